This design comes from an exercise in tuning for small area, a short achievable clock period and few clock cycles on the open sky130 flow, not from production work.
Where RTL was checked, it was by simulation tests only, not by an equivalence proof against the original.
The runs stand in the order in which they began. Some may have run side by side, so a run need not build on the results above it, and the first need not be the original design.
The series may have gaps, and a smaller design here may also do less where the tests do not look.
The RTL of run 1 was laid out without a check of its function.
Power figures rest on the tool's default switching activity, not on a simulated workload.

File: design.v
module hash_mix (
    input  wire [1:0]  rnd,
    input  wire [31:0] a_in,
    input  wire [31:0] b_in,
    input  wire [31:0] c_in,
    output wire [31:0] a_out,
    output wire [31:0] b_out,
    output wire [31:0] c_out
);
    reg [31:0] c_sh, a_sh, b_sh;
    wire [31:0] a1, b1, c1;
    always @(*) begin
        case (rnd)
            2'd1:    c_sh = c_in >> 12;
            2'd2:    c_sh = c_in >> 3;
            default: c_sh = c_in >> 13;
        endcase
    end
    assign a1 = (a_in - b_in - c_in) ^ c_sh;
    always @(*) begin
        case (rnd)
            2'd1:    a_sh = a1 >> 16;
            2'd2:    a_sh = a1 >> 10;
            default: a_sh = a1 >> 8;
        endcase
    end
    assign b1 = (b_in - c_in - a1) ^ a_sh;
    always @(*) begin
        case (rnd)
            2'd1:    b_sh = b1 >> 5;
            2'd2:    b_sh = b1 >> 15;
            default: b_sh = b1 >> 13;
        endcase
    end
    assign c1 = (c_in - a1 - b1) ^ b_sh;
    assign a_out = a1;
    assign b_out = b1;
    assign c_out = c1;
endmodule
module hash_engine (
    input  wire        clk,
    input  wire        rst,      
    input  wire        req,      
    input  wire        we,       
    input  wire [3:0]  addr,     
    input  wire [31:0] wdata,
    output wire        ready,    
    output reg  [31:0] rdata     
);
    localparam [31:0] ID_VALUE = 32'h4F414154;
    localparam [31:0] GOLDEN   = 32'h9E3779B9;
    localparam [3:0] REG_ID     = 4'd0;
    localparam [3:0] REG_CMD    = 4'd1;
    localparam [3:0] REG_STATUS = 4'd2;
    localparam [3:0] REG_SEED   = 4'd3;
    localparam [3:0] REG_RESULT = 4'd4;
    localparam [3:0] REG_LEN    = 4'd5;
    localparam [3:0] REG_ACC    = 4'd6;
    localparam [3:0] REG_A      = 4'd7;
    localparam [3:0] REG_B      = 4'd8;
    localparam [3:0] REG_C      = 4'd9;
    localparam [1:0] MODE_IDLE = 2'd0;
    localparam [1:0] MODE_OAAT = 2'd1;
    localparam [1:0] MODE_L2   = 2'd2;
    localparam [3:0] E_ILLEGAL_CMD  = 4'd1;
    localparam [3:0] E_BAD_SEQUENCE = 4'd2;
    localparam [3:0] E_REG_LOCKED   = 4'd3;
    reg [31:0] acc_q, a_q, b_q, c_q, len_q, seed_q, result_q;
    reg [7:0]  buf_q [0:10];
    reg [3:0]  bufcnt_q;
    reg [1:0]  mode_q;
    reg        done_q, err_q;
    reg [3:0]  errcode_q;
    reg        busy_q;       
    reg [1:0]  rnd_q;        
    reg        fin_q;        
    wire rd_hazard = (addr == REG_RESULT) || (addr == REG_A) ||
                     (addr == REG_B) || (addr == REG_C);
    wire wr_ok_busy = (addr == REG_CMD) && (wdata[31:24] == 8'h12);
    assign ready = !busy_q || (we ? wr_ok_busy : !rd_hazard);
    wire wr_access = req && we && ready;
    wire [7:0] opc  = wdata[31:24];
    wire [7:0] byte_in = wdata[7:0];
    wire       low24_zero = (wdata[23:0] == 24'd0);
    wire       low24_b_ok = (wdata[23:8] == 16'd0);
    wire       low24_s_ok = (wdata[23:1] == 23'd0);
    wire is_nop         = (opc == 8'h00) && low24_zero;
    wire is_oaat_start  = (opc == 8'h01) && low24_zero;
    wire is_oaat_byte   = (opc == 8'h02) && low24_b_ok;
    wire is_oaat_finish = (opc == 8'h03) && low24_zero;
    wire is_l2_start    = (opc == 8'h11) && low24_s_ok;
    wire is_l2_byte     = (opc == 8'h12) && low24_b_ok;
    wire is_l2_finish   = (opc == 8'h13) && low24_zero;
    wire is_mix         = (opc == 8'h20) && low24_zero;
    wire is_clr_err     = (opc == 8'h30) && low24_zero;
    wire is_legal = is_nop | is_oaat_start | is_oaat_byte | is_oaat_finish |
                    is_l2_start | is_l2_byte | is_l2_finish | is_mix | is_clr_err;
    wire [31:0] oaat_s1 = acc_q + {{24{byte_in[7]}}, byte_in};
    wire [31:0] oaat_s2 = oaat_s1 + (oaat_s1 << 10);
    wire [31:0] oaat_step = oaat_s2 ^ $unsigned($signed(oaat_s2) >>> 6);
    wire [31:0] oaat_f1 = acc_q + (acc_q << 3);
    wire [31:0] oaat_f2 = oaat_f1 ^ $unsigned($signed(oaat_f1) >>> 11);
    wire [31:0] oaat_final = oaat_f2 + (oaat_f2 << 15);
    wire [31:0] tail_a = {(bufcnt_q >= 4'd4)  ? buf_q[3]  : 8'h00,
                          (bufcnt_q >= 4'd3)  ? buf_q[2]  : 8'h00,
                          (bufcnt_q >= 4'd2)  ? buf_q[1]  : 8'h00,
                          (bufcnt_q >= 4'd1)  ? buf_q[0]  : 8'h00};
    wire [31:0] tail_b = {(bufcnt_q >= 4'd8)  ? buf_q[7]  : 8'h00,
                          (bufcnt_q >= 4'd7)  ? buf_q[6]  : 8'h00,
                          (bufcnt_q >= 4'd6)  ? buf_q[5]  : 8'h00,
                          (bufcnt_q >= 4'd5)  ? buf_q[4]  : 8'h00};
    wire [31:0] tail_c = {(bufcnt_q >= 4'd11) ? buf_q[10] : 8'h00,
                          (bufcnt_q >= 4'd10) ? buf_q[9]  : 8'h00,
                          (bufcnt_q >= 4'd9)  ? buf_q[8]  : 8'h00,
                          8'h00};
    wire [31:0] fold_a = a_q + tail_a;
    wire [31:0] fold_b = b_q + tail_b;
    wire [31:0] fin_c  = c_q + len_q + tail_c;
    wire [31:0] blk_c  = c_q + {byte_in, buf_q[10], buf_q[9], buf_q[8]};
    wire        use_fold = !busy_q && (mode_q == MODE_L2);
    wire [31:0] mix_a = use_fold ? fold_a : a_q;
    wire [31:0] mix_b = use_fold ? fold_b : b_q;
    wire [31:0] mix_c = use_fold ? fin_c  : c_q;
    wire [31:0] mixed_a, mixed_b, mixed_c;
    hash_mix u_mix (
        .rnd  (rnd_q),
        .a_in (mix_a),   .b_in (mix_b),   .c_in (mix_c),
        .a_out(mixed_a), .b_out(mixed_b), .c_out(mixed_c)
    );
    always @(posedge clk) begin
        if (rst) begin
            acc_q     <= 32'd0;
            a_q       <= 32'd0;
            b_q       <= 32'd0;
            c_q       <= 32'd0;
            len_q     <= 32'd0;
            seed_q    <= 32'd0;
            result_q  <= 32'd0;
            bufcnt_q  <= 4'd0;
            mode_q    <= MODE_IDLE;
            done_q    <= 1'b0;
            err_q     <= 1'b0;
            errcode_q <= 4'd0;
            busy_q    <= 1'b0;
            rnd_q     <= 2'd0;
            fin_q     <= 1'b0;
        end else begin
            if (busy_q) begin
                a_q <= mixed_a;
                b_q <= mixed_b;
                c_q <= mixed_c;
                if (rnd_q == 2'd2) begin
                    busy_q <= 1'b0;
                    rnd_q  <= 2'd0;
                    fin_q  <= 1'b0;
                    if (fin_q) result_q <= mixed_c;
                end else begin
                    rnd_q <= rnd_q + 2'd1;
                end
            end
            if (wr_access) begin
                case (addr)
                    REG_SEED: seed_q <= wdata;
                    REG_A, REG_B, REG_C: begin
                        if (mode_q == MODE_IDLE) begin
                            if (addr == REG_A) a_q <= wdata;
                            if (addr == REG_B) b_q <= wdata;
                            if (addr == REG_C) c_q <= wdata;
                        end else if (!err_q) begin
                            err_q     <= 1'b1;
                            errcode_q <= E_REG_LOCKED;
                        end
                    end
                    REG_CMD: begin
                        if (!is_legal) begin
                            if (!err_q) begin
                                err_q     <= 1'b1;
                                errcode_q <= E_ILLEGAL_CMD;
                            end
                        end else if (is_oaat_start) begin
                            acc_q    <= 32'd0;
                            len_q    <= 32'd0;
                            bufcnt_q <= 4'd0;
                            done_q   <= 1'b0;
                            mode_q   <= MODE_OAAT;
                        end else if (is_oaat_byte) begin
                            if (mode_q != MODE_OAAT) begin
                                if (!err_q) begin
                                    err_q     <= 1'b1;
                                    errcode_q <= E_BAD_SEQUENCE;
                                end
                            end else begin
                                acc_q <= oaat_step;
                                len_q <= len_q + 32'd1;
                            end
                        end else if (is_oaat_finish) begin
                            if (mode_q != MODE_OAAT) begin
                                if (!err_q) begin
                                    err_q     <= 1'b1;
                                    errcode_q <= E_BAD_SEQUENCE;
                                end
                            end else begin
                                acc_q    <= oaat_final;
                                result_q <= oaat_final;
                                mode_q   <= MODE_IDLE;
                                done_q   <= 1'b1;
                            end
                        end else if (is_l2_start) begin
                            a_q      <= GOLDEN;
                            b_q      <= GOLDEN;
                            c_q      <= wdata[0] ? seed_q : 32'd0;
                            bufcnt_q <= 4'd0;
                            len_q    <= 32'd0;
                            done_q   <= 1'b0;
                            mode_q   <= MODE_L2;
                        end else if (is_l2_byte) begin
                            if (mode_q != MODE_L2) begin
                                if (!err_q) begin
                                    err_q     <= 1'b1;
                                    errcode_q <= E_BAD_SEQUENCE;
                                end
                            end else begin
                                if (bufcnt_q != 4'd11) buf_q[bufcnt_q] <= byte_in;
                                len_q <= len_q + 32'd1;
                                if (bufcnt_q == 4'd11) begin
                                    a_q      <= fold_a;
                                    b_q      <= fold_b;
                                    c_q      <= blk_c;
                                    busy_q   <= 1'b1;
                                    rnd_q    <= 2'd0;
                                    fin_q    <= 1'b0;
                                    bufcnt_q <= 4'd0;
                                end else begin
                                    bufcnt_q <= bufcnt_q + 4'd1;
                                end
                            end
                        end else if (is_l2_finish) begin
                            if (mode_q != MODE_L2) begin
                                if (!err_q) begin
                                    err_q     <= 1'b1;
                                    errcode_q <= E_BAD_SEQUENCE;
                                end
                            end else begin
                                a_q      <= mixed_a;
                                b_q      <= mixed_b;
                                c_q      <= mixed_c;
                                busy_q   <= 1'b1;
                                rnd_q    <= 2'd1;
                                fin_q    <= 1'b1;
                                bufcnt_q <= 4'd0;
                                mode_q   <= MODE_IDLE;
                                done_q   <= 1'b1;
                            end
                        end else if (is_mix) begin
                            if (mode_q != MODE_IDLE) begin
                                if (!err_q) begin
                                    err_q     <= 1'b1;
                                    errcode_q <= E_BAD_SEQUENCE;
                                end
                            end else begin
                                a_q    <= mixed_a;
                                b_q    <= mixed_b;
                                c_q    <= mixed_c;
                                busy_q <= 1'b1;
                                rnd_q  <= 2'd1;
                                fin_q  <= 1'b0;
                            end
                        end else if (is_clr_err) begin
                            err_q     <= 1'b0;
                            errcode_q <= 4'd0;
                        end
                    end
                    default: ;  
                endcase
            end
        end
    end
    wire [31:0] status = {18'd0, 1'b0, 1'b0, bufcnt_q, errcode_q, err_q, done_q, mode_q};
    always @(*) begin
        case (addr)
            REG_ID:     rdata = ID_VALUE;
            REG_STATUS: rdata = status;
            REG_SEED:   rdata = seed_q;
            REG_RESULT: rdata = result_q;
            REG_LEN:    rdata = len_q;
            REG_ACC:    rdata = acc_q;
            REG_A:      rdata = a_q;
            REG_B:      rdata = b_q;
            REG_C:      rdata = c_q;
            default:    rdata = 32'd0;
        endcase
    end
endmodule
File: run.sh
#!/bin/bash
# synth_recipe.tcl (not shown) runs the flow's synth.tcl, then flattens the netlist and writes it again
# the make line also repeats each setting of config.mk as NAME=value (left out here)
make -C /OpenROAD-flow-scripts/flow DESIGN_CONFIG=/design/flow/config.mk WORK_HOME=/design/flow/orfs CLKGATE_MAP_FILE= SYNTH_SCRIPT=/design/flow/synth_recipe.tcl finish
File: config.mk
export PLATFORM = sky130hd
export DESIGN_NAME = hash_engine
export DESIGN_NICKNAME = hash_engine
export VERILOG_FILES = /design/flow/design.v
export SDC_FILE = /design/flow/constraint.sdc
export NUM_CORES = 4
export LEC_CHECK = 0
export CAP_MARGIN = 20
export CORE_MARGIN = 2
export CORE_UTILIZATION = 40
export SLEW_MARGIN = 20
File: constraint.sdc
create_clock -name core_clock -period 33.0 [get_ports {clk}]
set_input_delay 6.6000 -clock core_clock [delete_from_list [all_inputs] [get_ports {clk}]]
set_output_delay 6.6000 -clock core_clock [all_outputs]
set_load 0.01 [all_outputs]
==> results of run 1 <==
[area by class of cell]
class                      instances  area [sq um]  area share (%)
timing repair buffer             251          2060            4.35
multi-input combinational       4876         33600            71.1
sequential                       328          7450            15.8
tap                             1403          1760            3.71
inverter                         222           833            1.76
clock buffer                      57          1210            2.56
antenna                           13          32.5          0.0688
clock inverter                    25           322           0.680
[stage by stage]
step	hold slack, ns	setup WS [ns]	utilization [%]	cells
2_1_floorplan	0.431	18.28	-	5710
3_3_place_gp	0.450	16.69	42.9	7077
3_5_place_dp	0.458	16.71	42.9	7077
4_1_cts	0.476	16.70	44.3	7159
5_1_grt	0.500	16.29	44.3	7162
6_report	0.488	16.61	44.4	7175
[layout by cell type, fill, tap and decap left out, drive strengths merged, types with 91 or more instances in the layout]
master,instances
nand2,607
xnor2,283
buf,180
ha,362
inv,223
o21ai,413
xor2,174
nand3,164
dfxtp,240
nor2b,92
a21oi,589
a22oi,107
fa,91
nor3,105
nor2,498
a21o,136
[layer usage]
metal	GRT usage [%]	vias to the layer above
met5	1.35	-
met4	28.7	26
met3	21.5	867
met2	59.7	3739
met1	57.0	23258
li1	-	21078
[logic make-up after synthesis]
kind of cell | Yosys count
AOI/OAI and AO/OA | 2001
xor gates and xnor gates | 470
adders and majority gates | 453
buffers and inverters | 506
DFF | 328
muxes | 86
and+or+nand+nor | 1866
[worst paths after layout]
path / startpoint / to / slack, ns / cells after the start
setup / recovery: addr[0] / rdata[6] / 16.61 / 7
hold reg to reg: errcode_q[3] / errcode_q[3] / 0.49 / 1
setup reg to reg: bufcnt_q[0] / c_q[18] / 17.12 / 54
hold / removal: errcode_q[3] / errcode_q[3] / 0.49 / 1
[worst max-delay path, delay by kind of cell]
kind	cells	cell delay, ns
buffers and inverters	3	1.91
AND/OR/NAND/NOR	2	0.99
AO/OA/AOI/OAI	2	0.26
[registers in the layout, indices dropped and copies added (netlist names)]
| register | cells |
|---|---|
| seed_q | 32 |
| bufcnt_q | 4 |
| acc_q | 32 |
| c_q | 32 |
| len_q | 32 |
| b_q | 32 |
| done_q | 1 |
| mode_q | 2 |
| fin_q | 1 |
| errcode_q | 4 |
| result_q | 32 |
| busy_q | 1 |
| err_q | 1 |
| rnd_q | 2 |
| buf_q | 88 |
| a_q | 32 |
==> results_dict.tcl, run 1 <==
set metrics [dict create \
    outcome "complete, no violations" \
    hold_buffers 0 \
    grt_max_degree 66 \
    cts.htree.levels 2 \
    ant_nets 0 \
    hold_viol 0 \
    ios 73 \
    path_clk_slew_ns 0.06 \
    syn_avg_cell_area_sq_um 7.50 \
    synthAdderAreaFrac_pct 14.8 \
    synth_commonest_cells "nand2_1 (607), a21oi_1 (585), nor2_1 (497), o21ai_0 (388), ha_1 (362)" \
    initial_core_util_pct 40.2 \
    insertion_delay_ns 0.67 \
    place_hpwl_um 201000 \
    grt_use_total_pct 44.9 \
    yosysWarnings 2 \
    crit_chain "clkdlybuf4s50_1 -> nor3_2 -> buf_4 -> a22o_1 -> a221oi_1 -> nand3_1 -> clkdlybuf4s50_1" \
    place.port_buffers 72 \
    cts_resized 0 \
    worst_pin_slew_ns 1.30 \
    fin_crit_ns 16.39 \
    synth-async-reset-ratio_pct 0 \
    synth-xor-area-share_pct 10.2 \
    synthMuxAreaShare_pct 2.07 \
    wl_met3_um 40400 \
    cp_max_fo 27 \
    stdcell_area_sq_um 47300 \
    first_iter_violations 7544 \
    drt_first_pass_iters 12 \
    crit_required_ns 26.40 \
    rows 120 \
    maxUsedRoutingLayer "met5" \
    synth_edf_count 88 \
    crit_arrival_ns 9.79 \
    skew_ns 0.0479 \
    cts-root-buf "clkbuf_16" \
    cts_setup_buffers 0 \
    cts_tree "done" \
    fin_crit_sh_pct 49.7 \
    place_area_sq_um 45700 \
    setup_viol 0 \
    die_w_um 331 \
    cap_violations 0 \
    drive_above_1_share_pct 6.75 \
    wl_per_cell_um 35.6 \
    critPathLaunchType "input port" \
    postSynthCellCount 5710 \
    gr-total-overflow 0 \
    yosysTopAreaCell "dfxtp_1" \
    yosysSeqAreaShare_pct 17.4 \
    synth_compound_area_share_pct 30.6 \
    syn-num-nets 6203 \
    synth_area_sq_um 42800 \
    layout.nets 6216 \
    endpoint_kind "output port" \
    dr_wl_met2_um 96500 \
    slowest_stage "clkdlybuf4s50_1" \
    gp_congestion 1.09 \
    rsz0062_at_grt "no" \
    synth.most_common_cell "nand2_1" \
    cts_buffers 44 \
    path_common_cell "clkdlybuf4s50_1" \
    die_h_um 331 \
    fin_setup_tns_ns 0 \
    areaGrowthSynthToFinish_pct 10.4 \
    m1WireLength_um 97800 \
    hold_path.class "reg -> reg" \
    grt_pass1_vias 42877 \
    synth.area.top_cells "dfxtp_1 (11%), ha_1 (11%), a21oi_1 (6.8%), edfxtp_1 (6.2%), xnor2_1 (5.7%)" \
    maxSlewViolCount 0 \
    clk_path_buf_depth 3 \
    slew_headroom_pct 10.8 \
    n_fill_cell 11022 \
    die_area_sq_um 110000 \
    antenna_found_initial 32 \
    routed_wl_um 255000 \
    synth_comb_area_leader "compound AO/OA/AOI/OAI gates" \
    synth_ff_type "dfxtp_1" \
    yosysTopAreaCellShare_pct 11.2 \
    slowest_delay_ns 0.86 \
    drc 0 \
    vias 48968 \
    cts.sinks 328 \
    yosys.area_share.simple_pct 20.4 \
    grt_pass1_wl_um 344000 \
    synth_cell_types 118 \
    viasPerCell 6.82 \
    ys_seq_elements 328 \
    critPathKind "in -> out" \
    core_area_sq_um 107000 \
    fmax_mhz 61.0 \
]
Power of run 1 is not shown: default switching activity piles up to over one toggle a cycle in this logic, so the estimate is an artifact.
==> run 2: changes to the inputs <==
==> design.v (replaced) <==
module hash_add #(parameter W = 32, parameter L = 5) (   
    input  wire [W-1:0] a,
    input  wire [W-1:0] b,
    input  wire         cin,
    output wire [W-1:0] s
);
    wire [W-1:0] p  = a ^ b;
    wire [W-1:0] g0 = a & b;
    wire [W-1:0] G [0:L];
    wire [W-1:0] P [0:L];
    assign G[0] = {g0[W-1:1], g0[0] | (p[0] & cin)};
    assign P[0] = p;
    genvar l, i;
    generate
        for (l = 0; l < L; l = l + 1) begin : lv
            for (i = 0; i < W; i = i + 1) begin : bt
                if ((i >> l) & 1) begin : op
                    localparam integer J = ((i >> l) << l) - 1;
                    assign G[l+1][i] = G[l][i] | (P[l][i] & G[l][J]);
                    assign P[l+1][i] = P[l][i] & P[l][J];
                end else begin : pass
                    assign G[l+1][i] = G[l][i];
                    assign P[l+1][i] = P[l][i];
                end
            end
        end
    endgenerate
    assign s = p ^ {G[L][W-2:0], cin};
endmodule
module hash_rca #(parameter W = 17) (
    input  wire [W-1:0] a,
    input  wire [W-1:0] b,
    output wire [W-1:0] s
);
    wire [W:0] c;
    assign c[0] = 1'b0;
    genvar i;
    generate
        for (i = 0; i < W; i = i + 1) begin : bt
            assign s[i]   = a[i] ^ b[i] ^ c[i];
            assign c[i+1] = (a[i] & b[i]) | (c[i] & (a[i] ^ b[i]));
        end
    endgenerate
endmodule
module hash_mix (
    input  wire [3:0]  k,        
    input  wire [31:0] x,
    input  wire [31:0] y,
    input  wire [31:0] z,
    input  wire [31:0] t,        
    input  wire [31:0] r,        
    output wire [31:0] n
);
    wire fold = (k < 4'd3);
    wire [31:0] q  = fold ? t : ~y;
    wire [31:0] r2 = fold ? r : ~z;
    wire [31:0] cs_s = x ^ q ^ r2;
    wire [31:0] cs_c = (x & q) | (x & r2) | (q & r2);
    wire [31:0] sum;
    hash_add #(32) u_add (.a(cs_s), .b({cs_c[30:0], !fold}), .cin(!fold), .s(sum));
    reg [31:0] sh;
    always @(*) begin
        case (k)
            4'd3:    sh = z >> 13;
            4'd4:    sh = z >> 8;
            4'd5:    sh = z >> 13;
            4'd6:    sh = z >> 12;
            4'd7:    sh = z >> 16;
            4'd8:    sh = z >> 5;
            4'd9:    sh = z >> 3;
            4'd10:   sh = z >> 10;
            4'd11:   sh = z >> 15;
            default: sh = 32'd0;
        endcase
    end
    assign n = sum ^ sh;
endmodule
module hash_engine (
    input  wire        clk,
    input  wire        rst,      
    input  wire        req,      
    input  wire        we,       
    input  wire [3:0]  addr,     
    input  wire [31:0] wdata,
    output wire        ready,    
    output reg  [31:0] rdata     
);
    localparam [31:0] ID_VALUE = 32'h4F414154;
    localparam [31:0] GOLDEN   = 32'h9E3779B9;
    localparam [3:0] REG_ID     = 4'd0;
    localparam [3:0] REG_CMD    = 4'd1;
    localparam [3:0] REG_STATUS = 4'd2;
    localparam [3:0] REG_SEED   = 4'd3;
    localparam [3:0] REG_RESULT = 4'd4;
    localparam [3:0] REG_LEN    = 4'd5;
    localparam [3:0] REG_ACC    = 4'd6;
    localparam [3:0] REG_A      = 4'd7;
    localparam [3:0] REG_B      = 4'd8;
    localparam [3:0] REG_C      = 4'd9;
    localparam [1:0] MODE_IDLE = 2'd0;
    localparam [1:0] MODE_OAAT = 2'd1;
    localparam [1:0] MODE_L2   = 2'd2;
    localparam [3:0] E_ILLEGAL_CMD  = 4'd1;
    localparam [3:0] E_BAD_SEQUENCE = 4'd2;
    localparam [3:0] E_REG_LOCKED   = 4'd3;
    reg [31:0] acc_q, x_q, y_q, z_q, len_q, seed_q, result_q;
    reg [7:0]  buf_q [0:11];
    reg [3:0]  bufcnt_q;
    reg [1:0]  mode_q;
    reg        done_q, err_q;
    reg [3:0]  errcode_q;
    reg        busy_q;       
    reg [3:0]  k_q;          
    reg        fin_q;        
    reg        blk_q;        
    reg [3:0]  fcnt_q;       
    reg        ofin_q;       
    wire stall     = busy_q || ofin_q;
    wire rd_hazard = (addr == REG_RESULT) || (ofin_q && (addr == REG_ACC)) ||
                     (busy_q && ((addr == REG_A) || (addr == REG_B) || (addr == REG_C)));
    wire wr_pass   = (addr == REG_CMD) && (wdata[31:24] == 8'h12);
    assign ready = !stall || (we ? wr_pass : !rd_hazard);
    wire wr_access = req && we && ready;
    wire [7:0] opc  = wdata[31:24];
    wire [7:0] byte_in = wdata[7:0];
    wire       low24_zero = (wdata[23:0] == 24'd0);
    wire       low24_b_ok = (wdata[23:8] == 16'd0);
    wire       low24_s_ok = (wdata[23:1] == 23'd0);
    wire is_nop         = (opc == 8'h00) && low24_zero;
    wire is_oaat_start  = (opc == 8'h01) && low24_zero;
    wire is_oaat_byte   = (opc == 8'h02) && low24_b_ok;
    wire is_oaat_finish = (opc == 8'h03) && low24_zero;
    wire is_l2_start    = (opc == 8'h11) && low24_s_ok;
    wire is_l2_byte     = (opc == 8'h12) && low24_b_ok;
    wire is_l2_finish   = (opc == 8'h13) && low24_zero;
    wire is_mix         = (opc == 8'h20) && low24_zero;
    wire is_clr_err     = (opc == 8'h30) && low24_zero;
    wire is_legal = is_nop | is_oaat_start | is_oaat_byte | is_oaat_finish |
                    is_l2_start | is_l2_byte | is_l2_finish | is_mix | is_clr_err;
    wire        fsel = wdata[24];
    wire [31:0] sb   = {{24{byte_in[7]}}, byte_in};
    wire [31:0] op2  = fsel ? (acc_q << 3) : (acc_q << 10);
    wire [31:0] op4  = sb << 10;
    wire [31:0] s1   = acc_q ^ op2 ^ sb;
    wire [31:0] c1   = (acc_q & op2) | (acc_q & sb) | (op2 & sb);
    wire [31:0] c1s  = {c1[30:0], 1'b0};
    wire [31:0] s2   = s1 ^ c1s ^ op4;
    wire [31:0] c2   = (s1 & c1s) | (s1 & op4) | (c1s & op4);
    wire [31:0] oaat_sum;
    hash_add #(32) u_oaat (.a(s2), .b({c2[30:0], 1'b0}), .cin(1'b0), .s(oaat_sum));
    wire [31:0] oaat_step = oaat_sum ^ (fsel ? $unsigned($signed(oaat_sum) >>> 11)
                                             : $unsigned($signed(oaat_sum) >>> 6));
    wire [16:0] oaat_hi;
    hash_rca #(17) u_fin (.a(acc_q[31:15]), .b(acc_q[16:0]), .s(oaat_hi));
    wire [31:0] oaat_final = {oaat_hi, acc_q[14:0]};
    wire [3:0] ek = busy_q ? k_q : ((mode_q == MODE_L2) ? 4'd0 : 4'd3);
    wire [3:0] cnt = busy_q ? fcnt_q : bufcnt_q;
    wire [11:0] m;
    genvar gi;
    generate
        for (gi = 0; gi < 12; gi = gi + 1) begin : msk
            assign m[gi] = (cnt > gi);
        end
    endgenerate
    wire [31:0] tail_a = {m[3] ? buf_q[3] : 8'h00, m[2] ? buf_q[2] : 8'h00,
                          m[1] ? buf_q[1] : 8'h00, m[0] ? buf_q[0] : 8'h00};
    wire [31:0] tail_b = {m[7] ? buf_q[7] : 8'h00, m[6] ? buf_q[6] : 8'h00,
                          m[5] ? buf_q[5] : 8'h00, m[4] ? buf_q[4] : 8'h00};
    wire [31:0] tail_c = blk_q ? {buf_q[11], buf_q[10], buf_q[9], buf_q[8]}
                               : {m[10] ? buf_q[10] : 8'h00, m[9] ? buf_q[9] : 8'h00,
                                  m[8] ? buf_q[8] : 8'h00, 8'h00};
    wire [31:0] fold_t = (ek == 4'd0) ? tail_a : (ek == 4'd1) ? tail_b : tail_c;
    wire [31:0] fold_r = (ek == 4'd2 && !blk_q) ? len_q : 32'd0;
    wire [31:0] step_n;
    hash_mix u_mix (
        .k(ek), .x(x_q), .y(y_q), .z(z_q), .t(fold_t), .r(fold_r), .n(step_n)
    );
    wire [31:0] len_inc = len_q + 32'd1;
    always @(posedge clk) begin
        if (rst) begin
            acc_q     <= 32'd0;
            x_q       <= 32'd0;
            y_q       <= 32'd0;
            z_q       <= 32'd0;
            len_q     <= 32'd0;
            seed_q    <= 32'd0;
            result_q  <= 32'd0;
            bufcnt_q  <= 4'd0;
            mode_q    <= MODE_IDLE;
            done_q    <= 1'b0;
            err_q     <= 1'b0;
            errcode_q <= 4'd0;
            busy_q    <= 1'b0;
            ofin_q    <= 1'b0;
        end else begin
            if (busy_q) begin
                x_q <= y_q;
                y_q <= z_q;
                z_q <= step_n;
                k_q <= k_q + 4'd1;
                if (k_q == 4'd11) begin
                    busy_q <= 1'b0;
                    if (fin_q) result_q <= step_n;
                end
            end
            if (ofin_q) begin
                acc_q    <= oaat_final;
                result_q <= oaat_final;
                ofin_q   <= 1'b0;
            end
            if (wr_access) begin
                case (addr)
                    REG_SEED: seed_q <= wdata;
                    REG_A, REG_B, REG_C: begin
                        if (mode_q == MODE_IDLE) begin
                            if (addr == REG_A) x_q <= wdata;
                            if (addr == REG_B) y_q <= wdata;
                            if (addr == REG_C) z_q <= wdata;
                        end else if (!err_q) begin
                            err_q     <= 1'b1;
                            errcode_q <= E_REG_LOCKED;
                        end
                    end
                    REG_CMD: begin
                        if (!is_legal) begin
                            if (!err_q) begin
                                err_q     <= 1'b1;
                                errcode_q <= E_ILLEGAL_CMD;
                            end
                        end else if (is_oaat_start) begin
                            acc_q    <= 32'd0;
                            len_q    <= 32'd0;
                            bufcnt_q <= 4'd0;
                            done_q   <= 1'b0;
                            mode_q   <= MODE_OAAT;
                        end else if (is_oaat_byte) begin
                            if (mode_q != MODE_OAAT) begin
                                if (!err_q) begin
                                    err_q     <= 1'b1;
                                    errcode_q <= E_BAD_SEQUENCE;
                                end
                            end else begin
                                acc_q <= oaat_step;
                                len_q <= len_inc;
                            end
                        end else if (is_oaat_finish) begin
                            if (mode_q != MODE_OAAT) begin
                                if (!err_q) begin
                                    err_q     <= 1'b1;
                                    errcode_q <= E_BAD_SEQUENCE;
                                end
                            end else begin
                                acc_q    <= oaat_step;
                                ofin_q   <= 1'b1;
                                mode_q   <= MODE_IDLE;
                                done_q   <= 1'b1;
                            end
                        end else if (is_l2_start) begin
                            x_q      <= GOLDEN;
                            y_q      <= GOLDEN;
                            z_q      <= wdata[0] ? seed_q : 32'd0;
                            bufcnt_q <= 4'd0;
                            len_q    <= 32'd0;
                            done_q   <= 1'b0;
                            mode_q   <= MODE_L2;
                        end else if (is_l2_byte) begin
                            if (mode_q != MODE_L2) begin
                                if (!err_q) begin
                                    err_q     <= 1'b1;
                                    errcode_q <= E_BAD_SEQUENCE;
                                end
                            end else begin
                                buf_q[bufcnt_q] <= byte_in;
                                len_q <= len_inc;
                                if (bufcnt_q == 4'd11) begin
                                    x_q      <= y_q;
                                    y_q      <= z_q;
                                    z_q      <= step_n;
                                    busy_q   <= 1'b1;
                                    k_q      <= 4'd1;
                                    fin_q    <= 1'b0;
                                    blk_q    <= 1'b1;
                                    fcnt_q   <= 4'd11;
                                    bufcnt_q <= 4'd0;
                                end else begin
                                    bufcnt_q <= bufcnt_q + 4'd1;
                                end
                            end
                        end else if (is_l2_finish) begin
                            if (mode_q != MODE_L2) begin
                                if (!err_q) begin
                                    err_q     <= 1'b1;
                                    errcode_q <= E_BAD_SEQUENCE;
                                end
                            end else begin
                                x_q      <= y_q;
                                y_q      <= z_q;
                                z_q      <= step_n;
                                busy_q   <= 1'b1;
                                k_q      <= 4'd1;
                                fin_q    <= 1'b1;
                                blk_q    <= 1'b0;
                                fcnt_q   <= bufcnt_q;
                                bufcnt_q <= 4'd0;
                                mode_q   <= MODE_IDLE;
                                done_q   <= 1'b1;
                            end
                        end else if (is_mix) begin
                            if (mode_q != MODE_IDLE) begin
                                if (!err_q) begin
                                    err_q     <= 1'b1;
                                    errcode_q <= E_BAD_SEQUENCE;
                                end
                            end else begin
                                x_q    <= y_q;
                                y_q    <= z_q;
                                z_q    <= step_n;
                                busy_q <= 1'b1;
                                k_q    <= 4'd4;
                                fin_q  <= 1'b0;
                            end
                        end else if (is_clr_err) begin
                            err_q     <= 1'b0;
                            errcode_q <= 4'd0;
                        end
                    end
                    default: ;  
                endcase
            end
        end
    end
    wire [31:0] status = {18'd0, 1'b0, 1'b0, bufcnt_q, errcode_q, err_q, done_q, mode_q};
    always @(*) begin
        case (addr)
            REG_ID:     rdata = ID_VALUE;
            REG_STATUS: rdata = status;
            REG_SEED:   rdata = seed_q;
            REG_RESULT: rdata = result_q;
            REG_LEN:    rdata = len_q;
            REG_ACC:    rdata = acc_q;
            REG_A:      rdata = x_q;
            REG_B:      rdata = y_q;
            REG_C:      rdata = z_q;
            default:    rdata = 32'd0;
        endcase
    end
endmodule
==> run 2 against run 1 <==
Effect of this change: final cell count is 38% lower; register-to-register slack better by 8.1 ns; highest routed layer unchanged; clock-buffer cell count is 3 lower; wire length is 47% lower; via count is 40% lower; worst setup slack worse by 0.38 ns; synthesized cell count is 38% lower; critical path depth is 1 higher; clock skew is 0.012 ns lower; critical endpoint is now ready; still clean on timing, DRC and antenna; sequential cell count is 16 higher.
==> results_dict.tcl, run 2 <==
set metrics [dict create \
    outcome "complete, no violations" \
    yosysWarnings 3 \
    antenna_found_initial 4 \
    synth_edf_count 106 \
    layout.nets 3717 \
    syn-num-nets 3780 \
    post_layout_nonfiller_instances 4472 \
    ys_seq_elements 344 \
    grt_max_degree 135 \
    dp_slack_ns 16.30 \
    die_area_sq_um 72500 \
    synth-async-reset-ratio_pct 0 \
    drive_above_1_share_pct 7.34 \
    wl_met3_um 17800 \
    ir_drop_uv 32.0 \
    yosysTopAreaCellShare_pct 16.9 \
    first_iter_violations 4607 \
    worst_pin_slew_ns 1.20 \
    crit_required_ns 26.40 \
    hold_buffers 0 \
    cp_max_fo 21 \
    cap_violations 0 \
    areaGrowthSynthToFinish_pct 11.0 \
    crit_start "addr[2]" \
    rows 97 \
    die_h_um 269 \
    final_core_util_pct 44.7 \
    core_area_sq_um 69900 \
    critPathLaunchType "input port" \
    final_common_cell "a21oi_1" \
    cts-root-buf "clkbuf_16" \
    p_per_area_nw_per_um2 34.7 \
    m1WireLength_um 51100 \
    insertion_delay_ns 0.61 \
    skew_ns 0.0357 \
    initial_core_util_pct 40.3 \
    synth_commonest_cells "a21oi_1 (426), nand2_1 (383), nor2_1 (381), dfxtp_1 (238), clkbuf_1 (229)" \
    dr_wl_met2_um 57200 \
    drc 0 \
    cts.htree.levels 2 \
    maxSlewViolCount 0 \
    synth.most_common_cell "a21oi_1" \
    ios 73 \
    syn_avg_cell_area_sq_um 7.91 \
    cts.sinks 344 \
    vias 29433 \
    synth_area_sq_um 28200 \
    place_hpwl_um 98200 \
    setup_slack_ns 16.23 \
    synth_cell_types 96 \
    maxUsedRoutingLayer "met5" \
    yosysTopAreaCell "dfxtp_1" \
    rsz0062_at_grt "no" \
    hp-start "errcode_q[3]" \
    drt_first_pass_iters 10 \
    slew_headroom_pct 19.6 \
    crit_arrival_ns 10.17 \
    cts_buffers 41 \
    grt_pass1_vias 26994 \
    yosysSeqAreaShare_pct 28.2 \
    fin_setup_tns_ns 0 \
    largest_reg_flops 96 \
    fin_crit_sh_pct 50.8 \
    critPathKind "in -> out" \
    fmax_mhz 59.6 \
    most-common-layout-cells "a21oi_1 (422), nand2_1 (382), nor2_1 (375), dfxtp_1 (236), o21ai_0 (186)" \
    worstReg2RegStart "busy_q" \
    synth.area.top_cells "dfxtp_1 (17%), edfxtp_1 (11%), a21oi_1 (7.6%), fa_1 (6.4%), nand2_1 (5.1%)" \
    cellLeakagePower_nw 11.2 \
    die_w_um 269 \
    cts_tree "done" \
    hold_viol 0 \
    place_inst 4394 \
    setup_viol 0 \
    max_flop_register "buf_q" \
    gp_congestion 1.02 \
    cts_setup_buffers 0 \
    ant_nets 0 \
    gr-total-overflow 0 \
    synth_ff_type "dfxtp_1" \
    grt_use_total_pct 35.8 \
    place_area_sq_um 29800 \
    place.port_buffers 72 \
    wl_per_cell_um 30.1 \
    cts_resized 0 \
    path_clk_slew_ns 0.06 \
    grt_pass1_wl_um 194000 \
    clk_path_buf_depth 3 \
    hold_path.class "reg -> reg" \
    n_fill_cell 7079 \
    routed_wl_um 135000 \
    endpoint_kind "output port" \
    postSynthCellCount 3560 \
    stdcell_area_sq_um 31200 \
    viasPerCell 6.58 \
    fin_crit_ns 16.77 \
]
run 2: final timing paths:
check | end | slack [ns] | depth (start not counted)
max | ready | 16.23 | 8
min | errcode_q[3] | 0.48 | 1
max reg2reg | z_q[25] | 25.17 | 22
min reg2reg | errcode_q[3] | 0.48 | 1
run 2: cell families after synthesis:
logic type | after synthesis | share of synthesized area (%)
flops | 344 | 28.2
fa+ha+maj | 180 | 10.4
xor+xnor | 159 | 4.99
mux | 125 | 4.59
simple gates | 1088 | 17.3
compound gates | 1237 | 28.7
buf+inv | 427 | 5.80
run 2: layout make-up:
| cell class | count | area (sq um) | area share, % |
|---|---|---|---|
| clock buffers | 54 | 1150 | 3.67 |
| flip-flops and latches | 344 | 7950 | 25.5 |
| inverters | 156 | 586 | 1.87 |
| repair buffers | 165 | 1420 | 4.54 |
| clock inverters | 21 | 282 | 0.901 |
| multi-input cells | 2789 | 18700 | 59.8 |
| well taps | 940 | 1180 | 3.76 |
| diodes | 3 | 7.51 | 0.0240 |
run 2: metrics by stage:
| stage | hold WS [ns] | total power [mW] |
|---|---|---|
| floorplan | 0.431 | 0.532 |
| global placement | 0.459 | 0.588 |
| detailed placement | 0.455 | 0.588 |
| CTS | 0.475 | 1.08 |
| global route | 0.489 | 1.11 |
| finish | 0.477 | 1.09 |
run 2: worst max-delay path, stage by stage:
cell and delay (ns):
clkdlybuf4s50_1 0.66, nor2b_1 0.91, and3_1 0.51, buf_4 0.38, or2_2 0.19, a221oi_1 0.07
a211o_1 0.36, clkdlybuf4s50_1 0.49
run 2: metal layers:
metal | vias to the layer above | GRT usage (%)
met5 | - | 0
met4 | 4 | 18.3
met3 | 471 | 10.5
met2 | 2103 | 54.0
met1 | 13963 | 46.4
li1 | 12892 | -
run 2: report_power, final:
part	total (mW)	switching [mW]	internal (mW)	leakage, nW
registers	0.438	0.00208	0.436	2.87
clock network	0.501	0.208	0.293	0.683
logic	0.146	0.0976	0.0482	7.60
Testbench counts for the RTL of run 2, summed over its fixed seeds: cycles 25,199.
==> run 3: changes to the inputs <==
==> flow/run.sh (new file) <==
#!/bin/bash
# Layout flow: the standard synthesis, then the standard layout with
# ORFS's timing repair aimed SETUP_SLACK_MARGIN ns below the clock period, so
# that the port buffers and the read-out logic are sized for speed. The
# constraints (clock period, I/O delays, loads) are the standard flow's, unchanged.
# Each step's full output goes to a log of its own in the work folder.
set -euo pipefail
cd "$(dirname "$0")/.."
bash standard.sh synth > synth.log 2>&1
bash standard.sh SETUP_SLACK_MARGIN=18 finish > layout.log 2>&1
==> standard.sh (new file) <==
#!/bin/bash
# synth_recipe.tcl (not shown) runs the flow's synth.tcl, then flattens the netlist and writes it again
# the make line also repeats each setting of config.mk as NAME=value (left out here)
make -C /OpenROAD-flow-scripts/flow DESIGN_CONFIG=/design/flow/config.mk WORK_HOME=/design/flow/orfs CLKGATE_MAP_FILE= SYNTH_SCRIPT=/design/flow/synth_recipe.tcl "${@:-finish}"
removed: run.sh
==> run 3 against run 2 <==
Effect of this change: clock skew fell by 0.0086 ns; largest power group unchanged; worst setup slack better by 1.8 ns; global-route usage increased by 0.28 points; critical path depth stayed put; critical path type unchanged; total power increased by 0.36%; via count up 0.62%; still clean; die area is the same; clock power hardly changed; combinational power is essentially flat; core utilization up 0.40 points.
==> results_dict.tcl, run 3 <==
set metrics [dict create \
    syn-num-nets 3780 \
    gr-total-overflow 0 \
    viasPerCell 6.61 \
    grt_pass1_vias 27186 \
    place.port_buffers 72 \
    clk_path_buf_depth 3 \
    layout.nets 3729 \
    skew_ns 0.0271 \
    postSynthCellCount 3560 \
    ios 73 \
    worst_pin_slew_ns 1.23 \
    cp_num_buf_inv 4 \
    core_area_sq_um 69900 \
    rsz0062_at_grt "yes" \
    hold_buffers 0 \
    outcome "complete, no violations" \
    ant_nets 0 \
    cellLeakagePower_nw 11.5 \
    hold_path.class "reg -> reg" \
    yosysSeqAreaShare_pct 28.2 \
    grt_max_degree 135 \
    yosysWarnings 3 \
    largest_reg_flops 96 \
    max_flop_register "buf_q" \
    drt_first_pass_iters 12 \
    cp_max_fo 25 \
    routed_wl_um 135000 \
    synth-async-reset-ratio_pct 0 \
    drc 0 \
    slowest_delay_ns 0.55 \
    die_w_um 269 \
    crit_start "addr[1]" \
    slew_headroom_pct 18.0 \
    grt_pass1_wl_um 195000 \
    crit_required_ns 26.40 \
    crit_arrival_ns 8.42 \
    path_common_cell "buf_12" \
    endpoint_kind "output port" \
    slowest_stage "clkdlybuf4s50_1" \
    maxSlewViolCount 0 \
    setup_viol 0 \
    fmax_mhz 66.6 \
    initial_core_util_pct 40.3 \
    rows 97 \
    vias 29615 \
    synth_ff_type "dfxtp_1" \
    drive_above_1_share_pct 8.22 \
    synth_commonest_cells "a21oi_1 (426), nand2_1 (383), nor2_1 (381), dfxtp_1 (238), clkbuf_1 (229)" \
    synth_area_sq_um 28200 \
    syn_avg_cell_area_sq_um 7.91 \
    path_delay_family "buffers and inverters" \
    antenna_found_initial 3 \
    path_clk_slew_ns 0.06 \
    worstReg2RegStart "busy_q" \
    cts.htree.levels 2 \
    die_area_sq_um 72500 \
    cts.sinks 344 \
    insertion_delay_ns 0.61 \
    die_h_um 269 \
    fin_setup_tns_ns 0 \
    gp_congestion 1.02 \
    synth_edf_count 106 \
    final_common_cell "a21oi_1" \
    ys_seq_elements 344 \
    cts_tree "done" \
    most-common-layout-cells "a21oi_1 (422), nand2_1 (381), nor2_1 (372), dfxtp_1 (236), o21ai_0 (186)" \
    ir_drop_uv 30.9 \
    synth.most_common_cell "a21oi_1" \
    fin_crit_ns 15.02 \
    grt_use_total_pct 36.1 \
    synth_cell_types 96 \
    first_iter_violations 4779 \
    fin_crit_sh_pct 45.5 \
    critPathLaunchType "input port" \
    place_hpwl_um 98200 \
    cts-root-buf "clkbuf_16" \
    yosysTopAreaCellShare_pct 16.9 \
    wl_per_cell_um 30.2 \
    crit_chain "clkdlybuf4s15_2 -> buf_12 -> nand2b_4 -> nor2_4 -> buf_12 -> a22oi_1 -> nand3_1 -> clkdlybuf4s50_1" \
    hold_viol 0 \
    hp-start "errcode_q[2]" \
    cts_buffers 41 \
    critPathKind "in -> out" \
    areaGrowthSynthToFinish_pct 12.0 \
    synth.area.top_cells "dfxtp_1 (17%), edfxtp_1 (11%), a21oi_1 (7.6%), fa_1 (6.4%), nand2_1 (5.1%)" \
    setup_slack_ns 17.98 \
    yosysTopAreaCell "dfxtp_1" \
    p_per_area_nw_per_um2 34.5 \
    dp_slack_ns 16.30 \
    cap_violations 0 \
]
==> run 3: routing by layer <==
metal  GRT usage, %  routed length (um)
met1           46.7               51200
met2           54.0               57200
met3           10.7               18200
met5              0                  32
met4           19.3                8890
==> run 3: where the power goes <==
group | internal, mW | switching (mW)
Combinational | 0.0499 | 0.0994
Sequential | 0.436 | 0.00205
Clock | 0.293 | 0.208
Total | 0.779 | 0.310
==> run 3: kinds of logic (layout without fill, tap and decap cells) <==
group                    count (synthesis)  count (layout)  synth area share, %
AO/OA/AOI/OAI                         1237            1237                 28.7
multiplexers                           125             125                 4.59
adder cells (fa/ha/maj)                180             180                 10.4
flip-flops                             344             344                 28.2
other                                    0               2                    0
buffers and inverters                  427             408                 5.80
XOR/XNOR                               159             159                 4.99
AND/OR/NAND/NOR                       1088            1088                 17.3
==> run 3: area by class of cell <==
cell class	instances	area [sq um]
clock buffers	54	1150
multi-input cells	2789	18800
fillers	7043	38400
diodes	2	5.00
flip-flops and latches	344	7950
inverters	156	589
repair buffers	177	1590
clock inverters	21	282
well taps	940	1180
==> run 3: metrics by stage <==
step	hold slack [ns]	area (sq um)	cells	utilization [%]	power (mW)
after floorplan	0.431	28200	3560	-	0.532
after detailed placement	0.455	29800	4394	42.6	0.588
after CTS	0.475	31500	4480	45.0	1.08
after global routing	0.489	31500	4482	45.1	1.11
after global placement	0.459	29800	4394	42.6	0.588
final	0.479	31500	4483	45.1	1.09
==> run 3: path summary, 6_finish.rpt <==
path / end / slack [ns] / cells past startpoint
min: errcode_q[2] / 0.48 / 1
min reg2reg: errcode_q[2] / 0.48 / 1
max: rdata[23] / 17.98 / 8
max reg2reg: z_q[25] / 25.11 / 22
==> run 3: worst register-to-register path: stages (launching register included) <==
cell	delay [ns]
dfxtp_4	0.59
nor3b_1	0.94
a21oi_2	0.02
buf_4	0.27
a21oi_2	0.81
buf_4	0.37
a221oi_1	0.12
a21oi_1	0.35
a21oi_1	0.14
fa_1	0.52
inv_1	0.06
ha_1	0.33
a21oi_1	0.18
o21ai_0	0.12
a2111oi_0	0.98
nand2_1	0.22
a221o_1	0.35
xnor2_1	0.20
buf_4	0.23
mux2i_1	0.18
a2111oi_2	0.45
nor3_1	0.09
a211oi_1	0.23
==> run 3: timing repair <==
item | 4_1_cts | 5_1_grt
setup endpoints to repair | 33 | 16
resized for setup | 87 | 18
pin swaps | 21 | 6
setup buffers | 10 | 1
gates cloned | 1 | 0
==> run 4: changes to the inputs <==
--- a/design.v
+++ b/design.v
@@ -43,4 +43,31 @@
     endgenerate
 endmodule
+module hash_cia #(parameter W = 32, parameter L = 16) (
+    input  wire [W-1:0] a,
+    input  wire [W-1:0] b,
+    input  wire         cin,
+    output wire [W-1:0] s
+);
+    wire [L:0]     c;
+    wire [W-L:0]   d;
+    wire [W-L-1:0] s0;
+    wire [W-L:0]   pa;
+    assign c[0]  = cin;
+    assign d[0]  = 1'b0;
+    assign pa[0] = 1'b1;
+    genvar i;
+    generate
+        for (i = 0; i < L; i = i + 1) begin : lo
+            assign s[i]   = a[i] ^ b[i] ^ c[i];
+            assign c[i+1] = (a[i] & b[i]) | (c[i] & (a[i] ^ b[i]));
+        end
+        for (i = 0; i < W - L; i = i + 1) begin : hi
+            assign s0[i]   = a[L+i] ^ b[L+i] ^ d[i];
+            assign d[i+1]  = (a[L+i] & b[L+i]) | (d[i] & (a[L+i] ^ b[L+i]));
+            assign pa[i+1] = pa[i] & s0[i];
+            assign s[L+i]  = s0[i] ^ (c[L] & pa[i]);
+        end
+    endgenerate
+endmodule
 module hash_mix (
     input  wire [3:0]  k,        
@@ -58,5 +85,5 @@
     wire [31:0] cs_c = (x & q) | (x & r2) | (q & r2);
     wire [31:0] sum;
-    hash_add #(32) u_add (.a(cs_s), .b({cs_c[30:0], !fold}), .cin(!fold), .s(sum));
+    hash_cia #(32, 16) u_add (.a(cs_s), .b({cs_c[30:0], !fold}), .cin(!fold), .s(sum));
     reg [31:0] sh;
     always @(*) begin
@@ -116,4 +143,5 @@
     reg [3:0]  fcnt_q;       
     reg        ofin_q;       
+    reg        seed_v, result_v;  
     wire stall     = busy_q || ofin_q;
     wire rd_hazard = (addr == REG_RESULT) || (ofin_q && (addr == REG_ACC)) ||
@@ -184,6 +212,4 @@
             z_q       <= 32'd0;
             len_q     <= 32'd0;
-            seed_q    <= 32'd0;
-            result_q  <= 32'd0;
             bufcnt_q  <= 4'd0;
             mode_q    <= MODE_IDLE;
@@ -193,4 +219,6 @@
             busy_q    <= 1'b0;
             ofin_q    <= 1'b0;
+            seed_v    <= 1'b0;
+            result_v  <= 1'b0;
         end else begin
             if (busy_q) begin
@@ -201,5 +229,8 @@
                 if (k_q == 4'd11) begin
                     busy_q <= 1'b0;
-                    if (fin_q) result_q <= step_n;
+                    if (fin_q) begin
+                        result_q <= step_n;
+                        result_v <= 1'b1;
+                    end
                 end
             end
@@ -207,9 +238,13 @@
                 acc_q    <= oaat_final;
                 result_q <= oaat_final;
+                result_v <= 1'b1;
                 ofin_q   <= 1'b0;
             end
             if (wr_access) begin
                 case (addr)
-                    REG_SEED: seed_q <= wdata;
+                    REG_SEED: begin
+                        seed_q <= wdata;
+                        seed_v <= 1'b1;
+                    end
                     REG_A, REG_B, REG_C: begin
                         if (mode_q == MODE_IDLE) begin
@@ -259,5 +294,5 @@
                             x_q      <= GOLDEN;
                             y_q      <= GOLDEN;
-                            z_q      <= wdata[0] ? seed_q : 32'd0;
+                            z_q      <= (wdata[0] && seed_v) ? seed_q : 32'd0;
                             bufcnt_q <= 4'd0;
                             len_q    <= 32'd0;
@@ -335,6 +370,6 @@
             REG_ID:     rdata = ID_VALUE;
             REG_STATUS: rdata = status;
-            REG_SEED:   rdata = seed_q;
-            REG_RESULT: rdata = result_q;
+            REG_SEED:   rdata = seed_v ? seed_q : 32'd0;
+            REG_RESULT: rdata = result_v ? result_q : 32'd0;
             REG_LEN:    rdata = len_q;
             REG_ACC:    rdata = acc_q;
==> flow/run.sh (replaced) <==
#!/bin/bash
# Layout flow: the standard synthesis, then the standard layout with
# ORFS's timing repair aimed SETUP_SLACK_MARGIN ns below the clock period, so
# that the read-out logic is sized for speed; ports get buf_4 buffers
# (buffer_ports -buffer_cell) instead of its default delay buffers. The
# CTS runs without dummy loads. The
# constraints (clock period, I/O delays, loads) are the standard flow's, unchanged.
# Each step's full output goes to a log of its own in the work folder.
set -euo pipefail
cd "$(dirname "$0")/.."
bash standard.sh synth > synth.log 2>&1
bash standard.sh SETUP_SLACK_MARGIN=18 "BUFFER_PORTS_ARGS=-buffer_cell sky130_fd_sc_hd__buf_4" "CTS_ARGS=-sink_clustering_enable -repair_clock_nets -sink_clustering_size 25 -sink_clustering_max_diameter 60 -dont_use_dummy_load" finish > layout.log 2>&1
--- a/config.mk
+++ b/config.mk
@@ -8,4 +8,6 @@
 export CAP_MARGIN = 20
 export CORE_MARGIN = 2
-export CORE_UTILIZATION = 40
+export CORE_UTILIZATION = 45
+export CTS_CLUSTER_DIAMETER = 60
+export CTS_CLUSTER_SIZE = 25
 export SLEW_MARGIN = 20
==> run 4 against run 3 <==
Effect of this change: synthesized area down 0.31%; register-to-register slack worse by 6.4 ns; via count shrank 0.11%.
==> results_dict.tcl, run 4 <==
set metrics [dict create \
    crit_required_ns 26.40 \
    cts.sinks 346 \
    first_iter_violations 5416 \
    synth_cell_types 83 \
    fin_crit_ns 14.98 \
    synth.most_common_cell "nand2_1" \
    critPathKind "in -> out" \
    ios 73 \
    max_flop_register "buf_q" \
    final_common_cell "nand2_1" \
    drc 0 \
    grt_max_degree 61 \
    vias 29583 \
    pwr-share-clk_pct 39.9 \
    place_hpwl_um 105000 \
    cts.htree.levels 2 \
    synth-async-reset-ratio_pct 0 \
    ir_drop_uv 54.4 \
    routed_wl_um 146000 \
    place_inst 4111 \
    seq_power_share_pct 44.1 \
    p_switching_uw 300 \
    die_h_um 254 \
    rows 91 \
    syn-num-nets 3579 \
    skew_ns 0.0751 \
    yosysTopAreaCell "edfxtp_1" \
    slew_headroom_pct 6.94 \
    hold_path.class "reg -> reg" \
    die_w_um 254 \
    yosysWarnings 3 \
    post_layout_nonfiller_instances 4165 \
    gr-total-overflow 0 \
    place.port_buffers 72 \
    synth_edf_count 170 \
    drive_above_1_share_pct 9.90 \
    insertion_delay_ns 0.61 \
    crit_arrival_ns 8.38 \
    most-common-layout-cells "nand2_1 (386), a21oi_1 (326), nor2_1 (306), o21ai_0 (284), dfxtp_1 (174)" \
    internal_power_uw 728 \
    gp_congestion 1.03 \
    rsz0062_at_grt "no" \
    final_core_util_pct 49.8 \
    synth_area_sq_um 28100 \
    switching_share_pct 29.2 \
    synth_ff_type "dfxtp_1" \
    fin_crit_sh_pct 45.4 \
    die_area_sq_um 64400 \
    yosysSeqAreaShare_pct 30.7 \
    grt_use_total_pct 44.6 \
    cts_buffers 42 \
    p_comb_share_pct 16.0 \
    areaGrowthSynthToFinish_pct 9.51 \
    largest_reg_flops 96 \
    cp_max_fo 26 \
    layout.nets 3543 \
    ys_seq_elements 346 \
    multiInputGateArea_sq_um 18200 \
    initial_core_util_pct 45.5 \
    outcome "complete, no violations" \
    ant_nets 0 \
    grt_pass1_vias 27314 \
    cts-root-buf "clkbuf_16" \
    p_per_area_nw_per_um2 33.5 \
    wl_per_cell_um 35.1 \
    path_clk_slew_ns 0.04 \
    antenna_found_initial 13 \
    synth_commonest_cells "nand2_1 (390), a21oi_1 (326), nor2_1 (318), o21ai_0 (286), clkbuf_1 (207)" \
    endpoint_kind "output port" \
    seq_area_sq_um 8630 \
    cts_tree "done" \
    viasPerCell 7.10 \
    hold_viol 0 \
    syn_avg_cell_area_sq_um 8.35 \
    synth.area.top_cells "edfxtp_1 (18%), dfxtp_1 (13%), fa_1 (8.1%), a21oi_1 (5.8%), nand2_1 (5.2%)" \
    postSynthCellCount 3362 \
    core_area_sq_um 61700 \
    total_power_mw 1.03 \
    setup_viol 0 \
    yosysTopAreaCellShare_pct 18.2 \
    fmax_mhz 66.7 \
    critPathLaunchType "input port" \
    n_fill_cell 5930 \
    drt_first_pass_iters 10 \
    grt_pass1_wl_um 203000 \
    clk_path_buf_depth 3 \
    cellLeakagePower_nw 10.9 \
    maxSlewViolCount 0 \
    cap_violations 0 \
    worst_pin_slew_ns 1.38 \
    fin_setup_tns_ns 0 \
]
==> run 4: layout make-up <==
class	count	share of cell area, %
antenna	4	0.0326
clock buffer	42	3.42
inverter	121	1.48
multi-input combinational	2638	59.1
sequential	346	28.1
tap	837	3.41
timing repair buffer	177	4.48
==> run 4: what timing repair did <==
action / CTS / global route
cloned: 1 / 0
hold buffers: 0 / 0
gates resized for setup: 8 / 5
endpoints found under the setup margin: 33 / 3
pin swaps: 3 / 0
endpoints found under the hold margin: 0 / 0
setup buffers: 5 / 0
==> run 4: worst max-delay path: stages <==
cell	delay, ns
buf_4	0.25
nand2b_4	0.20
nor2_2	0.18
buf_8	0.28
a21oi_1	0.09
buf_4	0.21
o21ai_0	0.20
nand2_1	0.16
buf_4	0.18
==> run 4: cell families (layout without fill, tap and decap cells) <==
logic type | after synthesis | after routing | synth area share [%]
adders and majority gates | 177 | 177 | 10.9
AOI/OAI and AO/OA | 1157 | 1157 | 26.4
buffers and inverters | 379 | 340 | 5.28
and+or+nand+nor | 984 | 985 | 15.9
DFF | 346 | 346 | 30.7
other | 0 | 4 | 0
muxes | 162 | 162 | 5.92
xor gates and xnor gates | 157 | 157 | 4.90
==> run 4: routing by layer <==
layer	track usage [%]	vias up	part of all wire, %
met4	26.7	14	7.6
li1	-	12238	-
met3	16.2	594	15
met2	63.7	2411	40
met1	57.4	14326	37
met5	0	-	0.063
==> run 4: final timing paths <==
| path | start | endpoint | slack, ns | depth (start not counted) |
|---|---|---|---|---|
| worst max register to register | busy_q | z_q[24] | 18.73 | 35 |
| worst min-delay path | seed_v | seed_v | 0.45 | 1 |
| worst max-delay path | addr[2] | ready | 18.02 | 9 |
| worst min register to register | seed_v | seed_v | 0.45 | 1 |
==> run 4: power by group through the flow <==
stage | logic [mW] | registers (mW) | clock network (mW)
6_report | 0.164 | 0.454 | 0.410
3_3_place_gp | 0.154 | 0.463 | 0
5_1_grt | 0.173 | 0.454 | 0.421
2_1_floorplan | 0.0990 | 0.462 | 0
3_5_place_dp | 0.156 | 0.463 | 0
4_1_cts | 0.158 | 0.454 | 0.409
==> run 4: metrics by stage <==
| step | worst slack (ns) | cell area [sq um] | hold WS [ns] |
|---|---|---|---|
| 2_1_floorplan | 18.23 | 28100 | 0.418 |
| 3_3_place_gp | 17.03 | 29500 | 0.437 |
| 3_5_place_dp | 17.03 | 29500 | 0.441 |
| 4_1_cts | 18.02 | 30700 | 0.451 |
| 5_1_grt | 18.00 | 30700 | 0.452 |
| 6_report | 18.02 | 30700 | 0.447 |
Testbench counts for the RTL of run 4, summed over its fixed seeds: cycles 25,199.
==> run 5: changes to the inputs <==
--- a/design.v
+++ b/design.v
@@ -145,8 +145,7 @@
     reg        seed_v, result_v;  
     wire stall     = busy_q || ofin_q;
-    wire rd_hazard = (addr == REG_RESULT) || (ofin_q && (addr == REG_ACC)) ||
-                     (busy_q && ((addr == REG_A) || (addr == REG_B) || (addr == REG_C)));
-    wire wr_pass   = (addr == REG_CMD) && (wdata[31:24] == 8'h12);
-    assign ready = !stall || (we ? wr_pass : !rd_hazard);
+    wire rd_pass   = (addr[3:2] == 2'b00);
+    wire wr_pass   = (addr == REG_CMD) && (wdata[29:24] == 6'b010010);
+    assign ready = !stall || (we ? wr_pass : rd_pass);
     wire wr_access = req && we && ready;
     wire [7:0] opc  = wdata[31:24];
==> run 5 against run 4 <==
Effect of this change: worst setup slack got worse by 0.026 ns; wire length rose by 1.1%; sequential power barely moved; largest power group unchanged; critical endpoint is now rdata[10]; critical path type unchanged; critical path depth did not move; largest cell class unchanged; clock skew rose by 0.00056 ns.
==> results_dict.tcl, run 5 <==
set metrics [dict create \
    crit_chain "buf_4 -> nor2b_1 -> nand2_1 -> nor2_4 -> buf_6 -> a22o_1 -> a221oi_1 -> nand3_1 -> buf_4" \
    place_hpwl_um 107000 \
    p_per_area_nw_per_um2 34.4 \
    insertion_delay_ns 0.62 \
    p_comb_share_pct 15.9 \
    setup_viol 0 \
    hold_viol 0 \
    grt_pass1_wl_um 206000 \
    ir_drop_uv 36.9 \
    viasPerCell 7.32 \
    seq_area_sq_um 8630 \
    gp_congestion 1.07 \
    cap_violations 0 \
    place.port_buffers 72 \
    cellLeakagePower_nw 10.7 \
    total_power_mw 1.04 \
    wl_per_cell_um 37.3 \
    cp_max_fo 23 \
    drive_above_1_share_pct 10.5 \
    yosysTopAreaCellShare_pct 18.7 \
    drc 0 \
    path_delay_family "compound AO/OA/AOI/OAI gates" \
    yosysSeqAreaShare_pct 31.6 \
    synth.most_common_cell "nand2_1" \
    rows 90 \
    largest_reg_flops 96 \
    cts_tree "done" \
    cts_buffers 43 \
    fin_setup_tns_ns 0 \
    synth_area_sq_um 27300 \
    layout.nets 3391 \
    hold_path.class "reg -> reg" \
    synth_edf_count 170 \
    ios 73 \
    core_area_sq_um 60100 \
    final_common_cell "nand2_1" \
    yosysTopAreaCell "edfxtp_1" \
    p_switching_uw 302 \
    syn_avg_cell_area_sq_um 8.59 \
    grt_max_degree 63 \
    die_area_sq_um 62700 \
    n_fill_cell 5802 \
    hold_buffers 0 \
    cts.sinks 346 \
    postSynthCellCount 3178 \
    gr-total-overflow 0 \
    cts-root-buf "clkbuf_16" \
    outcome "complete, no violations" \
    yosysWarnings 3 \
    path_common_cell "buf_4" \
    critPathLaunchType "input port" \
    drt_first_pass_iters 10 \
    slowest_stage "a221oi_1" \
    cts.htree.levels 2 \
    pwr-share-clk_pct 40.2 \
    fmax_mhz 66.6 \
    ys_seq_elements 346 \
    switching_share_pct 29.2 \
    final_core_util_pct 50.1 \
    areaGrowthSynthToFinish_pct 10.4 \
    most-common-layout-cells "nand2_1 (327), a21oi_1 (318), nor2_1 (283), o21ai_0 (223), buf_4 (183)" \
    path_clk_slew_ns 0.06 \
    ant_nets 0 \
    die_h_um 250 \
    internal_power_uw 733 \
    fin_crit_ns 15.01 \
    antenna_found_initial 19 \
    critPathKind "in -> out" \
    die_w_um 250 \
    skew_ns 0.0757 \
    maxSlewViolCount 0 \
    vias 29011 \
    synth-async-reset-ratio_pct 0 \
    fin_crit_sh_pct 45.5 \
    slowest_delay_ns 0.40 \
    crit_required_ns 26.40 \
    grt_use_total_pct 46.2 \
    syn-num-nets 3395 \
    cp_num_buf_inv 3 \
    first_iter_violations 5113 \
    endpoint_kind "output port" \
    crit_arrival_ns 8.41 \
    clk_path_buf_depth 3 \
    grt_pass1_vias 27240 \
    routed_wl_um 148000 \
    seq_power_share_pct 43.9 \
    max_flop_register "buf_q" \
    slew_headroom_pct 13.7 \
    rsz0062_at_grt "yes" \
    synth_ff_type "dfxtp_1" \
    multiInputGateArea_sq_um 17600 \
    worst_pin_slew_ns 1.29 \
    initial_core_util_pct 45.4 \
    synth_commonest_cells "nand2_1 (328), a21oi_1 (320), nor2_1 (291), o21ai_0 (225), clkbuf_1 (212)" \
    synth.area.top_cells "edfxtp_1 (19%), dfxtp_1 (13%), fa_1 (8.4%), a21oi_1 (5.9%), nand2_1 (4.5%)" \
    synth_cell_types 82 \
]
==> run 5: layout make-up <==
class,instances,area share (%)
multi-input cells,2485,58.3
well taps,782,3.25
diodes,7,0.0581
clock buffers,43,3.57
repair buffers,190,4.78
inverters,108,1.36
flip-flops and latches,346,28.6
==> run 5: power groups by stage <==
stage	sequential, mW	combinational, mW	clock, mW
2_1_floorplan	0.462	0.0993	0
3_3_place_gp	0.463	0.155	0
3_5_place_dp	0.463	0.157	0
4_1_cts	0.454	0.158	0.414
5_1_grt	0.454	0.172	0.430
6_report	0.454	0.165	0.416
==> run 5: cell families (layout without fill, tap and decap cells) <==
group | after synthesis | after routing | share of synthesized area (%)
xor gates and xnor gates | 162 | 162 | 5.20
and+or+nand+nor | 916 | 916 | 15.3
muxes | 145 | 145 | 5.53
buffers and inverters | 347 | 341 | 4.83
other | 0 | 7 | 0
AOI/OAI and AO/OA | 1085 | 1085 | 26.3
DFF | 346 | 346 | 31.6
adders and majority gates | 177 | 177 | 11.2
==> run 5: through the flow <==
stage / instances / setup slack (ns) / hold slack [ns] / cell area [sq um]
final: 3961 / 17.99 / 0.481 / 30100
after global routing: 3954 / 17.97 / 0.490 / 30100
after CTS: 3951 / 18.02 / 0.470 / 30000
after detailed placement: 3908 / 17.81 / 0.454 / 29000
after global placement: 3908 / 17.86 / 0.448 / 29000
after floorplan: 3178 / 18.39 / 0.418 / 27300
==> run 5: what timing repair did <==
item,4_1_cts,5_1_grt
setup endpoints to repair,21,18
gates resized for setup,3,9
endpoints found under the hold margin,0,0
pin swaps,0,2
setup buffers,0,1
==> run 5: worst paths after layout <==
check | start | end | slack, ns | cells past startpoint
worst max-delay path | addr[2] | rdata[10] | 17.99 | 9
worst max register to register | k_q[3] | z_q[22] | 19.61 | 32
worst min-delay path | errcode_q[3] | errcode_q[3] | 0.48 | 1
worst min register to register | errcode_q[3] | errcode_q[3] | 0.48 | 1
==> run 5: metal layers <==
metal	global-route usage, %	wire length [um]	share of wire, %
met4	33.0	13200	8.9
met1	56.0	53100	36
met3	21.2	22800	15
met2	64.6	58700	40
met5	0	109	0.074
Testbench counts for the RTL of run 5, summed over its fixed seeds: cycles 25,344.
==> run 6: changes to the inputs <==
--- a/flow/run.sh
+++ b/flow/run.sh
@@ -10,3 +10,3 @@
 cd "$(dirname "$0")/.."
 bash standard.sh synth > synth.log 2>&1
-bash standard.sh SETUP_SLACK_MARGIN=18 "BUFFER_PORTS_ARGS=-buffer_cell sky130_fd_sc_hd__buf_4" "CTS_ARGS=-sink_clustering_enable -repair_clock_nets -sink_clustering_size 25 -sink_clustering_max_diameter 60 -dont_use_dummy_load" finish > layout.log 2>&1
+bash standard.sh SETUP_SLACK_MARGIN=18.3 "BUFFER_PORTS_ARGS=-buffer_cell sky130_fd_sc_hd__buf_4" "CTS_ARGS=-sink_clustering_enable -repair_clock_nets -sink_clustering_size 25 -sink_clustering_max_diameter 60 -dont_use_dummy_load" finish > layout.log 2>&1
==> run 6 against run 5 <==
Effect of this change: still clean; wire length increased by 0.96%; total power increased by 0.37%; clock-buffer cell count unchanged; final cell count increased by 0.48%; sequential cell count unchanged.
==> results_dict.tcl, run 6 <==
set metrics [dict create \
    endpoint_kind "output port" \
    synth_compound_area_share_pct 26.3 \
    core_area_sq_um 60100 \
    crit_arrival_ns 8.11 \
    areaGrowthSynthToFinish_pct 11.9 \
    insertion_delay_ns 0.62 \
    cts_buffers 43 \
    ys_seq_elements 346 \
    p_comb_share_pct 16.2 \
    first_iter_violations 5138 \
    grt_max_degree 63 \
    cts-root-buf "clkbuf_16" \
    ant_nets 0 \
    ir_drop_uv 36.6 \
    layout.nets 3408 \
    max_flop_register "buf_q" \
    synth.most_common_cell "nand2_1" \
    synth-xor-area-share_pct 5.20 \
    crit_required_ns 26.40 \
    pwr-share-clk_pct 40.1 \
    fin_setup_tns_ns 0 \
    cp_max_fo 12 \
    syn-num-nets 3395 \
    gp_congestion 1.07 \
    drc 0 \
    grt_use_total_pct 46.7 \
    clk_path_buf_depth 3 \
    path_clk_slew_ns 0.06 \
    fin_crit_ns 14.71 \
    yosysSeqAreaShare_pct 31.6 \
    critPathKind "in -> out" \
    place_inst 3908 \
    r2r-end "z_q[22]" \
    skew_ns 0.0758 \
    initial_core_util_pct 45.4 \
    outcome "complete, no violations" \
    cellLeakagePower_nw 10.9 \
    hold_viol 0 \
    worst_pin_slew_ns 1.31 \
    yosys.area_share.simple_pct 15.3 \
    p_per_area_nw_per_um2 34.0 \
    synth_cell_types 82 \
    largest_reg_flops 96 \
    synth.area.top_cells "edfxtp_1 (19%), dfxtp_1 (13%), fa_1 (8.4%), a21oi_1 (5.9%), nand2_1 (4.5%)" \
    vias 29124 \
    fin_crit_sh_pct 44.6 \
    p_switching_uw 305 \
    hp-start "errcode_q[3]" \
    rows 90 \
    fmax_mhz 68.0 \
    die_w_um 250 \
    synth_commonest_cells "nand2_1 (328), a21oi_1 (320), nor2_1 (291), o21ai_0 (225), clkbuf_1 (212)" \
    critPathLaunchType "input port" \
    synth_ff_type "dfxtp_1" \
    post_layout_nonfiller_instances 3980 \
    r2r_setup_slack_ns 19.54 \
    synth_comb_area_leader "compound AO/OA/AOI/OAI gates" \
    die_area_sq_um 62700 \
    synth_edf_count 170 \
    hold_buffers 0 \
    wl_per_cell_um 37.5 \
    synth-async-reset-ratio_pct 0 \
    drt_first_pass_iters 10 \
    yosysTopAreaCellShare_pct 18.7 \
    routed_wl_um 149000 \
    synth_area_sq_um 27300 \
    cts.htree.levels 2 \
    rsz0062_at_grt "yes" \
    grt_pass1_wl_um 208000 \
    most-common-layout-cells "nand2_1 (325), a21oi_1 (316), nor2_1 (282), o21ai_0 (223), buf_4 (186)" \
    syn_avg_cell_area_sq_um 8.59 \
    ios 73 \
    yosysTopAreaCell "edfxtp_1" \
    postSynthCellCount 3178 \
    slew_headroom_pct 12.2 \
    die_h_um 250 \
    cap_violations 0 \
    synthMuxAreaShare_pct 5.53 \
    gr-total-overflow 0 \
    worstReg2RegStart "k_q[3]" \
    place_hpwl_um 107000 \
    antenna_found_initial 16 \
    internal_power_uw 735 \
    seq_power_share_pct 43.7 \
    cts.sinks 346 \
    switching_share_pct 29.3 \
    synthAdderAreaFrac_pct 11.2 \
    rr_worst_depth 32 \
    whs_path_depth 1 \
    place.port_buffers 72 \
    yosysWarnings 3 \
    drive_above_1_share_pct 11.5 \
    whs_endpoint "errcode_q[3]" \
    hold_path.class "reg -> reg" \
    grt_pass1_vias 27409 \
    viasPerCell 7.32 \
    maxSlewViolCount 0 \
    cts_tree "done" \
    final_common_cell "nand2_1" \
    setup_viol 0 \
]
## run 6: changes by cell type in the layout (fill, tap and decap cells not counted), sizes merged
cell and delta:
bufbuf +1, buf +15, clkbuf +1, diode +2
## run 6: cell type report
class / count / area (sq um)
fill: 5753 / 29600
multi-input combinational: 2485 / 17700
sequential: 346 / 8630
timing repair buffer: 207 / 1750
clock buffer: 43 / 1080
tap: 782 / 978
inverter: 108 / 409
antenna: 9 / 22.5
## run 6: how the worst max path moves through the flow
stage,cells past startpoint,slack (ns),from,endpoint
finish,8,18.29,addr[3],rdata[7]
global route,8,18.27,addr[3],rdata[29]
CTS,9,18.27,addr[2],rdata[5]
detailed placement,8,17.81,addr[3],rdata[7]
global placement,8,17.86,addr[3],rdata[7]
floorplan,7,18.39,addr[1],rdata[6]
## run 6: logic make-up (layout without fill, tap and decap cells)
group,Yosys count,count (layout)
XOR/XNOR,162,162
AND/OR/NAND/NOR,916,916
multiplexers,145,145
AO/OA/AOI/OAI,1085,1085
adder cells (fa/ha/maj),177,177
other,0,9
buffers and inverters,347,358
flip-flops,346,346
## run 6: what timing repair did
action | 4_1_cts | 5_1_grt
cloned | 2 | 1
pin swaps | 11 | 8
setup buffers | 9 | 5
endpoints found under the setup margin | 33 | 33
resized for setup | 35 | 23
## run 6: critical path, stage by stage
cell      delay [ns]
buf_4           0.16
nor2_2          0.18
nand2_2         0.15
nor2_4          0.37
a22o_1          0.23
a221oi_2        0.04
nand3_1         0.21
buf_6           0.15
## run 6: power groups by stage
stage                     sequential (mW)  clock, mW  combinational [mW]
after floorplan                     0.462          0              0.0993
after global placement              0.463          0               0.155
after detailed placement            0.463          0               0.157
after CTS                           0.454      0.414               0.160
after global routing                0.454      0.430               0.176
final                               0.454      0.417               0.169
## run 6: metal layers
metal / global-route usage (%) / wire [um] / up-vias
li1: - / - / 11870
met3: 21.9 / 23500 / 709
met1: 56.5 / 53100 / 14024
met2: 65.1 / 59000 / 2509
met5: 0 / 129 / -
met4: 32.8 / 13500 / 12
## run 6: metrics by stage
step           cell area (sq um)  total power, mW  hold slack [ns]  worst slack (ns)  utilization [%]
3_3_place_gp               29000            0.618            0.448             17.86             48.1
3_5_place_dp               29000            0.620            0.454             17.81             48.2
6_report                   30600             1.04            0.480             18.29             50.8
4_1_cts                    30300             1.03            0.477             18.27             50.4
5_1_grt                    30600             1.06            0.490             18.27             50.8
2_1_floorplan              27300            0.562            0.418             18.39                -

re-timing with driven ports:
How much do the figures lean on ideal ports? The routed layouts below were timed once more, with nothing changed but the port constraints. Step 1: set_driving_cell puts a clkbuf_16 on clk and a buf_2 on each other input, an assumption about the parent block. Step 2 also shifts input and output timing later by t, the mid clock arrival at the registers, as if the neighbouring blocks saw the same clock. Slacks: ideal / step 1 / step 2; pairs: ideal / step 1.
run	t, ns	setup slack, ns	hold slack, ns	slew at the worst register clock pin (ns)
run 1	0.710	16.611 / 16.587 / 16.587	0.488 / 0.488 / 0.488	0.07 / 0.07
run 2	0.653	16.230 / 16.204 / 16.204	0.477 / 0.477 / 0.477	0.08 / 0.08
run 3	0.655	17.981 / 17.961 / 17.961	0.479 / 0.479 / 0.479	0.08 / 0.08
run 4	0.637	18.018 / 17.926 / 17.926	0.447 / 0.447 / 0.447	0.09 / 0.09
run 5	0.639	17.992 / 17.963 / 17.963	0.481 / 0.481 / 0.481	0.08 / 0.08
run 6	0.643	18.287 / 18.211 / 18.211	0.480 / 0.480 / 0.480	0.08 / 0.08
After both steps every run listed still meets setup and hold. For run 4, which loses most, drivers alone change the setup slack by -0.092 ns; drivers and shift together by -0.092 ns.
